From an optimization exercise on the open Yosys and OpenROAD flow, aimed at small area; shortcuts taken in it are not production practice. Only simulation tests tie the RTL to the original design; equivalence was not proved. Order is by start time. A run may have started before the one above it ended, and the first run may already hold edits. The series may have gaps, and a smaller design here may also do less where the tests do not look. Power is estimated from default activity; no workload was simulated.

`design/flow/config.mk`:
```
export PLATFORM = sky130hd
export DESIGN_NAME = spark16_core
export DESIGN_NICKNAME = spark16_core
export VERILOG_FILES = /design/flow/design.v
export SDC_FILE = /design/flow/constraint.sdc
export NUM_CORES = 4
export LEC_CHECK = 0
export CAP_MARGIN = 20
export CORE_MARGIN = 2
export CORE_UTILIZATION = 40
export SLEW_MARGIN = 20
```
`design/flow/constraint.sdc`:
```
create_clock -name core_clock -period 10.0 [get_ports {clk}]
set_input_delay 2.0000 -clock core_clock [delete_from_list [all_inputs] [get_ports {clk}]]
set_output_delay 2.0000 -clock core_clock [all_outputs]
set_load 0.01 [all_outputs]
```
`design/flow/design.v`:
```
module spark16_core (
    input  wire        clk,
    input  wire        rst,           
    input  wire        load,
    input  wire [15:0] load_start,
    input  wire [15:0] load_len,
    output reg         mem_valid,
    output reg         mem_we,
    output reg  [15:0] mem_addr,
    output reg  [15:0] mem_wdata,
    input  wire        mem_ready,
    input  wire [15:0] mem_rdata,
    output wire        halted,
    output wire        faulted,
    output wire [2:0]  fault_kind,
    input  wire [3:0]  dbg_sel,
    output reg  [15:0] dbg_data
);
    localparam [3:0] S_CLR  = 4'd0;    
    localparam [3:0] S_LDP  = 4'd1;    
    localparam [3:0] S_CHK  = 4'd2;    
    localparam [3:0] S_EX1  = 4'd3;    
    localparam [3:0] S_EXJ  = 4'd4;    
    localparam [3:0] S_EXL  = 4'd5;    
    localparam [3:0] S_EXR  = 4'd6;    
    localparam [3:0] S_FET  = 4'd8;
    localparam [3:0] S_DEC  = 4'd9;
    localparam [3:0] S_MEM  = 4'd10;
    localparam [3:0] S_ROT  = 4'd11;
    localparam [3:0] S_DONE = 4'd12;
    reg [15:0] rf [1:7];
    reg [15:0] pc, sp, pe, ps;
    reg        fz, fc, fn, fv;
    reg        halt_q;
    reg [2:0]  fault_q;
    reg [15:0] ir;
    reg [3:0]  aux;           
    reg        sfault;        
    reg        c;             
    reg        ic;            
    reg        gt, all1;      
    reg [3:0]  cnt;
    reg [3:0]  state;
    assign halted     = halt_q;
    assign fault_kind = fault_q;
    assign faulted    = (fault_q != 3'd0);
    wire pass = ~state[3];
    wire done = (state == S_DONE);
    wire t0   = (cnt == 4'd0);
    wire [3:0] op   = ir[15:12];
    wire [2:0] f    = ir[2:0];
    wire [3:0] sub  = ir[11:8];
    wire [2:0] esel = ir[7:5];
    wire op0 = (op == 4'h0);
    wire op1 = (op == 4'h1);
    wire opF = (op == 4'hF);
    wire is_sh   = op0 & f[2] & f[1];
    wire is_shl  = is_sh & ~f[0];
    wire is_ldr  = op1 & (f == 3'd0);
    wire is_str  = op1 & (f == 3'd1);
    wire is_cmp  = op1 & (f == 3'd2);
    wire is_ret  = op1 & (f == 3'd3);
    wire is_push = op1 & (f == 3'd4);
    wire is_pop  = op1 & (f == 3'd5);
    wire is_ld   = (op == 4'h2);
    wire is_st   = (op == 4'h3);
    wire is_lui  = (op == 4'h7);
    wire is_call = (op == 4'h9);
    wire is_jmp  = (op == 4'hA) | (op == 4'hB) | (op == 4'hC) | (op == 4'hD);
    wire e_ok    = (esel[2:1] == 2'b00) | (esel == 3'd2);
    wire is_mfs  = opF & (sub == 4'h1) & e_ok;
    wire is_mts  = opF & (sub == 4'h2) & e_ok;
    wire is_halt = opF & (sub == 4'hF);
    wire is_mem  = is_ldr | is_str | is_ret | is_push | is_pop | is_ld | is_st | is_call;
    wire mem_wr  = is_str | is_st | is_push | is_call;
    wire [2:0] fk =
        ((op1 & f[2] & f[1]) | (op == 4'hE) |
         (opF & (sub != 4'h0) & (sub != 4'hE) & (sub != 4'hF) & ~is_mfs & ~is_mts)) ? 3'd1 :
        (opF & (sub == 4'hE)) ? 3'd5 :
        sfault ? 3'd4 : 3'd0;
    wire taken = (op == 4'hA) | ((op == 4'hB) & fz) | ((op == 4'hC) & ~fz) |
                 ((op == 4'hD) & ~fz & (fn == fv));
    wire [3:0] m   = is_shl ? aux : (4'd0 - aux);
    wire [4:0] u   = {1'b0, cnt} + {1'b0, m};
    wire       nz  = (aux != 4'd0);
    wire       msk = nz & (is_shl ? u[4] : ~u[4]);
    wire       u15 = (u == 5'd15);
    wire       u16 = (u == 5'd16);
    wire       rot_end = (cnt == ~m);
    reg  [3:0]  isel;
    wire [3:0]  rsel = done ? dbg_sel : isel;
    reg  [15:0] rm;
    always @* begin
        case (rsel)
            4'd1, 4'd2, 4'd3, 4'd4, 4'd5, 4'd6, 4'd7:
                   rm = rf[rsel[2:0]];
            4'd8:  rm = pc;
            4'd9:  rm = sp;
            4'd10: rm = {12'h000, fv, fn, fc, fz};
            4'd11: rm = ps;
            4'd12: rm = pe;
            4'd13: rm = done ? 16'h0000 : ir;
            default: rm = 16'h0000;
        endcase
    end
    always @* dbg_data = rm;
    localparam [2:0] A_ZERO = 3'd0, A_GPR = 3'd1, A_PC = 3'd2, A_SP = 3'd3,
                     A_PE = 3'd4, A_INC = 3'd5;
    localparam [2:0] B_ZERO = 3'd0, B_C2 = 3'd1, B_R0 = 3'd2, B_RT = 3'd3,
                     B_S8 = 3'd4, B_Z8 = 3'd5, B_S12 = 3'd6, B_LUI = 3'd7;
    reg  [2:0] asel, bsel, aop;
    wire [2:0] aidx = (op[3:1] == 3'b000) ? ir[8:6] : ir[11:9];
    wire       gpr_a = (aidx == 3'd0) ? 1'b0 : rf[aidx][0];
    reg        inc_sp;
    wire       ix    = inc_sp ? sp[0] : pc[0];
    wire       inc_o = ix ^ (ic & ~t0);
    wire       ic_n  = t0 | (ix & ic);
    reg a;
    always @* begin
        case (asel)
            A_GPR:   a = gpr_a;
            A_PC:    a = pc[0];
            A_SP:    a = sp[0];
            A_PE:    a = pe[0];
            A_INC:   a = inc_o;
            default: a = 1'b0;
        endcase
    end
    reg  [3:0] bidx;
    reg        bz;
    always @* begin
        bidx = cnt;
        bz   = 1'b0;
        case (bsel)
            B_R0:  bidx = 4'd0;
            B_S8:  if (cnt[3]) bidx = 4'd7;
            B_Z8:  bz = cnt[3];
            B_S12: if (cnt > 4'd11) bidx = 4'd11;
            B_LUI: begin bidx = {1'b0, cnt[2:0]}; bz = ~cnt[3]; end
            default: ;
        endcase
    end
    wire bsel_rm = rm[bidx];
    wire b = (bsel == B_ZERO) ? 1'b0 :
             (bsel == B_C2)   ? (cnt == 4'd1) :
             (bsel_rm & ~bz);
    wire subm = (aop == 3'd1);
    wire bb   = b ^ subm;
    wire cin  = t0 ? subm : c;
    wire sum  = a ^ bb ^ cin;
    wire cout = (a & bb) | (a & cin) | (bb & cin);
    reg r;
    always @* begin
        case (aop)
            3'd0, 3'd1: r = sum;
            3'd2:       r = a & b;
            3'd3:       r = a | b;
            3'd4:       r = a ^ b;
            3'd5:       r = ~a;
            default:    r = a & ~msk;        
        endcase
    end
    reg        gwr;           
    reg  [2:0] dsel;
    reg  [1:0] pcs;           
    reg  [1:0] sps;           
    reg        pew;           
    reg  [2:0] flm;           
    always @* begin
        isel   = 4'd0;
        asel   = A_ZERO;
        bsel   = B_ZERO;
        aop    = 3'd0;
        gwr    = 1'b0;
        dsel   = ir[11:9];
        pcs    = 2'd0;
        sps    = 2'd0;
        pew    = 1'b0;
        flm    = 3'd0;
        inc_sp = 1'b0;
        case (state)
            S_CLR: begin
                pcs = 2'd2; sps = 2'd2; pew = 1'b1; flm = 3'd5;
            end
            S_LDP: begin
                isel = 4'd11; bsel = B_RT; asel = A_PE;
                pcs = 2'd3; sps = 2'd3; pew = 1'b1;
            end
            S_CHK: begin
                isel = 4'd11; bsel = B_RT; asel = A_PC; aop = 3'd1;
            end
            S_DEC: begin
                isel = {1'b0, ir[5:3]};
            end
            S_EX1: begin
                pcs = 2'd1;
                if (op0) begin
                    isel = {1'b0, ir[5:3]}; bsel = B_R0; asel = A_GPR;
                    aop = f; gwr = 1'b1;
                    flm = is_sh ? (nz ? 3'd3 : 3'd0) : (f[2:1] == 2'b00) ? 3'd1 : 3'd2;
                end else if (op1) begin
                    aop = 3'd1;
                    if (is_cmp) begin
                        isel = {1'b0, ir[5:3]}; bsel = B_R0; asel = A_GPR; flm = 3'd1;
                    end
                    if (is_push & ~sfault) begin
                        asel = A_SP; bsel = B_C2; sps = 2'd2;
                    end
                end else if (op == 4'h4 || op == 4'h8) begin
                    isel = 4'd13; bsel = B_S8; asel = A_GPR; flm = 3'd1;
                    aop = (op == 4'h8) ? 3'd1 : 3'd0;
                    gwr = (op == 4'h4);
                end else if (op == 4'h5 || op == 4'h6) begin
                    isel = 4'd13; bsel = B_Z8; asel = A_GPR; flm = 3'd2;
                    aop = (op == 4'h5) ? 3'd2 : 3'd3; gwr = 1'b1;
                end else if (is_lui) begin
                    isel = 4'd13; bsel = B_LUI; gwr = 1'b1;
                end else if (is_call) begin
                    aop = 3'd1;
                    if (~sfault) begin
                        asel = A_SP; bsel = B_C2; sps = 2'd2;
                    end
                end else if (is_mfs) begin
                    gwr  = 1'b1;
                    dsel = ir[4:2];
                    case (esel[1:0])
                        2'd0:    asel = A_INC;
                        2'd1:    asel = A_SP;
                        default: begin isel = 4'd10; bsel = B_RT; end
                    endcase
                end else if (is_mts) begin
                    isel = {1'b0, ir[4:2]}; bsel = B_R0;
                    case (esel[1:0])
                        2'd0:    pcs = 2'd2;
                        2'd1:    sps = 2'd2;
                        default: flm = 3'd4;
                    endcase
                end
            end
            S_MEM: begin
                isel = is_push ? {1'b0, ir[8:6]} : is_call ? 4'd8 : {1'b0, ir[11:9]};
            end
            S_EXJ: begin
                isel = 4'd13; bsel = B_S12; asel = A_PC; pcs = 2'd2;
            end
            S_EXL: begin
                isel = 4'd13; bsel = B_RT; gwr = 1'b1; dsel = aux[2:0];
                inc_sp = 1'b1; sps = aux[3] ? 2'd1 : 2'd0;
            end
            S_EXR: begin
                isel = 4'd13; bsel = B_RT; pcs = 2'd2;
                inc_sp = 1'b1; sps = 2'd1;
            end
            default: ;
        endcase
    end
    wire clr = (state == S_CLR);
    wire rot = (state == S_ROT);
    reg pc_in, sp_in;
    always @* begin
        case (pcs)
            2'd0: pc_in = pc[0];
            2'd1: pc_in = inc_o;
            2'd2: pc_in = r;
            default: pc_in = b;
        endcase
        case (sps)
            2'd0: sp_in = sp[0];
            2'd1: sp_in = inc_o;
            2'd2: sp_in = r;
            default: sp_in = ~t0;
        endcase
    end
    wire chk_bad = ~c | (ic ? ~all1 : gt);
    wire moob    = ic & pc[0];
    always @* begin
        mem_valid = 1'b0;
        mem_we    = 1'b0;
        mem_addr  = pc;
        mem_wdata = rm;
        if (state == S_FET) begin
            mem_valid = ~chk_bad & ~moob;
        end else if (state == S_MEM) begin
            mem_valid = 1'b1;
            mem_we    = mem_wr;
            if (is_ld | is_st)
                mem_addr = {8'h00, ir[7:0]};
            else if (is_ldr | is_str)
                mem_addr = {13'd0, ir[8:6]};
            else
                mem_addr = sp;
        end
    end
    wire accept = mem_valid & mem_ready;
    integer i;
    always @(posedge clk) begin
        for (i = 1; i < 8; i = i + 1) begin
            if (pass | (rot & (dsel == i)))
                rf[i] <= {(clr | (gwr & (dsel == i))) ? r : rf[i][0], rf[i][15:1]};
        end
    end
    always @(posedge clk) begin
        if (pass) begin
            pc <= {pc_in, pc[15:1]};
            sp <= {sp_in, sp[15:1]};
        end
    end
    always @(posedge clk) begin
        if (load)
            pe <= load_len;
        else if (pass)
            pe <= {pew ? r : pe[0], pe[15:1]};
    end
    always @(posedge clk) begin
        if (load | clr)
            ps <= load ? load_start : 16'h0000;
    end
    always @(posedge clk) begin
        if (accept & ~mem_we)
            ir <= mem_rdata;
    end
    always @(posedge clk) begin
        if (pass) begin
            c  <= cout;
            ic <= ic_n;
        end
        if (state == S_CHK) begin
            gt   <= (inc_o ^ pe[0]) ? inc_o : (gt & ~t0);
            all1 <= pe[0] & (all1 | t0);
        end
    end
    wire t15 = (cnt == 4'd15);
    always @(posedge clk) begin
        case (flm)
            3'd1, 3'd2: begin
                fz <= (fz | t0) & ~r;
                if (t15) begin
                    fn <= r;
                    fc <= (flm == 3'd1) & (cout ^ subm);
                    fv <= (flm == 3'd1) & (cin ^ cout);
                end
            end
            3'd3: begin
                fz <= (fz | t0) & ~r;
                fv <= 1'b0;
                if (is_shl) begin
                    if (u15) fn <= a;
                    if (u16) fc <= a;
                end else begin
                    fn <= 1'b0;
                    if (u15) fc <= a;
                end
            end
            3'd4: begin
                if (cnt == 4'd0) fz <= b;
                if (cnt == 4'd1) fc <= b;
                if (cnt == 4'd2) fn <= b;
                if (cnt == 4'd3) fv <= b;
            end
            3'd5: begin
                fz <= 1'b0; fc <= 1'b0; fn <= 1'b0; fv <= 1'b0;
            end
            default: ;
        endcase
    end
    always @(posedge clk) begin
        if (rst) begin
            state   <= S_CLR;
            cnt     <= 4'd0;
            halt_q  <= 1'b0;
            fault_q <= 3'd0;
        end else if (load) begin
            state   <= S_LDP;
            cnt     <= 4'd0;
            halt_q  <= 1'b0;
            fault_q <= 3'd0;
        end else begin
            if (pass | (rot & ~rot_end))
                cnt <= cnt + 4'd1;
            else
                cnt <= 4'd0;
            case (state)
                S_CLR, S_LDP, S_EXJ, S_EXL, S_EXR:
                    if (t15) state <= S_CHK;
                S_CHK:
                    if (t15) state <= S_FET;
                S_FET: begin
                    if (chk_bad) begin
                        fault_q <= 3'd3;
                        state   <= S_DONE;
                    end else if (moob) begin
                        fault_q <= 3'd2;
                        state   <= S_DONE;
                    end else if (mem_ready)
                        state <= S_DEC;
                end
                S_DEC: begin
                    aux    <= is_sh ? rm[3:0] : {is_pop, ir[11:9]};
                    sfault <= ((is_push | is_call) & (sp[15:1] == 15'd0)) |
                              ((is_pop | is_ret) & (sp == 16'hFFFF));
                    state  <= S_EX1;
                end
                S_EX1:
                    if (t15) begin
                        if (fk != 3'd0) begin
                            fault_q <= fk;
                            state   <= S_DONE;
                        end else if (is_halt) begin
                            halt_q <= 1'b1;
                            state  <= S_DONE;
                        end else if (is_sh & nz)
                            state <= S_ROT;
                        else if (is_mem)
                            state <= S_MEM;
                        else if (is_jmp & taken)
                            state <= S_EXJ;
                        else
                            state <= S_CHK;
                    end
                S_MEM:
                    if (mem_ready) begin
                        if (is_call)
                            state <= S_EXJ;
                        else if (mem_wr)
                            state <= S_CHK;
                        else if (is_ret)
                            state <= S_EXR;
                        else
                            state <= S_EXL;
                    end
                S_ROT:
                    if (rot_end) state <= S_CHK;
                default: ;
            endcase
        end
    end
endmodule
```
`design/flow/run.sh`:
```
#!/bin/bash
# synth_recipe.tcl (not shown) runs the flow's synth.tcl, then flattens the netlist and writes it again
# the make line also repeats each setting of config.mk as NAME=value (left out here)
make -C /OpenROAD-flow-scripts/flow DESIGN_CONFIG=/design/flow/config.mk WORK_HOME=/design/flow/orfs CLKGATE_MAP_FILE= SYNTH_SCRIPT=/design/flow/synth_recipe.tcl finish
```
==> impl_metrics.tcl, run 1 <==
set metrics [dict create \
    outcome "no timing/DRC/antenna violations" \
    cts-root-buf "clkbuf_16" \
    worstRegToRegCells 21 \
    synth_common_cells "edfxtp_1, nand2_1, nor2_1, o21ai_0, a21oi_1" \
    yosys_register_bits 217 \
    synth_async_sr_flop_share 0 \
    synth_area_um2 12600 \
    drc_errors 0 \
    cts_inserted_buffers 26 \
    fin_setup_tns_ns 0 \
    drv_slew 0 \
    routed.top_layer "met4" \
    yosysMostFrequentCell "edfxtp_1" \
    cts_tree "done" \
    post_dp_cell_area_um2 13900 \
    diodes 0 \
    fp-row-count 65 \
    yosys_warnings 18 \
    synth_edf_count 205 \
    fin_nets 1353 \
    drtPass1Iterations 6 \
    synth_ff_type "edfxtp_1" \
    io_pins 111 \
    setup_ws_ns 1.70 \
    wl_met1_um 18700 \
    synthToLayoutAreaGrowth_pct 17.4 \
    core_area_um2 31300 \
    dpl.hpwl_um 31700 \
    path_clk_slew_ns 0.06 \
    tightest_slew_ns 1.13 \
    max_cap_violations 0 \
    cp.arrival_ns 6.30 \
    irDropWorstVdd_uv 123 \
    path_max_fanout 23 \
    clock_latency_ns 0.54 \
    start_util 0.403 \
    met3_length_um 3800 \
    cts_hold_buf 0 \
    via_per_inst 6.41 \
    groute.usage.overall 0.261 \
    p_per_area_nw_per_um2 162 \
    cp-start-kind "input port" \
    fin_crit_ns 8.30 \
    final-hold-violation-count 0 \
    grt_overflow 0 \
    min_path_type "reg2reg" \
    p_total_mw 2.41 \
    worstSetupPathType "in2out" \
    power.leakage_nw 5.42 \
    io_buffers 110 \
    dieArea_um2 33000 \
    setup_violations 0 \
    drt_iter0_drc 1575 \
    critical_path_required_ns 8.00 \
    die_w_um 182 \
    die_height_um 182 \
    clockBufferDepth 3 \
    antenna_found_initial 0 \
    wl_met2_um 19800 \
    syn-instance-count 1215 \
    cts_sinks 217 \
    clock.fmax_mhz 120 \
    layout-drive-gt1-share 0.107 \
    hold-path-endpoint "rf[2][3]$_DFFE_PP_" \
    r2r_start "ir[12]$_DFFE_PP_" \
    gp_congestion 0.932 \
    wl_um 44000 \
    yosysSeqAreaShare 0.507 \
    slew_headroom 0.243 \
    grt_max_degree 43 \
    avgSynthCellArea_um2 10.4 \
    min_from "rf[2][4]$_DFFE_PP_" \
    htree_levels 1 \
    synth_area_leaders "edfxtp_1, nand2_1, o21ai_0" \
    yosys.area.top_type "edfxtp_1" \
    grt_pass1_wl_um 65300 \
    post_cts_buffers 0 \
    grt_pass1_vias 10200 \
    r2r_setup_slack_ns 2.59 \
    synth_nets 1283 \
    end_kind "output port" \
    ant_nets 0 \
    rsz0062_at_grt "no" \
    vias 10900 \
    hold_depth 0 \
    finalCritPeriodShare 0.830 \
    ys_types 92 \
    dp_worst_setup_slack_ns 1.76 \
    cts-resized-gates 0 \
    wl_per_cell_um 25.8 \
    reg2reg_to "sp[15]$_DFFE_PN_" \
    fin_area_um2 14800 \
    synth.top_cell.area_share 0.488 \
    clock-skew-final_ns 0.0248 \
]
final cells by class:
type | count | area [um^2]
fill | 2845 | 16500
sequential | 217 | 6400
multi-input combinational | 865 | 5570
timing repair buffer | 140 | 1330
clock buffer | 31 | 691
tap | 402 | 503
clock inverter | 15 | 183
inverter | 35 | 131
state kept, by name (all words and copies together), names as in the netlist, 3 cells and up:
signal,cells
aux,4
cnt,4
fault_q,3
ir,16
pc,16
pe,16
ps,16
rf,112
sp,16
state,4
how the worst max path moves through the flow:
stage / endpoint / startpoint / slack, ns
floorplan: sp[15]$_DFFE_PN_ / dbg_sel[0] / 3.48
global placement: sp[15]$_DFFE_PN_ / dbg_sel[0] / 1.91
detailed placement: sp[15]$_DFFE_PN_ / dbg_sel[0] / 1.76
CTS: dbg_data[2] / dbg_sel[0] / 1.82
global route: dbg_data[2] / dbg_sel[0] / 1.56
finish: dbg_data[2] / dbg_sel[0] / 1.70
worst max-delay path: stages:
cell and delay (ns):
clkdlybuf4s50_1 0.39, nor2b_1 0.12, o221ai_1 0.35, o311a_1 0.58, nand3_1 0.78, buf_4 0.49
nor2_1 0.36, a22oi_1 0.16, o31ai_1 0.27, or2_2 0.23, clkdlybuf4s50_1 0.55
stage by stage:
step | utilization | hold WS [ns] | instances
final | 0.473 | 0.448 | 1705
after global routing | 0.473 | 0.450 | 1705
after CTS | 0.473 | 0.445 | 1704
after detailed placement | 0.445 | 0.432 | 1658
after global placement | 0.444 | 0.424 | 1657
after floorplan | - | 0.417 | 1215
where the power goes:
group | internal, mW | switching (mW) | leakage, nW
registers | 1.08 | 0.0723 | 2.46
logic | 0.127 | 0.146 | 2.53
clock network | 0.594 | 0.385 | 0.425
total | 1.80 | 0.603 | 5.42
metal layers:
| layer | up-vias | global-route usage |
|---|---|---|
| met5 | - | 0 |
| met4 | 0 | 0.0959 |
| met3 | 101 | 0.0293 |
| met2 | 663 | 0.407 |
| met1 | 5373 | 0.375 |
| li1 | 4799 | - |
cell families (layout without fill, tap and decap cells):
logic type                 Yosys count  after routing  share of synthesized area
and+or+nand+nor                    424            424                      0.171
AOI/OAI and AO/OA                  352            352                      0.192
DFF                                217            217                      0.507
buffers and inverters              133            221                     0.0527
muxes                               61             61                     0.0534
xor gates and xnor gates            15             15                     0.0104
adders and majority gates           13             13                     0.0139
cell usage in the layout (no fill, tap or decap), types with 13 or more instances in the layout:
cell type / n
edfxtp_1: 205
nand2_1: 129
clkdlybuf4s50_1: 110
nor2_1: 83
o21ai_0: 73
a21oi_1: 66
nand3_1: 42
inv_1: 35
nand4_1: 30
mux2i_1: 29
mux2_2: 29
buf_4: 28
clkbuf_16: 27
nor3_1: 24
and2_1: 20
o21ai_1: 15
o211ai_1: 14
o31ai_1: 14
nand2b_1: 13
and3_1: 13
a32oi_1: 13
==> run 2: changes to the inputs <==
==> design/flow/flow/run.sh (new file) <==
#!/bin/bash
# The standard layout (standard.sh: ORFS synthesis through finish), with the
# port buffers that global placement inserts made from the smallest buffer cell.
set -euo pipefail
bash standard.sh "BUFFER_PORTS_ARGS=-buffer_cell sky130_fd_sc_hd__buf_1" finish > standard_flow.log 2>&1
==> design/flow/standard.sh (new file) <==
#!/bin/bash
# synth_recipe.tcl (not shown) runs the flow's synth.tcl, then flattens the netlist and writes it again
# the make line also repeats each setting of config.mk as NAME=value (left out here)
make -C /OpenROAD-flow-scripts/flow DESIGN_CONFIG=/design/flow/config.mk WORK_HOME=/design/flow/orfs CLKGATE_MAP_FILE= SYNTH_SCRIPT=/design/flow/synth_recipe.tcl "${@:-finish}"
--- a/design/flow/config.mk
+++ b/design/flow/config.mk
@@ -7,5 +7,8 @@
 export LEC_CHECK = 0
 export CAP_MARGIN = 20
 export CORE_MARGIN = 2
-export CORE_UTILIZATION = 40
+export CORE_UTILIZATION = 60
+export CTS_BUF_LIST = sky130_fd_sc_hd__clkbuf_16
+export CTS_CLUSTER_DIAMETER = 120
+export CTS_CLUSTER_SIZE = 24
 export SLEW_MARGIN = 20
removed: design/flow/run.sh
==> run 2 against run 1 <==
  * Hold slack improved by 0.0054 ns
  * Critical path depth is 11 higher
  * Critical endpoint is now sp[15]$_DFFE_PN_
  * Clock skew is 0.016 ns higher
  * Still clean on timing, DRC and antenna
  * Utilization increased by 17 points
  * Cell area is 9.2% lower
  * Area after synthesis is the same
  * Combinational power decreased by 18%
  * Largest power group unchanged
  * Global-route usage grew 13 points
  * Clock power fell by 44%
  * Sequential share of layout area up 4.4 points
  * First-iteration DRC count shrank 3.4%
  * Sequential cell count is the same
==> impl_metrics.tcl, run 2 <==
set metrics [dict create \
    final_common_cell "edfxtp_1" \
    critPathLaunch "dbg_sel[0]" \
    avgSynthCellArea_um2 10.4 \
    cp_num_buf_inv 2 \
    synth.top_cell.area_share 0.488 \
    grt_max_degree 40 \
    path_clk_slew_ns 0.10 \
    switching_share 0.271 \
    setup_violations 0 \
    fin_nets 1338 \
    final_cells 1551 \
    worstRegToRegCells 21 \
    diodes 0 \
    top_register "rf" \
    cts-resized-gates 0 \
    yosys_warnings 18 \
    synth_nets 1283 \
    place_inst 1530 \
    ant_nets 0 \
    vias 11000 \
    yosysSeqAreaShare 0.507 \
    hold_depth 0 \
    switching_power_mw 0.523 \
    finalCritPeriodShare 0.770 \
    seqPwrFrac 0.598 \
    synth_area_leaders "edfxtp_1, nand2_1, o21ai_0" \
    synth_ff_type "edfxtp_1" \
    cts_hold_buf 0 \
    cts_inserted_buffers 13 \
    power.leakage_nw 4.90 \
    largest_reg_flops 112 \
    dpl.hpwl_um 30500 \
    most-common-layout-cells "edfxtp_1, nand2_1, buf_1" \
    core_area_um2 20800 \
    p_int_mw 1.41 \
    syn-instance-count 1215 \
    cp.arrival_ns 7.94 \
    die_w_um 149 \
    grt_overflow 0 \
    min_from "rf[4][9]$_DFFE_PP_" \
    fp-row-count 53 \
    start_util 0.606 \
    rsz0062_at_grt "no" \
    irDropWorstVdd_uv 147 \
    wl_um 42800 \
    drv_slew 0 \
    layout-drive-gt1-share 0.0893 \
    hold_ws_ns 0.453 \
    min_path_type "reg2reg" \
    cp_top_family "compound AO/OA/AOI/OAI gates" \
    final-hold-violation-count 0 \
    drt_iter0_drc 1522 \
    p_per_area_nw_per_um2 144 \
    io_pins 111 \
    end_kind "register" \
    drtPass1Iterations 6 \
    groute.usage.overall 0.386 \
    crit_slowest_cell "nor3_4" \
    synth_common_cells "edfxtp_1, nand2_1, nor2_1, o21ai_0, a21oi_1" \
    ys_types 92 \
    crit_chain "buf_1 -> nor2b_1 -> o221ai_1 -> o311ai_2 -> nor3_4 -> buf_4 -> mux2_2 -> a222oi_1 -> o311ai_1 -> a22oi_1 -> o211ai_1 -> o21a_1 -> a21oi_2 -> xor2_1 -> fa_1 -> nand2_1 -> o21ai_0 -> mux2i_1 -> o31ai_1 -> or2_2 -> mux2i_1 -> o21ai_0" \
    yosysMostFrequentCell "edfxtp_1" \
    synth_area_um2 12600 \
    clockBufferDepth 3 \
    cts_tree "done" \
    synthToLayoutAreaGrowth_pct 6.56 \
    utilization 0.645 \
    fin_setup_tns_ns 0 \
    htree_levels 1 \
    max_cap_violations 0 \
    post_cts_buffers 0 \
    cts-root-buf "clkbuf_16" \
    path_max_fanout 34 \
    cp-start-kind "input port" \
    outcome "no timing/DRC/antenna violations" \
    synth_async_sr_flop_share 0 \
    antenna_found_initial 1 \
    pwr-share-clk 0.286 \
    wl_per_cell_um 27.6 \
    yosys.area.top_type "edfxtp_1" \
    worst-path-stages 22 \
    cts_sinks 217 \
    critical_path_required_ns 10.24 \
    via_per_inst 7.12 \
    combPwrFrac 0.117 \
    yosys_register_bits 217 \
    clock.fmax_mhz 130 \
    clock-skew-final_ns 0.0405 \
    grt_pass1_vias 10300 \
    synth_edf_count 205 \
    drc_errors 0 \
    worstSetupPathType "in2reg" \
    tightest_slew_ns 1.12 \
    r2r_start "ir[12]$_DFFE_PP_" \
    die_height_um 149 \
    slew_headroom 0.254 \
    clock_latency_ns 0.50 \
    fin_crit_ns 7.70 \
    dieArea_um2 22200 \
    grt_pass1_wl_um 64100 \
    fill_cells 1712 \
    cp_slowest_stage_delay_ns 0.78 \
    gp_congestion 0.967 \
    io_buffers 110 \
]
run 2: worst register-to-register path, stage by stage, from the launching register on:
cell and delay [ns]:
edfxtp_1 0.91, or4b_4 0.63, o211a_1 0.28, o21a_1 0.35, nor3_4 0.76, buf_4 0.55
mux2_2 0.44, a222oi_1 0.29, o311ai_1 0.19, a22oi_1 0.29, o211ai_1 0.13, o21a_1 0.29
a21oi_2 0.22, xor2_1 0.21, fa_1 0.45, nand2_1 0.06, o21ai_0 0.08, mux2i_1 0.22
o31ai_1 0.13, or2_2 0.44, mux2i_1 0.16, o21ai_0 0.10
run 2: cells by family (layout without fill, tap and decap cells):
group | after synthesis | in the layout | synth area share
xor+xnor | 15 | 15 | 0.0104
fa+ha+maj | 13 | 13 | 0.0139
flops | 217 | 217 | 0.507
buf+inv | 133 | 194 | 0.0527
mux | 61 | 61 | 0.0534
compound gates | 352 | 352 | 0.192
simple gates | 424 | 424 | 0.171
run 2: per-stage QoR:
stage / setup slack, ns / instance area (um^2) / total power [mW]
4_1_cts: 2.44 / 13400 / 1.93
3_5_place_dp: 1.95 / 13100 / 1.38
5_1_grt: 1.96 / 13400 / 1.98
6_report: 2.30 / 13400 / 1.93
3_3_place_gp: 2.09 / 13100 / 1.38
2_1_floorplan: 3.48 / 12600 / 1.29
run 2: worst paths after layout:
kind	end	slack, ns
hold reg to reg	rf[4][8]$_DFFE_PP_	0.45
setup reg to reg	sp[15]$_DFFE_PN_	2.57
hold / removal	rf[4][8]$_DFFE_PP_	0.45
setup / recovery	sp[15]$_DFFE_PN_	2.30
run 2: area by class of cell:
type | count | area (um^2) | area share
Sequential cell | 217 | 6400 | 0.476
Multi-Input combinational cell | 865 | 5570 | 0.414
Timing Repair Buffer | 138 | 623 | 0.0464
Tap cell | 275 | 344 | 0.0256
Clock buffer | 13 | 325 | 0.0242
Inverter | 35 | 131 | 0.00978
Clock inverter | 8 | 51.3 | 0.00382
run 2: power groups by stage:
stage               Clock [mW]  Sequential, mW  Combinational, mW
finish                   0.552            1.15              0.225
global route             0.584            1.16              0.242
CTS                      0.558            1.15              0.220
detailed placement           0            1.17              0.218
global placement             0            1.17              0.215
floorplan                    0            1.13              0.159
run 2: metal layers:
metal	track usage	part of all wire	vias up
met5	0	0	-
met4	0.130	0.037	0
met3	0.0612	0.12	111
met2	0.591	0.45	891
met1	0.566	0.39	5283
li1	-	-	4763
==> run 3: changes to the inputs <==
==> design/flow/flow/run.sh (replaced) <==
#!/bin/bash
# Own layout flow: the standard layout (standard.sh, ORFS synthesis to finish) with two
# changes that only affect how the layout is made:
#  - synthesis: synth_recipe.tcl unchanged, except that Yosys's abc call (the mapping of the
#    combinational logic, after the registers are mapped) uses the area-oriented script
#    flow/abc_area.script instead of ORFS's speed script;
#  - the port buffers that global placement inserts use the smallest buffer cell.
# Every tool's output goes to standard_flow.log here; ORFS's own logs are under orfs/logs.
set -euo pipefail
W=$(pwd)
{
  cat <<EOT
proc abc {args} {
  set out {}
  set skip 0
  foreach a \$args {
    if {\$skip} { lappend out $W/flow/abc_area.script; set skip 0; continue }
    if {\$a eq "-script"} { lappend out \$a; set skip 1; continue }
    lappend out \$a
  }
  yosys abc {*}\$out
}
EOT
  cat synth_recipe.tcl
} > own_synth.tcl
bash standard.sh "SYNTH_SCRIPT=$W/own_synth.tcl" \
  "BUFFER_PORTS_ARGS=-buffer_cell sky130_fd_sc_hd__buf_1" finish > standard_flow.log 2>&1
==> design/flow/flow/abc_area.script (new file) <==
strash
&get -n
&fraig -x
&put
scorr
dc2
strash
&get -n
&dch -f
&nf -R 1000
&st
&dch -f
&nf -R 1000
&put
==> run 3 against run 2 <==
  * Still clean on timing, DRC and antenna
  * Total power is 6.0% higher
  * Non-clock buffer count is 4 lower
  * Clock-buffer cell count stayed put
  * Critical path depth is 4 higher
  * Wire length is 18% lower
  * Register-to-register slack worse by 1.1 ns
  * Clock skew is 0.012 ns lower
  * Maximum frequency is 9.7% lower
  * Utilization is 2.7 points higher
  * Die area is 14% lower
  * Cell count is 16% lower
  * Synthesized cell count is 23% lower
  * Largest cell class unchanged
==> impl_metrics.tcl, run 3 <==
set metrics [dict create \
    outcome "no timing/DRC/antenna violations" \
    start_util 0.606 \
    setup_violations 0 \
    synth.top_cell.area_share 0.570 \
    core_area_um2 17800 \
    final_common_cell "edfxtp_1" \
    min_from "rf[6][10]$_DFFE_PP_" \
    cts_hold_buf 0 \
    drv_slew 0 \
    cp_num_buf_inv 3 \
    tightest_slew_ns 1.05 \
    drt_iter0_drc 1586 \
    yosysSeqAreaShare 0.592 \
    cts_inserted_buffers 13 \
    vias 9232 \
    fin_setup_tns_ns 0 \
    avgSynthCellArea_um2 11.5 \
    min_path_type "reg2reg" \
    post_dp_cell_area_um2 11600 \
    worstRegToRegCells 26 \
    end_kind "register" \
    antenna_found_initial 0 \
    switching_power_mw 0.558 \
    synth_common_cells "edfxtp_1, nor2_1, nand2_1, a21oi_1, nand3_1" \
    seqPwrFrac 0.632 \
    synth_area_um2 10800 \
    grt_max_degree 39 \
    fin_nets 1142 \
    groute.usage.overall 0.364 \
    p_int_mw 1.49 \
    syn-instance-count 941 \
    die_height_um 138 \
    wl_per_cell_um 27.0 \
    synth_edf_count 205 \
    final_cells 1309 \
    slew_headroom 0.297 \
    synthToLayoutAreaGrowth_pct 11.0 \
    hold_depth 0 \
    combPwrFrac 0.104 \
    via_per_inst 7.05 \
    dieArea_um2 19100 \
    ys_types 58 \
    r2r_setup_slack_ns 1.47 \
    clock.fmax_mhz 117 \
    dpl.hpwl_um 25700 \
    fp-row-count 49 \
    pwr-share-clk 0.264 \
    critical_path_required_ns 10.23 \
    drtPass1Iterations 7 \
    drc_errors 0 \
    fin_area_um2 12000 \
    clock_latency_ns 0.48 \
    grt_overflow 0 \
    irDropWorstVdd_uv 222 \
    r2r_start "ir[14]$_DFFE_PP_" \
    grt_pass1_wl_um 53200 \
    clockBufferDepth 3 \
    synth_nets 1009 \
    htree_levels 1 \
    fill_cells 1389 \
    yosys_register_bits 217 \
    post_cts_buffers 0 \
    cts-resized-gates 0 \
    setup_ws_ns 1.47 \
    cp_slowest_stage_delay_ns 0.86 \
    cp_top_family "simple AND/OR/NAND/NOR gates" \
    synth_async_sr_flop_share 0 \
    p_per_area_nw_per_um2 170 \
    die_w_um 138 \
    diodes 0 \
    top_register "rf" \
    wl_um 35300 \
    clock-skew-final_ns 0.0283 \
    cp-start-kind "register" \
    dp_worst_setup_slack_ns 1.45 \
    max_cap_violations 0 \
    synth_area_leaders "edfxtp_1, nor2_1, a222oi_1" \
    gp_congestion 1.01 \
    place_inst 1288 \
    hold-path-endpoint "rf[6][9]$_DFFE_PP_" \
    cp.arrival_ns 8.75 \
    crit_slowest_cell "nor3b_2" \
    cts_tree "done" \
    ant_nets 0 \
    cpMostUsedCell "nand2_1" \
    cts-root-buf "clkbuf_16" \
    yosysMostFrequentCell "edfxtp_1" \
    rsz0062_at_grt "no" \
    final-hold-violation-count 0 \
    p_total_mw 2.05 \
    layout-drive-gt1-share 0.0472 \
    yosys_warnings 18 \
    reg2reg_to "rf[6][15]$_DFFE_PP_" \
    io_buffers 110 \
    grt_pass1_vias 8571 \
    path_clk_slew_ns 0.10 \
    finalCritPeriodShare 0.853 \
    most-common-layout-cells "edfxtp_1, buf_1, nor2_1" \
    synth_ff_type "edfxtp_1" \
    yosys.area.top_type "edfxtp_1" \
    switching_share 0.273 \
    io_pins 111 \
    worstSetupPathType "reg2reg" \
    path_max_fanout 18 \
    fin_crit_ns 8.53 \
    power.leakage_nw 4.31 \
    largest_reg_flops 112 \
    cts_sinks 217 \
]
==> run 3: changes by cell type after synthesis, moves of 23 or more <==
cell      before  now
mux2i_1       29    6
nand2_1      129   97
clkinv_1       0   23
a222oi_1       2   38
a22oi_1        8   43
mux2_2        29    0
clkbuf_1      47    0
mux2_1         1   26
nand4_1       30    6
inv_1         35    0
o21ai_0       80   38
==> run 3: stage by stage <==
step	util	hold WS (ns)
final	0.673	0.457
after global routing	0.673	0.464
after CTS	0.672	0.456
after detailed placement	0.651	0.434
after global placement	0.651	0.431
after floorplan	-	0.425
==> run 3: worst max path at each step <==
stage / startpoint / end / slack, ns / depth (start not counted)
3_3_place_gp: ir[14]$_DFFE_PP_ / rf[6][15]$_DFFE_PP_ / 1.77 / 25
6_report: ir[14]$_DFFE_PP_ / rf[6][15]$_DFFE_PP_ / 1.47 / 26
4_1_cts: ir[14]$_DFFE_PP_ / rf[6][15]$_DFFE_PP_ / 1.38 / 25
2_1_floorplan: ir[14]$_DFFE_PP_ / rf[1][15]$_DFFE_PP_ / 2.39 / 24
5_1_grt: ir[14]$_DFFE_PP_ / rf[5][15]$_DFFE_PP_ / 1.00 / 25
3_5_place_dp: ir[14]$_DFFE_PP_ / rf[4][15]$_DFFE_PP_ / 1.45 / 25
==> run 3: cell type report <==
class | count | area (um^2) | share of cell area
flip-flops and latches | 217 | 6400 | 0.533
multi-input cells | 685 | 4260 | 0.355
well taps | 229 | 287 | 0.0239
clock inverters | 8 | 56.3 | 0.00469
repair buffers | 134 | 594 | 0.0495
clock buffers | 13 | 325 | 0.0271
inverters | 23 | 86.3 | 0.00719
==> run 3: kinds of logic (layout without fill, tap and decap cells) <==
| family | count (synthesis) | after routing | share of synthesized area |
|---|---|---|---|
| adder cells (fa/ha/maj) | 13 | 13 | 0.0162 |
| buffers and inverters | 39 | 178 | 0.0191 |
| flip-flops | 217 | 217 | 0.592 |
| AO/OA/AOI/OAI | 250 | 250 | 0.163 |
| XOR/XNOR | 10 | 10 | 0.00811 |
| AND/OR/NAND/NOR | 378 | 378 | 0.165 |
| multiplexers | 34 | 34 | 0.0368 |
==> run 3: layer usage <==
metal	GRT usage	share of wire
met4	0.112	0.041
met2	0.562	0.45
met5	0	0
met1	0.531	0.39
met3	0.0707	0.12
==> run 3: power groups by stage <==
stage | combinational, mW | sequential [mW] | clock (mW)
after global placement | 0.203 | 1.30 | 0
after CTS | 0.208 | 1.28 | 0.543
after global routing | 0.229 | 1.30 | 0.574
final | 0.212 | 1.29 | 0.540
after detailed placement | 0.207 | 1.30 | 0
after floorplan | 0.141 | 1.24 | 0
==> run 4: changes to the inputs <==
--- a/design/flow/design.v
+++ b/design/flow/design.v
@@ -105,7 +105,7 @@
     end
     always @* dbg_data = rm;
     localparam [2:0] A_ZERO = 3'd0, A_GPR = 3'd1, A_PC = 3'd2, A_SP = 3'd3,
-                     A_PE = 3'd4, A_INC = 3'd5;
+                     A_PE = 3'd4, A_C2 = 3'd5;
     localparam [2:0] B_ZERO = 3'd0, B_C2 = 3'd1, B_R0 = 3'd2, B_RT = 3'd3,
                      B_S8 = 3'd4, B_Z8 = 3'd5, B_S12 = 3'd6, B_LUI = 3'd7;
     reg  [2:0] asel, bsel, aop;
@@ -122,7 +122,7 @@
             A_PC:    a = pc[0];
             A_SP:    a = sp[0];
             A_PE:    a = pe[0];
-            A_INC:   a = inc_o;
+            A_C2:    a = (cnt == 4'd1);
             default: a = 1'b0;
         endcase
     end
@@ -180,7 +180,7 @@
         inc_sp = 1'b0;
         case (state)
             S_CLR: begin
-                pcs = 2'd2; sps = 2'd2; pew = 1'b1; flm = 3'd5;
+                pcs = 2'd2; sps = 2'd2; pew = 1'b1; flm = 3'd4;
             end
             S_LDP: begin
                 isel = 4'd11; bsel = B_RT; asel = A_PE;
@@ -223,11 +223,9 @@
                 end else if (is_mfs) begin
                     gwr  = 1'b1;
                     dsel = ir[4:2];
-                    case (esel[1:0])
-                        2'd0:    asel = A_INC;
-                        2'd1:    asel = A_SP;
-                        default: begin isel = 4'd10; bsel = B_RT; end
-                    endcase
+                    isel = {2'b10, esel[1:0]};
+                    bsel = esel[1] ? B_RT : B_R0;
+                    asel = (esel[1:0] == 2'd0) ? A_C2 : A_ZERO;
                 end else if (is_mts) begin
                     isel = {1'b0, ir[4:2]}; bsel = B_R0;
                     case (esel[1:0])
@@ -352,13 +350,9 @@
                 end
             end
             3'd4: begin
-                if (cnt == 4'd0) fz <= b;
-                if (cnt == 4'd1) fc <= b;
-                if (cnt == 4'd2) fn <= b;
-                if (cnt == 4'd3) fv <= b;
-            end
-            3'd5: begin
-                fz <= 1'b0; fc <= 1'b0; fn <= 1'b0; fv <= 1'b0;
+                if (cnt[3:2] == 2'd0) begin
+                    fz <= fc; fc <= fn; fn <= fv; fv <= b;
+                end
             end
             default: ;
         endcase
==> run 4 against run 3 <==
  * Still clean on timing, DRC and antenna
  * Utilization increased by 0.95 points
  * Cell area decreased by 1.3%
  * Setup slack improved by 0.67 ns
  * Critical path type unchanged
==> impl_metrics.tcl, run 4 <==
set metrics [dict create \
    outcome "no timing/DRC/antenna violations" \
    grt_pass1_wl_um 49300 \
    synth_common_cells "edfxtp_1, nand2_1, nor2_1, nand3_1, o21ai_0" \
    p_int_mw 1.45 \
    max_cap_violations 0 \
    final_cells 1299 \
    ant_nets 0 \
    synthToLayoutAreaGrowth_pct 10.5 \
    die_w_um 138 \
    fin_crit_ns 7.86 \
    dieArea_um2 18900 \
    synth_area_um2 10700 \
    most-common-layout-cells "edfxtp_1, nand2_1, buf_1" \
    irDropWorstVdd_uv 192 \
    final-hold-violation-count 0 \
    combPwrFrac 0.096 \
    grt_pass1_vias 8272 \
    ys_types 61 \
    start_util 0.617 \
    grt_overflow 0 \
    seqPwrFrac 0.627 \
    cpMostUsedCell "nand2_1" \
    yosysSeqAreaShare 0.597 \
    finalCritPeriodShare 0.786 \
    synth.top_cell.area_share 0.575 \
    top_register "rf" \
    rsz0062_at_grt "no" \
    tightest_slew_ns 1.11 \
    dpl.hpwl_um 24600 \
    cts_tree "done" \
    cts_inserted_buffers 13 \
    cp_slowest_stage_delay_ns 0.64 \
    slew_headroom 0.256 \
    path_max_fanout 17 \
    crit_slowest_cell "edfxtp_1" \
    vias 9084 \
    fp-row-count 48 \
    power.leakage_nw 4.30 \
    synth_edf_count 205 \
    pwr-share-clk 0.277 \
    clock-skew-final_ns 0.0262 \
    cts-root-buf "clkbuf_16" \
    largest_reg_flops 112 \
    via_per_inst 6.99 \
    clock.fmax_mhz 127 \
    avgSynthCellArea_um2 11.4 \
    diodes 0 \
    wl_um 34000 \
    path_clk_slew_ns 0.11 \
    grt_max_degree 39 \
    synth_async_sr_flop_share 0 \
    drt_iter0_drc 1348 \
    yosys_warnings 18 \
    io_buffers 110 \
    p_per_area_nw_per_um2 166 \
    switching_power_mw 0.517 \
    place_inst 1280 \
    critical_path_required_ns 10.24 \
    min_path_type "reg2reg" \
    end_kind "register" \
    synth_nets 1007 \
    die_height_um 138 \
    synth_area_leaders "edfxtp_1, nand2_1, a222oi_1" \
    cts_hold_buf 0 \
    setup_violations 0 \
    htree_levels 1 \
    syn-instance-count 940 \
    synth_ff_type "edfxtp_1" \
    wl_per_cell_um 26.2 \
    gp_congestion 0.979 \
    drtPass1Iterations 10 \
    drc_errors 0 \
    worstSetupPathType "reg2reg" \
    cp-start-kind "register" \
    post_dp_cell_area_um2 11500 \
    layout-drive-gt1-share 0.0372 \
    yosys_register_bits 217 \
    yosysMostFrequentCell "edfxtp_1" \
    cts-resized-gates 0 \
    fin_area_um2 11800 \
    groute.usage.overall 0.357 \
    post_cts_buffers 0 \
    cp.arrival_ns 8.10 \
    clock_latency_ns 0.50 \
    cts_sinks 217 \
    fin_nets 1137 \
    final_common_cell "edfxtp_1" \
    fill_cells 1301 \
    antenna_found_initial 0 \
    core_area_um2 17400 \
    switching_share 0.263 \
    clockBufferDepth 3 \
    yosys.area.top_type "edfxtp_1" \
    fin_setup_tns_ns 0 \
    drv_slew 0 \
    io_pins 111 \
]
-- run 4: cell types whose count changed after synthesis, moves of 4 or more --
| cell | before | now |
|---|---|---|
| nor2_1 | 103 | 92 |
| and3_1 | 10 | 5 |
| mux2_1 | 26 | 22 |
| o21a_1 | 1 | 5 |
| xnor2_1 | 8 | 4 |
| nand2_1 | 97 | 134 |
| a21oi_1 | 60 | 33 |
| xor2_1 | 2 | 7 |
| o21ai_0 | 38 | 58 |
| clkinv_1 | 23 | 18 |
-- run 4: cell families after synthesis --
| kind of cell | Yosys count | share of synthesized area |
|---|---|---|
| AOI/OAI and AO/OA | 245 | 0.163 |
| xor gates and xnor gates | 11 | 0.00899 |
| adders and majority gates | 12 | 0.0152 |
| buffers and inverters | 34 | 0.0175 |
| DFF | 217 | 0.597 |
| muxes | 30 | 0.0306 |
| and+or+nand+nor | 391 | 0.168 |
-- run 4: path summary, 6_finish.rpt --
| kind | startpoint | endpoint | slack [ns] | depth (start not counted) |
|---|---|---|---|---|
| worst max-delay path | ir[13]$_DFFE_PP_ | pe[15]$_DFFE_PP_ | 2.14 | 28 |
| worst min-delay path | rf[4][10]$_DFFE_PP_ | rf[4][9]$_DFFE_PP_ | 0.45 | 0 |
| worst max register to register | ir[13]$_DFFE_PP_ | pe[15]$_DFFE_PP_ | 2.14 | 28 |
| worst min register to register | rf[4][10]$_DFFE_PP_ | rf[4][9]$_DFFE_PP_ | 0.45 | 0 |
-- run 4: final cells by class --
cell class	count	area, um^2	share of cell area
flip-flops and latches	217	6400	0.540
multi-input cells	689	4140	0.350
repair buffers	131	572	0.0483
well taps	225	282	0.0238
clock buffers	13	325	0.0275
inverters	18	67.6	0.00571
clock inverters	6	53.8	0.00454
-- run 4: through the flow --
stage / total power [mW] / hold slack (ns) / util / setup slack [ns]
2_1_floorplan: 1.32 / 0.425 / - / 3.24
3_3_place_gp: 1.43 / 0.430 / 0.660 / 2.47
3_5_place_dp: 1.43 / 0.433 / 0.660 / 2.45
4_1_cts: 1.95 / 0.455 / 0.682 / 2.35
5_1_grt: 2.01 / 0.458 / 0.682 / 1.71
6_report: 1.96 / 0.453 / 0.682 / 2.14
-- run 4: routing by layer --
| layer | vias up | wire [um] | global-route usage |
|---|---|---|---|
| li1 | 3958 | - | - |
| met1 | 4316 | 13300 | 0.520 |
| met2 | 726 | 15100 | 0.538 |
| met3 | 84 | 4450 | 0.0747 |
| met4 | 0 | 1130 | 0.114 |
| met5 | - | 0 | 0 |
-- run 4: worst max-delay path, delay by kind of cell, from the launching register on --
kind	cells	cell delay [ns]
AND/OR/NAND/NOR	11	3.17
AO/OA/AOI/OAI	13	2.58
flip-flops	1	0.64
buffers and inverters	2	0.53
adder cells (fa/ha/maj)	1	0.45
XOR/XNOR	1	0.23
-- run 4: power by group through the flow --
stage	Sequential (mW)	Combinational (mW)	Clock [mW]
after detailed placement	1.24	0.185	0
after global placement	1.24	0.183	0
final	1.23	0.189	0.543
after CTS	1.23	0.186	0.543
after global routing	1.24	0.204	0.571
after floorplan	1.20	0.123	0
==> run 5: changes to the inputs <==
--- a/design/flow/design.v
+++ b/design/flow/design.v
@@ -23,6 +23,7 @@
     localparam [3:0] S_EXJ  = 4'd4;    
     localparam [3:0] S_EXL  = 4'd5;    
     localparam [3:0] S_EXR  = 4'd6;    
+    localparam [3:0] S_EXP  = 4'd7;    
     localparam [3:0] S_FET  = 4'd8;
     localparam [3:0] S_DEC  = 4'd9;
     localparam [3:0] S_MEM  = 4'd10;
@@ -31,21 +32,20 @@
     reg [15:0] rf [1:7];
     reg [15:0] pc, sp, pe, ps;
     reg        fz, fc, fn, fv;
-    reg        halt_q;
-    reg [2:0]  fault_q;
     reg [15:0] ir;
     reg [3:0]  aux;           
-    reg        sfault;        
+    reg        psv;           
     reg        c;             
     reg        ic;            
     reg        gt, all1;      
     reg [3:0]  cnt;
     reg [3:0]  state;
-    assign halted     = halt_q;
-    assign fault_kind = fault_q;
-    assign faulted    = (fault_q != 3'd0);
+    wire done;
+    assign halted     = done & aux[3];
+    assign fault_kind = done ? aux[2:0] : 3'd0;
+    assign faulted    = done & (aux[2:0] != 3'd0);
     wire pass = ~state[3];
-    wire done = (state == S_DONE);
+    assign done = (state == S_DONE);
     wire t0   = (cnt == 4'd0);
     wire [3:0] op   = ir[15:12];
     wire [2:0] f    = ir[2:0];
@@ -77,7 +77,7 @@
         ((op1 & f[2] & f[1]) | (op == 4'hE) |
          (opF & (sub != 4'h0) & (sub != 4'hE) & (sub != 4'hF) & ~is_mfs & ~is_mts)) ? 3'd1 :
         (opF & (sub == 4'hE)) ? 3'd5 :
-        sfault ? 3'd4 : 3'd0;
+        ((is_push | is_call | is_pop | is_ret) & aux[3]) ? 3'd4 : 3'd0;
     wire taken = (op == 4'hA) | ((op == 4'hB) & fz) | ((op == 4'hC) & ~fz) |
                  ((op == 4'hD) & ~fz & (fn == fv));
     wire [3:0] m   = is_shl ? aux : (4'd0 - aux);
@@ -97,7 +97,7 @@
             4'd8:  rm = pc;
             4'd9:  rm = sp;
             4'd10: rm = {12'h000, fv, fn, fc, fz};
-            4'd11: rm = ps;
+            4'd11: rm = psv ? ps : 16'h0000;
             4'd12: rm = pe;
             4'd13: rm = done ? 16'h0000 : ir;
             default: rm = 16'h0000;
@@ -203,7 +203,7 @@
                     if (is_cmp) begin
                         isel = {1'b0, ir[5:3]}; bsel = B_R0; asel = A_GPR; flm = 3'd1;
                     end
-                    if (is_push & ~sfault) begin
+                    if (is_push & ~aux[3]) begin
                         asel = A_SP; bsel = B_C2; sps = 2'd2;
                     end
                 end else if (op == 4'h4 || op == 4'h8) begin
@@ -217,7 +217,7 @@
                     isel = 4'd13; bsel = B_LUI; gwr = 1'b1;
                 end else if (is_call) begin
                     aop = 3'd1;
-                    if (~sfault) begin
+                    if (~aux[3]) begin
                         asel = A_SP; bsel = B_C2; sps = 2'd2;
                     end
                 end else if (is_mfs) begin
@@ -243,7 +243,10 @@
             end
             S_EXL: begin
                 isel = 4'd13; bsel = B_RT; gwr = 1'b1; dsel = aux[2:0];
-                inc_sp = 1'b1; sps = aux[3] ? 2'd1 : 2'd0;
+            end
+            S_EXP: begin
+                isel = 4'd13; bsel = B_RT; gwr = 1'b1; dsel = aux[2:0];
+                inc_sp = 1'b1; sps = 2'd1;
             end
             S_EXR: begin
                 isel = 4'd13; bsel = B_RT; pcs = 2'd2;
@@ -310,8 +313,8 @@
             pe <= {pew ? r : pe[0], pe[15:1]};
     end
     always @(posedge clk) begin
-        if (load | clr)
-            ps <= load ? load_start : 16'h0000;
+        if (load)
+            ps <= load_start;
     end
     always @(posedge clk) begin
         if (accept & ~mem_we)
@@ -361,46 +364,44 @@
         if (rst) begin
             state   <= S_CLR;
             cnt     <= 4'd0;
-            halt_q  <= 1'b0;
-            fault_q <= 3'd0;
+            psv     <= 1'b0;
         end else if (load) begin
             state   <= S_LDP;
             cnt     <= 4'd0;
-            halt_q  <= 1'b0;
-            fault_q <= 3'd0;
+            psv     <= 1'b1;
         end else begin
             if (pass | (rot & ~rot_end))
                 cnt <= cnt + 4'd1;
             else
                 cnt <= 4'd0;
             case (state)
-                S_CLR, S_LDP, S_EXJ, S_EXL, S_EXR:
+                S_CLR, S_LDP, S_EXJ, S_EXL, S_EXR, S_EXP:
                     if (t15) state <= S_CHK;
                 S_CHK:
                     if (t15) state <= S_FET;
                 S_FET: begin
                     if (chk_bad) begin
-                        fault_q <= 3'd3;
+                        aux     <= 4'd3;
                         state   <= S_DONE;
                     end else if (moob) begin
-                        fault_q <= 3'd2;
+                        aux     <= 4'd2;
                         state   <= S_DONE;
                     end else if (mem_ready)
                         state <= S_DEC;
                 end
                 S_DEC: begin
-                    aux    <= is_sh ? rm[3:0] : {is_pop, ir[11:9]};
-                    sfault <= ((is_push | is_call) & (sp[15:1] == 15'd0)) |
-                              ((is_pop | is_ret) & (sp == 16'hFFFF));
+                    aux    <= is_sh ? rm[3:0] :
+                              {((is_push | is_call) & (sp[15:1] == 15'd0)) |
+                              ((is_pop | is_ret) & (sp == 16'hFFFF)), ir[11:9]};
                     state  <= S_EX1;
                 end
                 S_EX1:
                     if (t15) begin
                         if (fk != 3'd0) begin
-                            fault_q <= fk;
+                            aux     <= {1'b0, fk};
                             state   <= S_DONE;
                         end else if (is_halt) begin
-                            halt_q <= 1'b1;
+                            aux    <= 4'b1000;
                             state  <= S_DONE;
                         end else if (is_sh & nz)
                             state <= S_ROT;
@@ -419,6 +420,8 @@
                             state <= S_CHK;
                         else if (is_ret)
                             state <= S_EXR;
+                        else if (is_pop)
+                            state <= S_EXP;
                         else
                             state <= S_EXL;
                     end
==> run 5 against run 4 <==
  * Still clean on timing, DRC and antenna
  * Sequential share of layout area rose by 0.50 points
  * Die area fell by 2.3%
  * Setup slack got worse by 0.20 ns
  * Clock power fell by 5.5%
  * Global-route usage rose by 2.7 points
  * Wire length rose by 3.4%
  * Critical path depth fell by 2
  * Cell count fell by 2.4%
  * Area after synthesis fell by 2.4%
  * First-iteration DRC count rose by 22%
  * Clock-buffer cell count did not move
  * Critical path type unchanged
==> impl_metrics.tcl, run 5 <==
set metrics [dict create \
    seqPwrFrac 0.639 \
    synth_area_leaders "edfxtp_1, nand2_1, a22oi_1" \
    pwr-share-clk 0.249 \
    die_height_um 136 \
    drtPass1Iterations 8 \
    most-common-layout-cells "edfxtp_1, nand2_1, buf_1" \
    fp-row-count 48 \
    r2r_setup_slack_ns 1.94 \
    cp-start-kind "register" \
    synth_nets 979 \
    drt_iter0_drc 1643 \
    end_kind "register" \
    final_common_cell "edfxtp_1" \
    routed.top_layer "met5" \
    post_dp_cell_area_um2 11200 \
    grt_max_degree 36 \
    syn-instance-count 911 \
    cts_hold_buf 0 \
    synth_area_um2 10500 \
    path_max_fanout 17 \
    wl_um 35200 \
    yosysMostFrequentCell "edfxtp_1" \
    outcome "no timing/DRC/antenna violations" \
    fin_area_um2 11600 \
    synth_async_sr_flop_share 0 \
    clockBufferDepth 3 \
    yosys_register_bits 213 \
    yosys.area.top_type "edfxtp_1" \
    clock-skew-final_ns 0.0216 \
    finalCritPeriodShare 0.806 \
    fin_setup_tns_ns 0 \
    antenna_found_initial 1 \
    synth.top_cell.area_share 0.586 \
    power.leakage_nw 4.07 \
    post_cts_buffers 0 \
    cpMostUsedCell "o21ai_0" \
    yosys_warnings 18 \
    combPwrFrac 0.112 \
    switching_power_mw 0.571 \
    ys_types 57 \
    setup_violations 0 \
    switching_share 0.278 \
    dieArea_um2 18500 \
    vias 9051 \
    wl_met2_um 15600 \
    crit_slowest_cell "a2111oi_4" \
    dpl.hpwl_um 25600 \
    grt_pass1_wl_um 51900 \
    wl_per_cell_um 27.7 \
    p_int_mw 1.48 \
    core_area_um2 17200 \
    irDropWorstVdd_uv 192 \
    yosysSeqAreaShare 0.603 \
    max_cap_violations 0 \
    cp_slowest_stage_delay_ns 0.79 \
    cts_inserted_buffers 12 \
    grt_overflow 0 \
    grt_pass1_vias 8327 \
    htree_levels 1 \
    top_register "rf" \
    via_per_inst 7.14 \
    wl_met1_um 13400 \
    worstSetupPathType "reg2reg" \
    critical_path_required_ns 10.22 \
    avgSynthCellArea_um2 11.5 \
    drv_slew 0 \
    slew_headroom 0.246 \
    synth_edf_count 204 \
    min_path_type "reg2reg" \
    ant_nets 0 \
    p_per_area_nw_per_um2 178 \
    diodes 0 \
    die_w_um 136 \
    synthToLayoutAreaGrowth_pct 10.7 \
    fin_nets 1105 \
    cts_tree "done" \
    layout-drive-gt1-share 0.0374 \
    drc_errors 0 \
    cp.arrival_ns 8.28 \
    fin_crit_ns 8.06 \
    gp_congestion 1.00 \
    largest_reg_flops 112 \
    groute.usage.overall 0.383 \
    tightest_slew_ns 1.13 \
    cts-resized-gates 0 \
    rsz0062_at_grt "no" \
    setup_ws_ns 1.94 \
    final-hold-violation-count 0 \
    dp_worst_setup_slack_ns 2.29 \
    io_buffers 110 \
    synth_ff_type "edfxtp_1" \
    clock_latency_ns 0.48 \
    cts-root-buf "clkbuf_16" \
    clock.fmax_mhz 124 \
    path_clk_slew_ns 0.11 \
    io_pins 111 \
    met3_length_um 4540 \
    synth_common_cells "edfxtp_1, nand2_1, nor2_1, o21ai_0, nand3_1" \
    cts_sinks 213 \
    start_util 0.609 \
]
-- run 5: cell count changes in the layout (fill, tap and decap cells not counted), sizes merged, moves of 8 or more --
cell	previous run	this run
nand2b	15	5
and2	19	9
a22oi	43	51
nand3	61	52
a21oi	33	49
nand2	134	116
-- run 5: power groups by stage --
stage	Combinational, mW	Clock [mW]	Sequential (mW)
floorplan	0.147	0	1.24
global route	0.245	0.541	1.32
global placement	0.217	0	1.31
CTS	0.224	0.513	1.30
detailed placement	0.222	0	1.32
finish	0.229	0.513	1.31
-- run 5: final cells by class --
type | instances | area [um^2]
Inverter | 19 | 71.3
Clock inverter | 7 | 27.5
Fill cell | 1324 | 5610
Tap cell | 225 | 282
Sequential cell | 213 | 6310
Clock buffer | 13 | 325
Timing Repair Buffer | 128 | 549
Multi-Input combinational cell | 663 | 4010
-- run 5: layer usage --
layer / GRT usage / vias up
met4: 0.152 / 2
met2: 0.577 / 802
met1: 0.548 / 4276
li1: - / 3863
met5: 0 / -
met3: 0.0854 / 108
-- run 5: cells by family (layout without fill, tap and decap cells) --
| family | Yosys count | count (layout) | share of synthesized area |
|---|---|---|---|
| compound gates | 258 | 258 | 0.170 |
| xor+xnor | 10 | 10 | 0.00838 |
| buf+inv | 35 | 167 | 0.0183 |
| flops | 213 | 213 | 0.603 |
| simple gates | 355 | 355 | 0.155 |
| fa+ha+maj | 13 | 13 | 0.0168 |
| mux | 27 | 27 | 0.0280 |
-- run 5: metrics by stage --
step	hold slack, ns	instances	util	power [mW]
after global placement	0.431	1248	0.652	1.53
after global routing	0.460	1268	0.673	2.11
after detailed placement	0.433	1248	0.653	1.54
after CTS	0.445	1268	0.673	2.04
final	0.448	1268	0.673	2.06
after floorplan	0.425	911	-	1.39
-- run 5: critical path, delay by kind of cell, from the launching register on --
| kind | cells | cell delay, ns |
|---|---|---|
| AO/OA/AOI/OAI | 12 | 3.28 |
| XOR/XNOR | 1 | 0.19 |
| adder cells (fa/ha/maj) | 1 | 0.44 |
| buffers and inverters | 2 | 0.53 |
| flip-flops | 1 | 0.69 |
| multiplexers | 1 | 0.11 |
| AND/OR/NAND/NOR | 9 | 2.57 |
-- run 5: path summary, 6_finish.rpt --
path / startpoint / to / cells past startpoint
min: rf[7][7]$_DFFE_PP_ / rf[7][6]$_DFFE_PP_ / 0
max: ir[12]$_DFFE_PP_ / fn$_DFFE_PP_ / 26
max reg2reg: ir[12]$_DFFE_PP_ / fn$_DFFE_PP_ / 26
min reg2reg: rf[7][7]$_DFFE_PP_ / rf[7][6]$_DFFE_PP_ / 0
==> run 6: changes to the inputs <==
--- a/design/flow/design.v
+++ b/design/flow/design.v
@@ -37,7 +37,6 @@
     reg        psv;           
     reg        c;             
     reg        ic;            
-    reg        gt, all1;      
     reg [3:0]  cnt;
     reg [3:0]  state;
     wire done;
@@ -272,7 +271,7 @@
             default: sp_in = ~t0;
         endcase
     end
-    wire chk_bad = ~c | (ic ? ~all1 : gt);
+    wire chk_bad = ~c | (ic ? ~aux[1] : aux[0]);
     wire moob    = ic & pc[0];
     always @* begin
         mem_valid = 1'b0;
@@ -325,10 +324,6 @@
             c  <= cout;
             ic <= ic_n;
         end
-        if (state == S_CHK) begin
-            gt   <= (inc_o ^ pe[0]) ? inc_o : (gt & ~t0);
-            all1 <= pe[0] & (all1 | t0);
-        end
     end
     wire t15 = (cnt == 4'd15);
     always @(posedge clk) begin
@@ -377,8 +372,11 @@
             case (state)
                 S_CLR, S_LDP, S_EXJ, S_EXL, S_EXR, S_EXP:
                     if (t15) state <= S_CHK;
-                S_CHK:
+                S_CHK: begin
+                    aux[0] <= (inc_o ^ pe[0]) ? inc_o : (aux[0] & ~t0);
+                    aux[1] <= pe[0] & (aux[1] | t0);
                     if (t15) state <= S_FET;
+                end
                 S_FET: begin
                     if (chk_bad) begin
                         aux     <= 4'd3;
==> run 6 against run 5 <==
  * Largest power group unchanged
  * Clock-buffer cell count unchanged
  * Combinational power up 7%
  * Non-clock buffer count up 6
  * Die area about the same
  * Setup slack better by 0.027 ns
  * Sequential cell count down 2
  * Hold slack better by 0.0086 ns
==> impl_metrics.tcl, run 6 <==
set metrics [dict create \
    yosys_register_bits 211 \
    layout-drive-gt1-share 0.0438 \
    synthToLayoutAreaGrowth_pct 10.9 \
    drc_errors 0 \
    groute.usage.overall 0.375 \
    avgSynthCellArea_um2 11.5 \
    grt_pass1_wl_um 50900 \
    p_per_area_nw_per_um2 180 \
    clockBufferDepth 3 \
    cp_slowest_stage_delay_ns 0.80 \
    synth.top_cell.area_share 0.581 \
    yosysMostFrequentCell "edfxtp_1" \
    ant_nets 0 \
    dieArea_um2 18500 \
    yosys_warnings 18 \
    htree_levels 1 \
    worstSetupPathType "reg2reg" \
    ys_types 58 \
    start_util 0.608 \
    final_common_cell "edfxtp_1" \
    via_per_inst 7.06 \
    yosys.area.top_type "edfxtp_1" \
    critical_path_required_ns 10.24 \
    cts_inserted_buffers 12 \
    rsz0062_at_grt "no" \
    top_register "rf" \
    core_area_um2 17200 \
    hold_ws_ns 0.456 \
    dpl.hpwl_um 25400 \
    largest_reg_flops 112 \
    drt_iter0_drc 1598 \
    fp-row-count 48 \
    setup_violations 0 \
    crit_slowest_cell "a2111oi_1" \
    fin_nets 1112 \
    most-common-layout-cells "edfxtp_1, nand2_1, buf_1" \
    gp_congestion 1.03 \
    cts-resized-gates 0 \
    synth_area_leaders "edfxtp_1, nand2_1, a222oi_1" \
    clock.fmax_mhz 124 \
    irDropWorstVdd_uv 183 \
    antenna_found_initial 0 \
    die_w_um 136 \
    cts_tree "done" \
    grt_pass1_vias 8414 \
    wl_per_cell_um 27.2 \
    min_path_type "reg2reg" \
    path_clk_slew_ns 0.10 \
    wl_um 34600 \
    syn-instance-count 912 \
    grt_overflow 0 \
    grt_max_degree 42 \
    finalCritPeriodShare 0.803 \
    cts_hold_buf 0 \
    path_max_fanout 17 \
    fin_setup_tns_ns 0 \
    synth_async_sr_flop_share 0 \
    vias 9007 \
    fin_crit_ns 8.03 \
    outcome "no timing/DRC/antenna violations" \
    end_kind "register" \
    drtPass1Iterations 10 \
    synth_nets 980 \
    power.leakage_nw 4.14 \
    synth_edf_count 202 \
    final-hold-violation-count 0 \
    io_pins 111 \
    drv_slew 0 \
    tightest_slew_ns 1.02 \
    io_buffers 110 \
    die_height_um 136 \
    cp-start-kind "register" \
    cp.arrival_ns 8.27 \
    synth_common_cells "edfxtp_1, nand2_1, nor2_1, o21ai_0, nand3_1" \
    cts-root-buf "clkbuf_16" \
    yosysSeqAreaShare 0.598 \
    post_cts_buffers 0 \
    cts_sinks 211 \
    clock_latency_ns 0.48 \
    synth_ff_type "edfxtp_1" \
    diodes 0 \
    clock-skew-final_ns 0.0173 \
    synth_area_um2 10400 \
    max_cap_violations 0 \
    slew_headroom 0.318 \
]
run 6: stage by stage:
stage / cells / instance area (um^2) / worst slack [ns] / power, mW / util
2_1_floorplan: 912 / 10400 / 2.61 / 1.42 / -
3_3_place_gp: 1255 / 11200 / 2.36 / 1.56 / 0.654
3_5_place_dp: 1255 / 11200 / 2.11 / 1.56 / 0.654
4_1_cts: 1275 / 11600 / 2.07 / 2.07 / 0.674
5_1_grt: 1275 / 11600 / 1.51 / 2.13 / 0.674
6_report: 1275 / 11600 / 1.97 / 2.09 / 0.674
run 6: final cells by class:
class	instances	area (um^2)
sequential	211	6250
fill	1335	5590
multi-input combinational	665	4030
timing repair buffer	134	594
clock buffer	13	325
tap	225	282
inverter	20	75.1
clock inverter	7	30.0
run 6: final timing paths:
| path | startpoint | end | slack [ns] | depth (start not counted) |
|---|---|---|---|---|
| worst max-delay path | ir[13]$_DFFE_PP_ | pc[15]$_DFFE_PN_ | 1.97 | 29 |
| worst min-delay path | rf[1][12]$_DFFE_PP_ | rf[1][11]$_DFFE_PP_ | 0.46 | 0 |
| worst max register to register | ir[13]$_DFFE_PP_ | pc[15]$_DFFE_PN_ | 1.97 | 29 |
| worst min register to register | rf[1][12]$_DFFE_PP_ | rf[1][11]$_DFFE_PP_ | 0.46 | 0 |
run 6: logic make-up after synthesis:
family / share of synthesized area
and+or+nand+nor: 0.158
AOI/OAI and AO/OA: 0.171
DFF: 0.598
buffers and inverters: 0.0187
muxes: 0.0302
adders and majority gates: 0.0158
xor gates and xnor gates: 0.00838
run 6: metal layers:
metal | track usage | wire, um | vias up
met1 | 0.527 | 12800 | 4199
met4 | 0.144 | 1690 | 0
met5 | 0 | 0 | -
met2 | 0.573 | 15300 | 780
li1 | - | - | 3893
met3 | 0.0861 | 4820 | 135
run 6: critical path, delay by kind of cell, from the launching register on:
| family | cells | cell delay (ns) |
|---|---|---|
| AO/OA/AOI/OAI | 10 | 2.56 |
| XOR/XNOR | 1 | 0.31 |
| multiplexers | 1 | 0.38 |
| flip-flops | 1 | 0.62 |
| adder cells (fa/ha/maj) | 1 | 0.45 |
| buffers and inverters | 3 | 0.61 |
| AND/OR/NAND/NOR | 13 | 2.86 |
run 6: power breakdown:
part,switching (mW),internal (mW),leakage [nW]
Sequential,0.149,1.18,2.30
Combinational,0.157,0.0879,1.64
Clock,0.278,0.237,0.192
==> run 7: changes to the inputs <==
--- a/design/flow/design.v
+++ b/design/flow/design.v
@@ -375,6 +375,8 @@
                 S_CHK: begin
                     aux[0] <= (inc_o ^ pe[0]) ? inc_o : (aux[0] & ~t0);
                     aux[1] <= pe[0] & (aux[1] | t0);
+                    aux[2] <= (aux[2] & ~sp[0]) | t0;      
+                    aux[3] <= (aux[3] | t0) & sp[0];       
                     if (t15) state <= S_FET;
                 end
                 S_FET: begin
@@ -389,8 +391,8 @@
                 end
                 S_DEC: begin
                     aux    <= is_sh ? rm[3:0] :
-                              {((is_push | is_call) & (sp[15:1] == 15'd0)) |
-                              ((is_pop | is_ret) & (sp == 16'hFFFF)), ir[11:9]};
+                              {((is_push | is_call) & aux[2]) |
+                              ((is_pop | is_ret) & aux[3]), ir[11:9]};
                     state  <= S_EX1;
                 end
                 S_EX1:
==> run 7 against run 6 <==
  * Cell count rose by 0.39%
  * Sequential share of layout area rose by 0.28 points
  * Still clean
  * First-iteration DRC count fell by 6.9%
  * Critical path depth fell by 2
  * Hold slack improved by 0.0021 ns
  * Non-clock buffer count rose by 2
  * Maximum frequency rose by 0.70%
  * Largest cell class unchanged
==> impl_metrics.tcl, run 7 <==
set metrics [dict create \
    power.leakage_nw 4.15 \
    cp_slowest_stage_delay_ns 0.56 \
    cts_tree "done" \
    final_common_cell "edfxtp_1" \
    start_util 0.606 \
    r2r_start "ir[13]$_DFFE_PP_" \
    place_inst 1260 \
    fin_nets 1117 \
    io_pins 111 \
    wl_per_cell_um 25.6 \
    via_per_inst 6.90 \
    rsz0062_at_grt "no" \
    fp-row-count 48 \
    io_buffers 110 \
    cts_hold_buf 0 \
    final-hold-violation-count 0 \
    core_area_um2 17100 \
    crit_slowest_cell "edfxtp_1" \
    multiInputGateArea_um2 3950 \
    ant_nets 0 \
    dp_worst_setup_slack_ns 2.27 \
    slew_headroom 0.296 \
    setup_ws_ns 2.02 \
    synth_area_um2 10400 \
    layout-drive-gt1-share 0.0446 \
    yosys_warnings 18 \
    synth_area_leaders "edfxtp_1, nor2_1, nand2_1" \
    seqPwrFrac 0.639 \
    clock-skew-final_ns 0.0233 \
    cp_top_family "simple AND/OR/NAND/NOR gates" \
    grt_max_degree 39 \
    yosysMostFrequentCell "edfxtp_1" \
    max_cap_violations 0 \
    post_dp_cell_area_um2 11200 \
    outcome "no timing/DRC/antenna violations" \
    largest_reg_flops 112 \
    min_from "rf[2][8]$_DFFE_PP_" \
    yosysSeqAreaShare 0.602 \
    groute.usage.overall 0.360 \
    grt_overflow 0 \
    cpMostUsedCell "nor2_1" \
    finalCritPeriodShare 0.798 \
    avgSynthCellArea_um2 11.3 \
    grt_pass1_wl_um 49000 \
    wl_um 32700 \
    clockBufferDepth 3 \
    drtPass1Iterations 6 \
    drv_slew 0 \
    cts_inserted_buffers 12 \
    clock.fmax_mhz 125 \
    cp_num_buf_inv 2 \
    switching_share 0.274 \
    p_per_area_nw_per_um2 180 \
    tightest_slew_ns 1.06 \
    setup_violations 0 \
    clock_latency_ns 0.48 \
    ys_types 52 \
    pwr-share-clk 0.246 \
    cp.arrival_ns 8.21 \
    die_w_um 136 \
    p_int_mw 1.51 \
    top_register "rf" \
    cts-root-buf "clkbuf_16" \
    drt_iter0_drc 1488 \
    synth.top_cell.area_share 0.584 \
    p_total_mw 2.07 \
    path_clk_slew_ns 0.10 \
    cts-resized-gates 0 \
    hold-path-endpoint "rf[2][7]$_DFFE_PP_" \
    synth_nets 983 \
    gp_congestion 1.08 \
    end_kind "register" \
    reg2reg_to "pc[15]$_DFFE_PN_" \
    fin_crit_ns 7.98 \
    antenna_found_initial 3 \
    seqCellArea_um2 6250 \
    hold_depth 0 \
    grt_pass1_vias 8245 \
    drc_errors 0 \
    vias 8827 \
    cts_sinks 211 \
    path_max_fanout 17 \
    post_cts_buffers 0 \
    die_height_um 136 \
    final_cells 1280 \
    yosys.area.top_type "edfxtp_1" \
    synth_ff_type "edfxtp_1" \
    irDropWorstVdd_uv 219 \
    most-common-layout-cells "edfxtp_1, nor2_1, nand2_1" \
    dpl.hpwl_um 24000 \
    htree_levels 1 \
    worstSetupPathType "reg2reg" \
    fin_setup_tns_ns 0 \
    r2r_setup_slack_ns 2.02 \
    synthToLayoutAreaGrowth_pct 11.1 \
    syn-instance-count 915 \
    min_path_type "reg2reg" \
    fill_cells 1338 \
    critical_path_required_ns 10.24 \
    synth_async_sr_flop_share 0 \
    switching_power_mw 0.569 \
    yosys_register_bits 211 \
    synth_edf_count 202 \
    synth_common_cells "edfxtp_1, nor2_1, nand2_1, nand3_1, o21ai_0" \
    fin_area_um2 11500 \
    combPwrFrac 0.115 \
    dieArea_um2 18400 \
    worstRegToRegCells 27 \
    cp-start-kind "register" \
]
-- run 7: worst reg2reg max path: cells and delay by family (launching register included) --
family	cells	cell delay, ns
AOI/OAI and AO/OA	11	2.72
xor gates and xnor gates	1	0.23
adders and majority gates	1	0.44
buffers and inverters	2	0.44
DFF	1	0.56
and+or+nand+nor	12	3.35
-- run 7: final cells by class --
cell class | instances | share of cell area
diodes | 2 | 0.000434
clock buffers | 13 | 0.0282
clock inverters | 5 | 0.00195
inverters | 22 | 0.00716
multi-input cells | 666 | 0.343
flip-flops and latches | 211 | 0.542
well taps | 225 | 0.0244
repair buffers | 136 | 0.0529
-- run 7: worst max-delay path by stage --
stage | start | to | slack, ns | cells past startpoint
final | ir[13]$_DFFE_PP_ | pc[15]$_DFFE_PN_ | 2.02 | 27
after global placement | ir[13]$_DFFE_PP_ | pc[15]$_DFFE_PN_ | 2.55 | 29
after global routing | ir[13]$_DFFE_PP_ | pc[15]$_DFFE_PN_ | 1.58 | 30
after CTS | ir[13]$_DFFE_PP_ | pc[15]$_DFFE_PN_ | 2.27 | 30
after floorplan | dbg_sel[0] | pc[15]$_DFFE_PN_ | 2.91 | 21
after detailed placement | ir[13]$_DFFE_PP_ | pc[15]$_DFFE_PN_ | 2.27 | 30
-- run 7: kinds of logic after synthesis --
kind of cell,count (synthesis),share of synthesized area
and+or+nand+nor,366,0.156
adders and majority gates,12,0.0159
DFF,211,0.602
muxes,26,0.0289
xor gates and xnor gates,11,0.00928
buffers and inverters,38,0.0195
AOI/OAI and AO/OA,251,0.169
-- run 7: routing by layer --
| layer | vias up | routed length (um) | GRT usage |
|---|---|---|---|
| met5 | - | 0 | 0 |
| met4 | 0 | 1050 | 0.120 |
| met3 | 77 | 4670 | 0.107 |
| met2 | 654 | 14300 | 0.534 |
| met1 | 4237 | 12700 | 0.515 |
| li1 | 3859 | - | - |
-- run 7: power by group through the flow --
stage               registers (mW)  clock network, mW  logic [mW]
floorplan                     1.26                  0       0.157
global placement              1.33                  0       0.229
detailed placement            1.33                  0       0.232
CTS                           1.32              0.511       0.233
global route                  1.34              0.536       0.260
finish                        1.33              0.510       0.238
-- run 7: through the flow --
stage / hold WS, ns / util
final: 0.458 / 0.673
after detailed placement: 0.434 / 0.653
after global placement: 0.429 / 0.653
after global routing: 0.463 / 0.673
after CTS: 0.449 / 0.673
after floorplan: 0.425 / -
==> run 8: changes to the inputs <==
==> design/flow/run.sh (new file) <==
#!/bin/bash
# synth_recipe.tcl (not shown) runs the flow's synth.tcl, then flattens the netlist and writes it again
# the make line also repeats each setting of config.mk as NAME=value (left out here)
make -C /OpenROAD-flow-scripts/flow DESIGN_CONFIG=/design/flow/config.mk WORK_HOME=/design/flow/orfs CLKGATE_MAP_FILE= SYNTH_SCRIPT=/design/flow/synth_recipe.tcl finish
removed: design/flow/flow/run.sh
removed: design/flow/flow/abc_area.script
removed: design/flow/standard.sh
==> run 8 against run 7 <==
  * Largest cell class unchanged
  * Global-route usage rose by 0.64 points
  * Still clean
  * Sequential power decreased by 3%
  * Non-clock buffer count unchanged
  * Wire length grew 23%
==> impl_metrics.tcl, run 8 <==
set metrics [dict create \
    synth_ff_type "edfxtp_1" \
    cts_tree "done" \
    met3_usage 0.0888 \
    grt_use_met1 0.524 \
    grt_max_degree 49 \
    crit_slowest_cell "nor3_4" \
    post_cts_buffers 0 \
    layout-drive-gt1-share 0.0934 \
    dp_worst_setup_slack_ns 2.08 \
    antenna_found_initial 0 \
    min_path_type "reg2reg" \
    synth_area_um2 12200 \
    syn-instance-count 1151 \
    cp.arrival_ns 5.92 \
    cts_inserted_buffers 12 \
    most-common-layout-cells "edfxtp_1, nand2_1, clkdlybuf4s50_1" \
    clock_latency_ns 0.47 \
    cp_slowest_stage_delay_ns 0.88 \
    yosys.area.top_type "edfxtp_1" \
    yosysSeqAreaShare 0.512 \
    synth_area_leaders "edfxtp_1, nand2_1, mux2_2" \
    seqPwrFrac 0.588 \
    met2_usage 0.549 \
    outcome "no timing/DRC/antenna violations" \
    hold_ws_ns 0.459 \
    yosysMostFrequentCell "edfxtp_1" \
    pwr-share-clk 0.243 \
    clockBufferDepth 3 \
    io_buffers 110 \
    drtPass1Iterations 11 \
    path_clk_slew_ns 0.09 \
    rsz0062_at_grt "no" \
    cts-root-buf "clkbuf_16" \
    fin_nets 1277 \
    groute.usage.overall 0.367 \
    cpMostUsedCell "clkdlybuf4s50_1" \
    top_register "rf" \
    switching_share 0.270 \
    seqCellArea_um2 6250 \
    synthToLayoutAreaGrowth_pct 13.0 \
    slew_headroom 0.224 \
    final_common_cell "edfxtp_1" \
    largest_reg_flops 112 \
    crit_chain "clkdlybuf4s50_1 -> or3b_2 -> a21oi_1 -> a311o_1 -> nor3_4 -> nor2_1 -> and2_1 -> a221o_1 -> a221oi_1 -> inv_1 -> clkdlybuf4s50_1" \
    ant_nets 0 \
    gp_congestion 1.02 \
    yosys_warnings 18 \
    grt_pass1_vias 9716 \
    grt_overflow 0 \
    worstSetupPathType "in2out" \
    core_area_um2 20100 \
    final-hold-violation-count 0 \
    synth.top_cell.area_share 0.497 \
    combPwrFrac 0.169 \
    grt_pass1_wl_um 59700 \
    post_dp_cell_area_um2 13400 \
    via_per_inst 7.14 \
    dpl.hpwl_um 29200 \
    setup_ws_ns 2.08 \
    synth_common_cells "edfxtp_1, nand2_1, nor2_1, a21oi_1" \
    wl_um 40300 \
    yosys_register_bits 211 \
    diodes 0 \
    clock-skew-final_ns 0.00874 \
    drt_iter0_drc 1563 \
    tightest_slew_ns 1.15 \
    vias 10600 \
    clock.fmax_mhz 126 \
    finalCritPeriodShare 0.792 \
    fill_cells 1550 \
    fin_area_um2 13800 \
    cp-start-kind "input port" \
    io_pins 111 \
    die_height_um 147 \
    p_per_area_nw_per_um2 159 \
    synth_edf_count 202 \
    multiInputGateArea_um2 5430 \
    end_kind "output port" \
    dieArea_um2 21500 \
    start_util 0.607 \
    ys_types 94 \
    p_int_mw 1.60 \
    drv_slew 0 \
    fin_setup_tns_ns 0 \
    synth_nets 1219 \
    max_cap_violations 0 \
    power.leakage_nw 5.09 \
    cts-resized-gates 0 \
    cts_sinks 211 \
    htree_levels 1 \
    path_max_fanout 26 \
    cts_hold_buf 0 \
    switching_power_mw 0.593 \
    synth_async_sr_flop_share 0 \
    fin_crit_ns 7.92 \
    top_usage_layer "met2" \
    die_w_um 147 \
    irDropWorstVdd_uv 125 \
    avgSynthCellArea_um2 10.6 \
    wl_per_cell_um 27.2 \
    fp-row-count 52 \
    drc_errors 0 \
    setup_violations 0 \
    p_total_mw 2.20 \
    critical_path_required_ns 8.00 \
]
-- run 8: worst paths after layout --
path,from,slack (ns),depth (start not counted),endpoint
min reg2reg,rf[4][5]$_DFFE_PP_,0.46,0,rf[4][4]$_DFFE_PP_
max,dbg_sel[2],2.08,11,mem_wdata[15]
max reg2reg,ir[12]$_DFFE_PP_,2.77,17,sp[15]$_DFFE_PN_
min,rf[4][5]$_DFFE_PP_,0.46,0,rf[4][4]$_DFFE_PP_
-- run 8: worst max-delay path, delay by kind of cell --
kind | cells | cell delay, ns
AOI/OAI and AO/OA | 4 | 1.20
and+or+nand+nor | 4 | 1.70
buffers and inverters | 3 | 1.00
-- run 8: logic make-up after synthesis --
| family | count (synthesis) | share of synthesized area |
|---|---|---|
| AND/OR/NAND/NOR | 417 | 0.174 |
| AO/OA/AOI/OAI | 307 | 0.185 |
| flip-flops | 211 | 0.512 |
| buffers and inverters | 124 | 0.0474 |
| multiplexers | 62 | 0.0553 |
| XOR/XNOR | 17 | 0.0122 |
| adder cells (fa/ha/maj) | 13 | 0.0144 |
-- run 8: layout make-up --
cell class                 count  share of cell area
sequential                   211               0.453
multi-input combinational    816               0.394
timing repair buffer         136              0.0940
tap                          270              0.0245
clock buffer                  13              0.0236
inverter                      32             0.00871
clock inverter                 2             0.00245
-- run 8: layer usage --
metal	up-vias	part of all wire
met5	-	0
met4	0	0.055
met3	178	0.12
met2	849	0.42
met1	5002	0.40
li1	4542	-
-- run 8: stage by stage --
stage,std cells,util
after floorplan,1151,-
after global placement,1465,0.667
after detailed placement,1465,0.667
after CTS,1480,0.685
after global routing,1480,0.686
final,1480,0.686
-- run 8: power by group through the flow --
| stage | Sequential (mW) | Clock, mW | Combinational (mW) |
|---|---|---|---|
| after global routing | 1.30 | 0.562 | 0.395 |
| after floorplan | 1.23 | 0 | 0.223 |
| final | 1.29 | 0.533 | 0.372 |
| after CTS | 1.29 | 0.537 | 0.366 |
| after detailed placement | 1.30 | 0 | 0.363 |
| after global placement | 1.30 | 0 | 0.360 |
==> run 9: changes to the inputs <==
==> design/flow/flow/run.sh (new file) <==
#!/bin/bash
# Own layout flow: the standard layout (standard.sh, ORFS synthesis to finish) with one
# change that only affects how the layout is made: in synthesis, synth_recipe.tcl runs
# unchanged except that Yosys's abc call (the mapping of the combinational logic, after the
# registers are mapped) uses the area-oriented script flow/abc_area.script instead of ORFS's
# speed script. The output of make and every tool it runs goes to standard_flow.log here;
# ORFS's own per-step logs are under orfs/logs.
set -euo pipefail
W=$(pwd)
{
  cat <<EOT
proc abc {args} {
  set out {}
  set skip 0
  foreach a \$args {
    if {\$skip} { lappend out $W/flow/abc_area.script; set skip 0; continue }
    if {\$a eq "-script"} { lappend out \$a; set skip 1; continue }
    lappend out \$a
  }
  yosys abc {*}\$out
}
EOT
  cat synth_recipe.tcl
} > own_synth.tcl
bash standard.sh "SYNTH_SCRIPT=$W/own_synth.tcl" finish > standard_flow.log 2>&1
==> design/flow/flow/abc_area.script (new file) <==
strash
&get -n
&fraig -x
&put
scorr
dc2
strash
&get -n
&dch -f
&nf -R 1000
&st
&dch -f
&nf -R 1000
&put
==> design/flow/standard.sh (new file) <==
#!/bin/bash
# synth_recipe.tcl (not shown) runs the flow's synth.tcl, then flattens the netlist and writes it again
# the make line also repeats each setting of config.mk as NAME=value (left out here)
make -C /OpenROAD-flow-scripts/flow DESIGN_CONFIG=/design/flow/config.mk WORK_HOME=/design/flow/orfs CLKGATE_MAP_FILE= SYNTH_SCRIPT=/design/flow/synth_recipe.tcl "${@:-finish}"
removed: design/flow/run.sh
==> run 9 against run 8 <==
  * Clock power is 4.7% lower
  * Critical endpoint is now dbg_data[1]
  * Largest cell class unchanged
  * Die area is 15% lower
  * Combinational power is 17% lower
  * Non-clock buffer count is 2 lower
  * Maximum frequency is 1.5% lower
  * Still clean
  * Sequential cell count stayed put
  * Register-to-register slack worse by 0.75 ns
  * Utilization is 2.7 points higher
  * Global-route usage is 0.51 points higher
  * Synthesized cell count is 21% lower
  * Sequential power is 3% higher
==> impl_metrics.tcl, run 9 <==
set metrics [dict create \
    vias 8909 \
    routed.top_layer "met4" \
    fin_area_um2 12200 \
    setup_violations 0 \
    grt_pass1_vias 8163 \
    groute.usage.overall 0.372 \
    yosysSeqAreaShare 0.602 \
    yosysMostFrequentCell "edfxtp_1" \
    worstSetupPathType "reg2out" \
    core_area_um2 17100 \
    hold_depth 0 \
    die_w_um 136 \
    path_clk_slew_ns 0.10 \
    clockBufferDepth 3 \
    grt_overflow 0 \
    irDropWorstVdd_uv 220 \
    end_kind "output port" \
    multiInputGateArea_um2 3970 \
    dieArea_um2 18400 \
    yosys_warnings 18 \
    place_inst 1257 \
    reg2reg_to "pc[15]$_DFFE_PN_" \
    cp-start-kind "register" \
    seqCellArea_um2 6250 \
    top_register "rf" \
    post_cts_buffers 0 \
    p_per_area_nw_per_um2 175 \
    gp_congestion 1.10 \
    dpl.hpwl_um 25100 \
    cts-resized-gates 0 \
    drc_errors 0 \
    cts-root-buf "clkbuf_16" \
    fill_cells 1208 \
    p_total_mw 2.14 \
    cts_sinks 211 \
    synthToLayoutAreaGrowth_pct 17.6 \
    synth_area_um2 10400 \
    io_pins 111 \
    path_max_fanout 17 \
    synth_edf_count 202 \
    rsz0062_at_grt "no" \
    synth_common_cells "edfxtp_1, nor2_1, nand2_1, nand3_1, o21ai_0" \
    max_cap_violations 0 \
    diodes 0 \
    cts_tree "done" \
    ant_nets 0 \
    synth_nets 983 \
    met3_length_um 4910 \
    io_buffers 110 \
    final-hold-violation-count 0 \
    syn-instance-count 915 \
    cts_hold_buf 0 \
    wl_met1_um 13000 \
    min_path_type "reg2reg" \
    final_common_cell "edfxtp_1" \
    drtPass1Iterations 8 \
    finalCritPeriodShare 0.804 \
    htree_levels 1 \
    post_dp_cell_area_um2 11800 \
    fin_crit_ns 8.04 \
    hold-path-endpoint "rf[5][10]$_DFFE_PP_" \
    power.leakage_nw 4.42 \
    antenna_found_initial 0 \
    synth_ff_type "edfxtp_1" \
    grt_max_degree 39 \
    wl_met2_um 15200 \
    min_from "rf[5][11]$_DFFE_PP_" \
    r2r_setup_slack_ns 2.02 \
    utilization 0.713 \
    r2r_start "ir[13]$_DFFE_PP_" \
    start_util 0.606 \
    clock.fmax_mhz 124 \
    cts_inserted_buffers 12 \
    grt_pass1_wl_um 50500 \
    synth_area_leaders "edfxtp_1, nor2_1, nand2_1" \
    fin_setup_tns_ns 0 \
    outcome "no timing/DRC/antenna violations" \
    avgSynthCellArea_um2 11.3 \
    via_per_inst 6.98 \
    synth.top_cell.area_share 0.584 \
    largest_reg_flops 112 \
    synth_async_sr_flop_share 0 \
    slew_headroom 0.338 \
    wl_um 34200 \
    drt_iter0_drc 1700 \
    worstRegToRegCells 28 \
    fp-row-count 48 \
    clock_latency_ns 0.48 \
    yosys_register_bits 211 \
    fin_nets 1115 \
    drv_slew 0 \
    wl_per_cell_um 26.8 \
    critical_path_required_ns 8.00 \
    cp.arrival_ns 6.04 \
    layout-drive-gt1-share 0.0457 \
    yosys.area.top_type "edfxtp_1" \
    clock-skew-final_ns 0.0149 \
    final_cells 1276 \
    ys_types 52 \
    most-common-layout-cells "edfxtp_1, nor2_1, nand2_1" \
    tightest_slew_ns 0.991 \
    die_height_um 136 \
]
-- run 9: worst max-delay path: stages, from the launching register on --
cell	delay, ns
edfxtp_1	0.58
nor3_1	0.33
o21ai_0	0.29
or4b_1	0.65
and2_0	0.22
o21ai_0	0.38
a2111oi_0	0.21
o21ai_0	0.19
o21ai_0	0.39
nor3_2	0.27
buf_4	0.28
and3_1	0.63
a222oi_1	0.25
nand4_1	0.26
clkdlybuf4s50_1	0.64
-- run 9: power breakdown --
part	internal, mW	switching (mW)
Combinational	0.151	0.156
Sequential	1.18	0.143
Clock	0.236	0.272
-- run 9: cell type report --
class                           count  area share
Inverter                           22     0.00677
Clock buffer                       13      0.0267
Tap cell                          225      0.0231
Multi-Input combinational cell    666       0.325
Timing Repair Buffer              134       0.105
Clock inverter                      5     0.00185
Sequential cell                   211       0.512
-- run 9: logic make-up (layout without fill, tap and decap cells) --
family,count (synthesis),after routing,share of synthesized area
AND/OR/NAND/NOR,366,366,0.156
AO/OA/AOI/OAI,251,251,0.169
flip-flops,211,211,0.602
buffers and inverters,38,174,0.0195
multiplexers,26,26,0.0289
adder cells (fa/ha/maj),12,12,0.0159
XOR/XNOR,11,11,0.00928
-- run 9: worst max path at each step --
stage | to | start | cells past startpoint
after detailed placement | pc[15]$_DFFE_PN_ | ir[13]$_DFFE_PP_ | 28
final | dbg_data[1] | ir[13]$_DFFE_PP_ | 14
after global routing | pc[15]$_DFFE_PN_ | ir[13]$_DFFE_PP_ | 28
after global placement | pc[15]$_DFFE_PN_ | ir[13]$_DFFE_PP_ | 28
after CTS | dbg_data[1] | ir[13]$_DFFE_PP_ | 14
after floorplan | pc[15]$_DFFE_PN_ | dbg_sel[0] | 21
-- run 9: metrics by stage --
step	hold WS, ns	worst slack, ns
after floorplan	0.425	2.91
after global placement	0.428	2.46
after detailed placement	0.434	2.26
after global routing	0.470	1.41
after CTS	0.455	2.11
final	0.456	1.96
-- run 9: metal layers --
layer | vias to the layer above | global-route usage
met5 | - | 0
met4 | 0 | 0.110
met3 | 92 | 0.104
met2 | 729 | 0.558
met1 | 4243 | 0.535
li1 | 3845 | -

==> port drivers added, routing unchanged <==
In the flow no input, the clock included, has a driving cell. The finished layouts below were timed again as built, in two steps. Step 1 sets driving cells, clkbuf_16 on the clock port and buf_2 on the other inputs (assumed; they add their load-dependent delay and slew). Step 2 also shifts input and output timing later by t, the mid clock arrival at the registers, as if the neighbouring blocks saw the same clock. Three values: no drivers, after step 1, after step 2; two values: the first two.
| run | shift t [ns] | setup slack, ns | worst hold slack (ns) | worst setup path after step 2 | worst data-port slew with drivers (ns) |
|---|---|---|---|---|---|
| run 1 | 0.583 | 1.697 / 1.675 / 1.540 | 0.448 / 0.448 / 0.448 | input to register | 0.05 |
| run 2 | 0.534 | 2.302 / 2.334 / 1.800 | 0.453 / 0.453 / 0.453 | input to register | 0.05 |
| run 3 | 0.516 | 1.474 / 1.474 / 1.474 | 0.457 / 0.457 / 0.457 | register to register | 0.05 |
| run 4 | 0.531 | 2.143 / 2.143 / 2.143 | 0.453 / 0.453 / 0.453 | register to register | 0.04 |
| run 5 | 0.517 | 1.940 / 1.940 / 1.940 | 0.448 / 0.448 / 0.448 | register to register | 0.04 |
| run 6 | 0.518 | 1.966 / 1.966 / 1.966 | 0.456 / 0.456 / 0.456 | register to register | 0.05 |
| run 7 | 0.517 | 2.022 / 2.022 / 2.022 | 0.458 / 0.458 / 0.458 | register to register | 0.04 |
| run 8 | 0.513 | 2.082 / 2.061 / 2.012 | 0.459 / 0.459 / 0.459 | input to register | 0.05 |
| run 9 | 0.516 | 1.964 / 1.918 / 2.017 | 0.456 / 0.456 / 0.456 | register to register | 0.04 |
After both steps every run listed still meets setup and hold. For run 2, which loses most, drivers alone change the setup slack by +0.032 ns; drivers and shift together by -0.502 ns.
